What follows belongs to an exercise in optimizing a design on an open flow for small area, a short achievable clock period and few clock cycles per item; a production flow would make more cautious choices.
Function was checked by simulation only, so behaviour that the tests miss may differ from the original.
Runs are listed by start time; runs that overlapped did not see each other's results, and the first one shown may already differ from the original design.
The series may have gaps, and a smaller design here may also do less where the tests do not look.
Power figures rest on the tool's default switching activity, not on a simulated workload.

==> flow/design.v <==
module gf2_divider #(
    parameter W  = 86,              
    parameter DW = 7                
) (
    input  wire          clk,
    input  wire          load,      
    input  wire [W-1:0]  poly_in,
    input  wire          step,      
    input  wire          bit_in,
    output wire [W-2:0]  rem,       
    output reg           divz       
);
    reg  [W-1:0]  poly;
    reg  [DW-1:0] deg;
    reg  [W-2:0]  r;
    reg  [DW-1:0] deg_in;
    integer i;
    always @* begin
        deg_in = {DW{1'b0}};
        for (i = 0; i < W; i = i + 1)
            if (poly_in[i]) deg_in = i[DW-1:0];
    end
    wire [W-1:0] t      = {r, bit_in};
    wire [W-1:0] t_red  = t[deg] ? (t ^ poly) : t;
    always @(posedge clk) begin
        if (load) begin
            poly <= poly_in;
            deg  <= deg_in;
            divz <= (poly_in == {W{1'b0}});
            r    <= {(W-1){1'b0}};
        end else if (step && !divz) begin
            r    <= t_red[W-2:0];
        end
    end
    assign rem = r;
endmodule
module syndrome_unit (
    input  wire         clk,
    input  wire         rst,           
    input  wire         start,
    output wire         ready,
    input  wire         fmt,           
    input  wire [16:0]  f_poly,
    input  wire [85:0]  g_poly,
    input  wire [85:0]  fg_poly,
    input  wire         in_valid,
    output wire         in_ready,
    input  wire [31:0]  in_data,
    output wire         done,
    output wire [15:0]  rem_f,
    output wire [84:0]  rem_g,
    output wire [84:0]  rem_fg,
    output wire [2:0]   divz           
);
    localparam [10:0] N_SHORT = 11'd341;
    localparam [10:0] N_LONG  = 11'd1023;
    localparam [1:0] S_IDLE = 2'd0,
                     S_RUN  = 2'd1,
                     S_DONE = 2'd2;
    reg  [1:0]  state;
    reg  [10:0] bits_left;    
    reg  [31:0] shreg;        
    reg  [5:0]  sh_cnt;       
    wire start_acc = (state == S_IDLE) && start;
    wire word_acc  = in_valid && in_ready;
    wire stepping  = (state == S_RUN) && (sh_cnt != 6'd0);
    wire last_bit  = stepping && (bits_left == 11'd1);
    assign ready    = (state == S_IDLE);
    assign in_ready = (state == S_RUN) && (sh_cnt == 6'd0);
    assign done     = (state == S_DONE);
    always @(posedge clk) begin
        if (rst) begin
            state     <= S_IDLE;
            bits_left <= 11'd0;
            sh_cnt    <= 6'd0;
            shreg     <= 32'd0;
        end else begin
            case (state)
                S_IDLE: if (start) begin
                    state     <= S_RUN;
                    bits_left <= fmt ? N_LONG : N_SHORT;
                    sh_cnt    <= 6'd0;
                end
                S_RUN: begin
                    if (word_acc) begin
                        shreg  <= in_data;
                        sh_cnt <= (bits_left < 11'd32) ? bits_left[5:0] : 6'd32;
                    end else if (stepping) begin
                        shreg     <= {shreg[30:0], 1'b0};
                        sh_cnt    <= sh_cnt - 6'd1;
                        bits_left <= bits_left - 11'd1;
                        if (last_bit)
                            state <= S_DONE;
                    end
                end
                default: state <= S_IDLE;
            endcase
        end
    end
    wire [15:0] rf;
    gf2_divider #(.W(17), .DW(5)) u_div_f (
        .clk(clk), .load(start_acc), .poly_in(f_poly),
        .step(stepping), .bit_in(shreg[31]),
        .rem(rf), .divz(divz[0])
    );
    gf2_divider #(.W(86), .DW(7)) u_div_g (
        .clk(clk), .load(start_acc), .poly_in(g_poly),
        .step(stepping), .bit_in(shreg[31]),
        .rem(rem_g), .divz(divz[1])
    );
    gf2_divider #(.W(86), .DW(7)) u_div_fg (
        .clk(clk), .load(start_acc), .poly_in(fg_poly),
        .step(stepping), .bit_in(shreg[31]),
        .rem(rem_fg), .divz(divz[2])
    );
    assign rem_f = rf;
endmodule
==> flow/run.sh <==
#!/bin/bash
# synth_recipe.tcl (not shown) runs the flow's synth.tcl, then flattens the netlist and writes it again
# the make line also repeats each setting of config.mk as NAME=value (left out here)
make -C /OpenROAD-flow-scripts/flow DESIGN_CONFIG=/design/flow/config.mk WORK_HOME=/design/flow/orfs CLKGATE_MAP_FILE= SYNTH_SCRIPT=/design/flow/synth_recipe.tcl finish
==> flow/config.mk <==
export PLATFORM = sky130hd
export DESIGN_NAME = syndrome_unit
export DESIGN_NICKNAME = syndrome_unit
export VERILOG_FILES = /design/flow/design.v
export SDC_FILE = /design/flow/constraint.sdc
export NUM_CORES = 4
export LEC_CHECK = 0
export CAP_MARGIN = 20
export CORE_MARGIN = 2
export CORE_UTILIZATION = 40
export SLEW_MARGIN = 20
==> flow/constraint.sdc <==
create_clock -name core_clock -period 5.0 [get_ports {clk}]
set_input_delay 1.0000 -clock core_clock [delete_from_list [all_inputs] [get_ports {clk}]]
set_output_delay 1.0000 -clock core_clock [all_outputs]
set_load 0.01 [all_outputs]
==> results of run 1 <==
## state kept, by name (all words and copies together) (netlist names)
| register | cells |
|---|---|
| u_div_f.deg | 5 |
| u_div_g.divz | 1 |
| sh_cnt | 6 |
| u_div_f.poly | 16 |
| bits_left | 11 |
| u_div_g.r | 85 |
| u_div_fg.deg | 7 |
| u_div_g.deg | 7 |
| u_div_fg.poly | 85 |
| u_div_f.divz | 1 |
| u_div_fg.divz | 1 |
| u_div_f.r | 16 |
| state | 2 |
| u_div_fg.r | 85 |
| shreg | 32 |
| u_div_g.poly | 85 |
## cells in the final DEF (no fill, tap or decap), types with 9 or more instances in the layout
cell type          n
o21ai_0          225
mux4_2            47
clkbuf_16         51
xor2_1           192
a311oi_1          36
nor2_1           148
clkbuf_1          20
edfxtp_1         208
nand4_1           10
inv_1             52
a21oi_1          251
buf_4             23
nor3_1            45
dfxtp_1          237
nor4_1            41
a22oi_1           18
o211ai_1          11
nor2b_1           11
o31ai_1            9
clkdlybuf4s50_1  417
nand3_1           12
or4_1              9
o21bai_1           9
nand2_1          301
## worst max-delay path by stage
stage	from	end	slack (ns)	cells past startpoint
after global routing	u_div_fg.deg[0]	u_div_fg.r[17]	0.88	10
final	u_div_fg.deg[0]	u_div_fg.r[36]	1.22	10
after CTS	u_div_fg.deg[0]	u_div_fg.r[38]	1.16	10
after floorplan	start	u_div_f.deg[0]	0.16	3
after detailed placement	start	sh_cnt[5]	1.22	7
after global placement	start	sh_cnt[5]	1.21	7
## logic make-up after synthesis
kind of cell | after synthesis
compound gates | 603
xor+xnor | 193
fa+ha+maj | 3
buf+inv | 166
flops | 445
mux | 51
simple gates | 614
## area by class of cell
cell class | instances | area (um2) | share of cell area [%]
multi-input combinational | 1464 | 8960 | 33.2
inverter | 53 | 203 | 0.752
sequential | 445 | 11000 | 40.7
tap | 680 | 851 | 3.15
clock inverter | 16 | 106 | 0.394
timing repair buffer | 444 | 4420 | 16.4
antenna | 2 | 5.00 | 0.0186
clock buffer | 77 | 1430 | 5.32
## metal layers
metal	part of all wire [%]	vias up	wire [um]
met5	0	-	0
li1	-	8291	-
met4	3.7	0	2450
met3	7.4	128	4860
met2	46	725	30000
met1	43	8423	28400
## power breakdown
group	total, mW	internal, mW	leakage [nW]	switching [mW]
combinational	2.27	1.13	4.59	1.14
clock	3.50	2.02	0.757	1.48
sequential	4.74	4.27	3.92	0.467
total	10.5	7.42	9.27	3.08
## per-stage QoR
stage / power, mW / hold slack, ns / worst slack (ns) / util (%) / instance area [um2]
finish: 10.5 / 0.471 / 1.22 / 52.7 / 27000
global route: 11.0 / 0.503 / 0.878 / 52.7 / 27000
CTS: 10.6 / 0.464 / 1.16 / 52.7 / 27000
detailed placement: 7.07 / 0.473 / 1.22 / 49.7 / 25400
global placement: 7.02 / 0.467 / 1.21 / 49.6 / 25400
floorplan: 5.83 / 0.456 / 0.160 / - / 20700
## worst max-delay path, delay by kind of cell, from the launching register on
family	cells	cell delay, ns
simple gates	1	0.15
mux	1	0.56
xor+xnor	1	0.17
compound gates	5	1.04
buf+inv	2	0.72
flops	1	0.93
==> metrics.md, run 1 <==
| Metric | Value |
|---|---|
| Status | `no timing/DRC/antenna violations` |
| Cell count after synthesis | `2075` |
| H-tree depth | `2` |
| Final clock skew | `approximately 0.015 ns` |
| Critical-path top delay cell | `edfxtp_1` |
| Leakage | `~9.3 nW` |
| Simple-gate share of the synthesized area | `roughly an eighth` |
| Synth Warn # | `3` |
| Initial antenna violation count | `3` |
| Number of flops mapped to enable cells by yosys | `about 210` |
| Hold-fix buffers, CTS | `0` |
| Setup_tns | `0 ns` |
| Synth area leaders | `edfxtp_1 30%, dfxtp_1 23%, xor2_1 8.1%` |
| Die X | `~230 um` |
| Starting DRT DRC Count | `about 1.4k` |
| Synthesized-area fraction occupied by adder cells | `less than 1%` |
| GRT met3 Usage | `approximately 4.4%` |
| Filler instances | `4570` |
| Num CTS Buffers | `50` |
| Busiest layer in global routing | `met2` |
| Die area | `0.0535 mm2` |
| First-pass GRT wire length | `between 90000 and 100000 um` |
| Hold Vio Cnt, Final | `0` |
| Resized Gates After CTS | `0` |
| Post-synthesis sequential area ratio | `between 50 and 60%` |
| Critical path data required time | `about 5.4 ns` |
| Root Buffer | `clkbuf_16` |
| Worst Reg-to-Reg Cells | `10` |
| Clock period minus final worst setup slack | `~3.8 ns` |
| Max_cap viols | `0` |
| CP Class | `reg2reg` |
| Clock latency on the worst-skew pair | `between 0.5 and 0.6 ns` |
| Met1 Track Usage GR | `about 33%` |
| Chip Height | `~230 um` |
| Hold/Removal Path Class | `reg2reg` |
| DR vias/cell | `between 5 and 6` |
| Grt met2 use | `between 30% and 40%` |
| Syn Area/Cell | `about 10 um2` |
| Wire per inst | `around 21 um` |
| Fmax | `about 260 MHz` |
| Port-buffer cells | `417` |
| CTS tree | `done` |
| RSZ-0062 raised after global routing | `false` |
| Placed insts | `3086` |
| Fin crit share | `about 76%` |
| Clock-pin slew on the worst setup and hold paths | `roughly 0.06 ns` |
| Initial core utilization | `about two fifths` |
| Hold path endpoint | `shreg[24]` |
| Worst Setup End Kind | `flop` |
| Flop2flop setup slack | `about 1.2 ns` |
| Compound-cell area share of the yosys netlist | `roughly 17%` |
| Residual DRC | `0` |
| Top-count cell post-synth | `nand2_1` |
| Cell Chain, Critical Path | `buf_4, mux4_2, a22oi_1, a21oi_1, o211ai_1, o31ai_4, buf_4, nand2_1, xor2_1, a21oi_1` |
| Seq cells post-synth | `445` |
| Yosys top cell area share | `a little under a third` |
| Gpl congestion | `0.913` |
| Pwr dens | `389 mW/mm2` |
| Worst hold path depth | `2` |
| Max incr delay on CP | `roughly 0.93 ns` |
| Ys async rst share | `0%` |
| Slew Viols, Final | `0` |
| Dpl hpwl | `~48000 um` |
| Largest net degree at the start of global routing | `roughly 120` |
| Post-synth top flop | `dfxtp_1` |
| Core ar. | `slightly above 0.05 mm2` |
| Finish-stage setup viols | `0` |
| Maximum clock path buffer count | `3` |
| Vias in the first global route | `roughly 17k` |
| # IOs | `about 420` |
| First-pass DRT Iterations | `5` |
| Post-CTS Setup Bufs | `0` |
| Area grow syn2layout | `30.5%` |
| Grt ovf | `0` |
| Critical path data arrival time | `roughly 4.2 ns` |
| Nature of the critical path startpoint | `flop` |
| Post-synth top area cell | `edfxtp_1` |
| Post-route ant nets | `0` |
| Library cells used by synthesis | `53` |
| Mux cell area share after synthesis | `~5.3%` |
| Finished Layout Cells | `about 3.2k` |
| Row count | `83` |
| R2R Path End | `u_div_fg.r[36]` |
| Rel. slew slack | `a little over a quarter` |
| Synth Net Count | `~2.3k` |
| Xor/xnor cell area share of the yosys netlist | `~8.2%` |
| Vias | `approximately 18k` |
| WL final | `around 66000 um` |
| Clock sink count | `445` |
| GRT Overall Usage | `a little under a quarter` |
| R2r startpoint | `u_div_fg.deg[0]` |
| Hold Crit Start | `shreg[23]` |
| Share of cells above drive strength 1 | `approximately 6.3%` |
| Worst Tran Pin Value | `between 1 and 1.5 ns` |
| Main combinational cell family by area after synthesis | `compound AO/OA/AOI/OAI gates` |
| Crit Path Max Fanout | `40` |
| VDD IR max | `263 uV` |
| Synth top cells by count | `302 x nand2_1, 251 x a21oi_1, 237 x dfxtp_1` |
| Post-Synthesis Cell Area | `~0.021 mm2` |
| Layout Nets | `roughly 2.7k` |
Testbench counts, summed over its fixed seeds: cycles 134,753, items 192.
==> run 2, diff against run 1 <==
==> flow/design.v (replaced) <==
module gf2_divider #(
    parameter W  = 85,              
    parameter SW = 7                
) (
    input  wire          clk,
    input  wire          load,      
    input  wire [W:0]    poly,
    input  wire          fine,      
    input  wire          newt,      
    input  wire          swap,      
    input  wire [31:0]   chunk,     
    input  wire          take,
    input  wire [31:0]   x,         
    input  wire          xv,
    input  wire          xfirst,    
    input  wire          xlast,     
    input  wire          fin,       
    output reg  [W-1:0]  rem,
    output reg           dz
);
    localparam integer NCS = (W > 64) ? 3 : 2;    
    reg  [W:0]    pn;
    reg  [SW-1:0] sn;
    reg  [SW-1:0] dn;
    reg           zn;
    reg  [31:0]   un;
    wire [(NCS+1)*(W+1)-1:0] cv;
    wire [SW-1:0] sc_in;
    assign cv[W:0] = poly;
    genvar g, i, j, k;
    generate
        for (g = 0; g < NCS; g = g + 1) begin : gcs
            localparam integer SH = 1 << (SW - 1 - g);
            wire [W:0] vi = cv[g*(W+1) +: (W+1)];
            wire       zz = ~|vi[W -: SH];
            assign cv[(g+1)*(W+1) +: (W+1)] = zz ? (vi << SH) : vi;
            assign sc_in[SW-1-g] = zz;
        end
        for (g = 0; g < SW - NCS; g = g + 1) begin : gcz
            assign sc_in[g] = 1'b0;
        end
    endgenerate
    localparam integer NFS = SW - NCS;
    wire [(NFS+1)*(W+1)-1:0] fv;
    wire [SW-1:0] sf_bits;
    assign fv[W:0] = pn;
    generate
        for (g = 0; g < NFS; g = g + 1) begin : gfs
            localparam integer SH = 1 << (NFS - 1 - g);
            wire [W:0] vi = fv[g*(W+1) +: (W+1)];
            wire       zz = ~|vi[W -: SH];
            assign fv[(g+1)*(W+1) +: (W+1)] = zz ? (vi << SH) : vi;
            assign sf_bits[NFS-1-g] = zz;
        end
        for (g = NFS; g < SW; g = g + 1) begin : gfz
            assign sf_bits[g] = sn[g];
        end
    endgenerate
    wire [W:0]    pn_fine = fv[NFS*(W+1) +: (W+1)];
    wire [SW-1:0] s_full  = sf_bits;
    wire [SW-1:0] d_full  = W - s_full;
    wire [31:0] a;
    assign a[0] = 1'b1;
    generate
        for (i = 1; i < 32; i = i + 1) begin : ga
            if (i <= W) begin : gin
                assign a[i] = pn[W-i];
            end else begin : gout
                assign a[i] = 1'b0;
            end
        end
    endgenerate
    wire [31:0] un_next;
    generate
        for (k = 0; k < 32; k = k + 1) begin : gnw
            wire [k/2:0] tm;
            for (i = 0; i <= k/2; i = i + 1) begin : gt
                assign tm[i] = un[i] & a[k-2*i];
            end
            assign un_next[k] = ^tm;
        end
    endgenerate
    always @(posedge clk) begin
        if (load) begin
            pn <= cv[NCS*(W+1) +: (W+1)];
            sn <= sc_in;
            zn <= ~|poly;
        end else if (fine) begin
            pn <= pn_fine;
            sn <= s_full;
            dn <= d_full;
            un <= 32'd1;
        end else if (newt) begin
            un <= un_next;
        end
    end
    reg  [W-1:0]  pc;
    reg  [SW-1:0] scur;
    reg  [SW-1:0] dcur;
    reg           zc;
    reg  [31:0]   uc;
    always @(posedge clk) begin
        if (swap) begin
            pc   <= pn[W-1:0];
            scur <= sn;
            dcur <= dn;
            zc   <= zn;
            uc   <= un;
        end
    end
    reg  [31:0] dh;
    wire [SW-1:0] dsel = swap ? dn : dcur;
    always @(posedge clk) begin
        if (take)
            dh <= (dsel >= 32) ? 32'd0 : (chunk >> dsel[4:0]);
    end
    reg  [W-1:0] r;
    wire [W-1:0] rm = xfirst ? {W{1'b0}} : r;
    wire [W+31:0] injw = {{W{1'b0}}, x} << scur;
    wire [W-1:0]  inj  = injw[W-1:0];
    wire [31:0] th;      
    wire [W-1:0] tl;     
    generate
        for (k = 0; k < 32; k = k + 1) begin : gth
            if (W + k - 32 >= 0) begin : gr
                assign th[k] = rm[W+k-32] ^ dh[k];
            end else begin : gz
                assign th[k] = dh[k];
            end
        end
        for (i = 0; i < W; i = i + 1) begin : gtl
            if (i >= 32) begin : gr
                assign tl[i] = rm[i-32] ^ inj[i];
            end else begin : gz
                assign tl[i] = inj[i];
            end
        end
    endgenerate
    wire [31:0] q;
    generate
        for (k = 0; k < 32; k = k + 1) begin : gq
            wire [k:0] tm;
            for (i = 0; i <= k; i = i + 1) begin : gt
                assign tm[i] = th[31-i] & uc[k-i];
            end
            assign q[31-k] = ^tm;
        end
    endgenerate
    wire [W-1:0] rn;
    generate
        for (i = 0; i < W; i = i + 1) begin : grn
            localparam integer JN = (i < 32) ? i + 1 : 32;
            wire [JN-1:0] tm;
            for (j = 0; j < JN; j = j + 1) begin : gt
                assign tm[j] = q[j] & pc[i-j];
            end
            assign rn[i] = tl[i] ^ (^tm);
        end
    endgenerate
    always @(posedge clk) begin
        if (xv)
            r <= rn;
    end
    reg  [SW-1:0] sfin;
    reg           zfin;
    always @(posedge clk) begin
        if (xv && xlast) begin
            sfin <= scur;
            zfin <= zc;
        end
        if (fin) begin
            rem <= r >> sfin;
            dz  <= zfin;
        end
    end
endmodule
module syndrome_unit (
    input  wire         clk,
    input  wire         rst,           
    input  wire         start,
    output wire         ready,
    input  wire         fmt,           
    input  wire [16:0]  f_poly,
    input  wire [85:0]  g_poly,
    input  wire [85:0]  fg_poly,
    input  wire         in_valid,
    output wire         in_ready,
    input  wire [31:0]  in_data,
    output wire         done,
    output wire [15:0]  rem_f,
    output wire [84:0]  rem_g,
    output wire [84:0]  rem_fg,
    output wire [2:0]   divz           
);
    reg         nv;           
    reg  [2:0]  nc;           
    reg         nfmt;
    reg  [4:0]  cleft;
    reg         cfmt;
    reg  [31:0] x;
    reg         xv, xfirst, xlast;
    reg  [10:0] prevw;        
    reg         fin, done_r;
    wire start_acc = start && !nv;
    wire cur_take  = (cleft != 5'd0);
    wire nxt_take  = nv && (nc == 3'd0);
    assign ready    = !nv;
    assign in_ready = cur_take || nxt_take;
    wire take = in_valid && (cur_take || nxt_take);
    wire swap = in_valid && !cur_take && nxt_take;
    wire        wfmt  = swap ? nfmt : cfmt;
    wire [10:0] pv    = swap ? 11'd0 : prevw;
    wire [31:0] chunk = wfmt ? {pv[0], in_data[31:1]} : {pv, in_data[31:11]};
    wire fine = (nc == 3'd6);
    wire newt = (nc != 3'd0) && (nc != 3'd6);
    always @(posedge clk) begin
        if (rst) begin
            nv     <= 1'b0;
            nc     <= 3'd0;
            cleft  <= 5'd0;
            xv     <= 1'b0;
            fin    <= 1'b0;
            done_r <= 1'b0;
        end else begin
            if (start_acc) begin
                nv   <= 1'b1;
                nc   <= 3'd6;
                nfmt <= fmt;
            end else begin
                if (nc != 3'd0)
                    nc <= nc - 3'd1;
                if (swap)
                    nv <= 1'b0;
            end
            if (swap) begin
                cleft <= nfmt ? 5'd31 : 5'd10;
                cfmt  <= nfmt;
            end else if (take) begin
                cleft <= cleft - 5'd1;
            end
            xv     <= take;
            fin    <= xv && xlast;
            done_r <= fin;
        end
        if (take) begin
            x      <= chunk;
            xfirst <= swap;
            xlast  <= !swap && (cleft == 5'd1);
            prevw  <= in_data[10:0];
        end
    end
    assign done = done_r;
    gf2_divider #(.W(16), .SW(5)) u_f (
        .clk(clk), .load(start_acc), .poly(f_poly), .fine(fine), .newt(newt),
        .swap(swap), .chunk(chunk), .take(take), .x(x), .xv(xv),
        .xfirst(xfirst), .xlast(xlast), .fin(fin), .rem(rem_f), .dz(divz[0])
    );
    gf2_divider #(.W(85), .SW(7)) u_g (
        .clk(clk), .load(start_acc), .poly(g_poly), .fine(fine), .newt(newt),
        .swap(swap), .chunk(chunk), .take(take), .x(x), .xv(xv),
        .xfirst(xfirst), .xlast(xlast), .fin(fin), .rem(rem_g), .dz(divz[1])
    );
    gf2_divider #(.W(85), .SW(7)) u_fg (
        .clk(clk), .load(start_acc), .poly(fg_poly), .fine(fine), .newt(newt),
        .swap(swap), .chunk(chunk), .take(take), .x(x), .xv(xv),
        .xfirst(xfirst), .xlast(xlast), .fin(fin), .rem(rem_fg), .dz(divz[2])
    );
endmodule
==> run 2 against run 1 <==
Effect of this change: the layout now fails its checks (setup timing); synthesized cell count increased to 11 times the previous value; worst setup slack got worse by 1.3 ns; global-route usage is 13 points higher; largest cell class is now multi-input gates.
==> metrics.md, run 2 <==
| Metric | Value |
|---|---|
| Fin crit share | `101%` |
| Crit Path Max Fanout | `17` |
| Chip Height | `660 um` |
| Initial antenna violation count | `between 50 and 60` |
| CTS tree | `done` |
| RSZ-0062 raised after global routing | `true` |
| H-tree depth | `4` |
| Rel. slew slack | `between 10% and 20%` |
| Top cell family by delay on the critical path | `XOR/XNOR gates` |
| Hold Vio Cnt, Final | `0` |
| WP buf/inv | `6` |
| Final Util | `47.0%` |
| Nature of the critical path startpoint | `flop` |
| Final clock skew | `about 0.086 ns` |
| Syn Area/Cell | `slightly below 8 um2` |
| Hold/Removal Path Class | `reg2reg` |
| Area grow syn2layout | `17.2%` |
| Num CTS Buffers | `approximately 160` |
| Post-synth top flop | `edfxtp_1` |
| Gpl congestion | `about 1.0` |
| Placed insts | `about 29k` |
| Grt ovf | `0` |
| Synth area leaders | `xnor2_1 22%, edfxtp_1 20%, nand2_1 16%` |
| Root Buffer | `clkbuf_16` |
| Post-synthesis sequential area ratio | `roughly 21%` |
| Number of flops mapped to enable cells by yosys | `1153` |
| Die X | `between 600 and 700 um` |
| Cell count after synthesis | `approximately 22k` |
| Top-count cell post-synth | `nand2_1` |
| SO Faults | `setup timing` |
| WL final | `838000 um` |
| Post-synth top area cell | `xnor2_1` |
| Port-buffer cells | `approximately 420` |
| Maximum clock path buffer count | `4` |
| Starting DRT DRC Count | `around 27k` |
| Clock-pin slew on the worst setup and hold paths | `0.07 ns` |
| Residual DRC | `0` |
| Worst hold path depth | `0` |
| # IOs | `~420` |
| DR vias/cell | `roughly 5.8` |
| Critical-path top delay cell | `xnor3_1` |
| Clock sink count | `~1.2k` |
| Most frequent cells in the layout | `7388 x nand2_1, 4317 x xnor2_1, 1885 x buf_4, 1306 x nor2_1, 1227 x xor2_1` |
| CP Class | `reg2reg` |
| Crit path depth | `17` |
| Share of cells above drive strength 1 | `a little over an eighth` |
| Library cells used by synthesis | `83` |
| Ys async rst share | `0%` |
| Vias | `roughly 170k` |
| Most common cell after layout, fill and taps aside | `nand2_1` |
| Setup_tns | `-0.126 ns` |
| Yosys top cell area share | `22.3%` |
| Worst Setup End Kind | `flop` |
| Synth Net Count | `around 23k` |
| First-pass DRT Iterations | `9` |
| Max incr delay on CP | `slightly above 0.5 ns` |
| Post-Synthesis Cell Area | `between 0.15 and 0.2 mm2` |
| Critical path data arrival time | `5.73 ns` |
| Wire per inst | `a little under 30 um` |
| Seq cells post-synth | `around 1.2k` |
| First-pass GRT wire length | `about 1200000 um` |
| Row count | `roughly 240` |
| Smallest setup slack after layout | `-0.0463 ns` |
| Initial core utilization | `40.1%` |
| Post-Place Setup Slack | `-0.317 ns` |
| Vias in the first global route | `between 150k and 200k` |
| Clock latency on the worst-skew pair | `between 0.9 and 1 ns` |
| Fmax | `just under 200 MHz` |
| Die area | `~0.44 mm2` |
| Worst Reg-to-Reg Cells | `17` |
| Status | `complete, but fails checks` |
| Layout Nets | `~23k` |
| Synth top cells by count | `7391 x nand2_1, 4387 x xnor2_1, 1313 x nor2_1` |
| Finished Layout Cells | `29.0k` |
| Core ar. | `~0.43 mm2` |
| Slew Viols, Final | `0` |
| Finish-stage setup viols | `5` |
| Synth Warn # | `3` |
| Post-route ant nets | `0` |
| GRT Overall Usage | `about 37%` |
| Largest net degree at the start of global routing | `around 180` |
| Max_cap viols | `0` |
| Cell Chain, Critical Path | `buf_12, buf_4, nor2b_1, xnor2_1, buf_4, buf_4, nor2_1, xnor3_1, xnor3_1, xnor3_2, buf_12, buf_4, nand2_1, xor2_1, xnor2_1, xnor3_1, xnor3_1` |
| Top flop regs | `u_fg.pn (86), u_g.pn (86)` |
| Dpl hpwl | `~620000 um` |
| Clock period minus final worst setup slack | `slightly above 5 ns` |
| Critical path data required time | `5.68 ns` |
| Worst Tran Pin Value | `1.27 ns` |
run 2: cell types whose count changed after synthesis, moves of 586 or more:
cell | previous run | this run
xor2_1 | 192 | 1236
xnor3_1 | 0 | 586
mux2i_1 | 0 | 790
nand2_1 | 302 | 7391
xnor2_1 | 1 | 4387
clkbuf_1 | 79 | 1185
nor2_1 | 151 | 1313
edfxtp_1 | 208 | 1153
run 2: cell type report:
class / count / area, um2
Tap cell: 5710 / 7140
Clock inverter: 110 / 1210
Sequential cell: 1195 / 35500
Timing Repair Buffer: 2584 / 23900
Clock buffer: 182 / 4200
Multi-Input combinational cell: 19000 / 129000
Antenna cell: 59 / 148
Fill cell: 42300 / 228000
Inverter: 168 / 657
run 2: final timing paths:
check | to | startpoint | slack (ns)
max | u_g.r[39] | xfirst | -0.05
max reg2reg | u_g.r[39] | xfirst | -0.05
min | u_f.uc[22] | u_f.un[22] | 0.41
min reg2reg | u_f.uc[22] | u_f.un[22] | 0.41
run 2: logic make-up after synthesis:
logic type | count (synthesis) | share of synthesized area (%)
xor+xnor | 6246 | 36.6
flops | 1195 | 20.6
compound gates | 2108 | 7.34
fa+ha+maj | 10 | 0.0726
buf+inv | 2133 | 5.21
mux | 1095 | 7.87
simple gates | 9515 | 22.3
run 2: through the flow:
stage	hold WS, ns	area, um2
floorplan	0.400	172000
global placement	0.401	195000
detailed placement	0.405	195000
CTS	0.416	201000
global route	0.418	202000
finish	0.411	202000
run 2: what timing repair did:
action / in CTS / in global routing
gates resized for setup: 15 / 111
gates cloned: 0 / 2
setup buffers: 5 / 20
hold buffers: 0 / 0
pin swaps: 3 / 35
setup endpoints to repair: 47 / 130
run 2: metal layers:
| metal | track usage, % | up-vias | share of wire (%) |
|---|---|---|---|
| li1 | - | 73900 | - |
| met1 | 51.6 | 81400 | 41 |
| met2 | 51.1 | 11900 | 40 |
| met3 | 12.6 | 1917 | 15 |
| met4 | 15.0 | 32 | 4.8 |
| met5 | 0 | - | 0.047 |
Testbench counts for the RTL of run 2, summed over its fixed seeds: cycles 4,187, items 192.
Power of run 2 is not shown: default switching activity piles up to over one toggle a cycle in this logic, so the estimate is an artifact.
==> run 3, diff against run 2 <==
==> flow/design.v (replaced) <==
module gf2_divider #(
    parameter W  = 85,              
    parameter SW = 7                
) (
    input  wire          clk,
    input  wire          rst,
    input  wire          load,      
    input  wire [W:0]    poly,
    input  wire          norm1,     
    input  wire          norm2,     
    input  wire          lstep,     
    input  wire          swap,      
    input  wire [31:0]   x,         
    input  wire          xv,
    input  wire          xlast,     
    output reg  [W-1:0]  rem,
    output reg           dz
);
    localparam integer M   = W + 32;
    localparam integer NCS = (W > 64) ? 3 : 2;    
    localparam integer NFS = SW - NCS;            
    genvar g, i, j, k;
    function [W-1:0] step4;
        input [W-1:0] rr;
        input [W-1:0] pp;
        reg   [3:0]   t, u, qq;
        reg   [W-1:0] acc;
        integer a, b;
        begin
            t = {rr[W-4], rr[W-3], rr[W-2], rr[W-1]};     
            u = {pp[W-1] ^ pp[W-3], pp[W-1] ^ pp[W-2], pp[W-1], 1'b1};
            for (a = 0; a < 4; a = a + 1) begin
                qq[3-a] = 1'b0;
                for (b = 0; b <= a; b = b + 1)
                    qq[3-a] = qq[3-a] ^ (t[b] & u[a-b]);
            end
            acc = {rr[W-5:0], 4'b0000};
            for (a = 0; a < 4; a = a + 1)
                acc = acc ^ ((qq[a] ? pp : {W{1'b0}}) << a);
            step4 = acc;
        end
    endfunction
    reg  [W:0]    pn;
    reg  [SW-1:0] sn;
    reg           zn;
    reg  [W-1:0]  ln;
    wire [(NCS+1)*(W+1)-1:0] cv;
    wire [SW-1:0] sc_bits;
    assign cv[W:0] = pn;
    generate
        for (g = 0; g < NCS; g = g + 1) begin : gcs
            localparam integer SH = 1 << (SW - 1 - g);
            wire [W:0] vi = cv[g*(W+1) +: (W+1)];
            wire       zz = ~|vi[W -: SH];
            assign cv[(g+1)*(W+1) +: (W+1)] = zz ? (vi << SH) : vi;
            assign sc_bits[SW-1-g] = zz;
        end
        for (g = 0; g < NFS; g = g + 1) begin : gcz
            assign sc_bits[g] = 1'b0;
        end
    endgenerate
    wire [(NFS+1)*(W+1)-1:0] fv;
    wire [SW-1:0] sf_bits;
    assign fv[W:0] = pn;
    generate
        for (g = 0; g < NFS; g = g + 1) begin : gfs
            localparam integer SH = 1 << (NFS - 1 - g);
            wire [W:0] vi = fv[g*(W+1) +: (W+1)];
            wire       zz = ~|vi[W -: SH];
            assign fv[(g+1)*(W+1) +: (W+1)] = zz ? (vi << SH) : vi;
            assign sf_bits[NFS-1-g] = zz;
        end
        for (g = NFS; g < SW; g = g + 1) begin : gfz
            assign sf_bits[g] = sn[g];
        end
    endgenerate
    wire [W:0] pn_fine = fv[NFS*(W+1) +: (W+1)];
    always @(posedge clk) begin
        if (load) begin
            pn <= poly;
            zn <= ~|poly;
        end else if (norm1) begin
            pn <= cv[NCS*(W+1) +: (W+1)];
            sn <= sc_bits;
        end else if (norm2) begin
            pn <= pn_fine;
            sn <= sf_bits;
            ln <= pn_fine[W-1:0];             
        end else if (lstep) begin
            ln <= step4(ln, pn[W-1:0]);       
        end
    end
    reg  [W-1:0]  lc;
    reg  [W-1:0]  pc;
    reg  [SW-1:0] scur;
    reg           zc;
    always @(posedge clk) begin
        if (swap) begin
            lc   <= ln;
            pc   <= pn[W-1:0];
            scur <= sn;
            zc   <= zn;
        end
    end
    reg  [M-1:0] s;
    wire [M+31:0] injw = {{M{1'b0}}, x} << scur;
    wire [M-1:0]  inj  = injw[M-1:0];
    wire [31:0]   vh   = s[M-1:W];
    wire [M-1:0] sn_next;
    generate
        for (i = 0; i < M; i = i + 1) begin : gsn
            localparam integer JLO = (i - (W - 1) > 0) ? i - (W - 1) : 0;
            localparam integer JHI = (i < 31) ? i : 31;
            localparam integer JN  = (JHI >= JLO) ? JHI - JLO + 1 : 1;
            wire [JN-1:0] tm;
            if (JHI >= JLO) begin : gp
                for (j = JLO; j <= JHI; j = j + 1) begin : gt
                    assign tm[j-JLO] = vh[j] & lc[i-j];
                end
            end else begin : gnp
                assign tm = 1'b0;
            end
            if (i >= 32) begin : gsh
                assign sn_next[i] = s[i-32] ^ inj[i] ^ (^tm);
            end else begin : gns
                assign sn_next[i] = inj[i] ^ (^tm);
            end
        end
    endgenerate
    always @(posedge clk) begin
        if (rst || (xv && xlast))
            s <= {M{1'b0}};
        else if (xv)
            s <= sn_next;
    end
    reg  [M-1:0]  fr;
    reg  [W-1:0]  pf;
    reg  [SW-1:0] sfin;
    reg           zfin;
    wire [W-1:0]  fr_top  = step4(fr[M-1:32], pf);
    wire [M-1:0]  fr_step = {fr_top[W-1:4], fr_top[3:0] ^ fr[31:28], fr[27:0], 4'b0000};
    always @(posedge clk) begin
        if (xv && xlast) begin
            fr   <= sn_next;
            pf   <= pc;
            sfin <= scur;
            zfin <= zc;
        end else begin
            fr   <= fr_step;
        end
        rem <= fr[M-1:32] >> sfin;
        dz  <= zfin;
    end
endmodule
module syndrome_unit (
    input  wire         clk,
    input  wire         rst,           
    input  wire         start,
    output wire         ready,
    input  wire         fmt,           
    input  wire [16:0]  f_poly,
    input  wire [85:0]  g_poly,
    input  wire [85:0]  fg_poly,
    input  wire         in_valid,
    output wire         in_ready,
    input  wire [31:0]  in_data,
    output wire         done,
    output wire [15:0]  rem_f,
    output wire [84:0]  rem_g,
    output wire [84:0]  rem_fg,
    output wire [2:0]   divz           
);
    reg         nv;           
    reg  [3:0]  nc;           
    reg         nfmt;
    reg  [4:0]  cleft;
    reg         cfmt;
    reg  [31:0] x;
    reg         xv, xlast;
    reg  [10:0] prevw;        
    reg  [3:0]  fc;           
    reg         fpend, done_r;
    wire cur_take  = (cleft != 5'd0);
    wire nxt_take  = nv && (nc == 4'd0);
    assign ready    = !nv || swap;
    assign in_ready = cur_take || nxt_take;
    wire take = in_valid && (cur_take || nxt_take);
    wire swap = in_valid && !cur_take && nxt_take;
    wire start_acc = start && (!nv || swap);
    wire        wfmt  = swap ? nfmt : cfmt;
    wire [10:0] pv    = swap ? 11'd0 : prevw;
    wire [31:0] chunk = wfmt ? {pv[0], in_data[31:1]} : {pv, in_data[31:11]};
    wire norm1 = (nc == 4'd10);
    wire norm2 = (nc == 4'd9);
    wire lstep = (nc != 4'd0) && (nc < 4'd9);
    always @(posedge clk) begin
        if (rst) begin
            nv     <= 1'b0;
            nc     <= 4'd0;
            cleft  <= 5'd0;
            xv     <= 1'b0;
            fc     <= 4'd0;
            fpend  <= 1'b0;
            done_r <= 1'b0;
        end else begin
            if (start_acc) begin
                nv   <= 1'b1;
                nc   <= 4'd10;
                nfmt <= fmt;
            end else begin
                if (nc != 4'd0)
                    nc <= nc - 4'd1;
                if (swap)
                    nv <= 1'b0;
            end
            if (swap) begin
                cleft <= nfmt ? 5'd31 : 5'd10;
                cfmt  <= nfmt;
            end else if (take) begin
                cleft <= cleft - 5'd1;
            end
            xv     <= take;
            if (xv && xlast)
                fc <= 4'd8;
            else if (fc != 4'd0)
                fc <= fc - 4'd1;
            fpend  <= (fc == 4'd1);
            done_r <= fpend;
        end
        x      <= chunk;
        xlast  <= !swap && (cleft == 5'd1);
        if (take)
            prevw  <= in_data[10:0];
    end
    assign done = done_r;
    gf2_divider #(.W(16), .SW(5)) u_f (
        .clk(clk), .rst(rst), .load(start_acc), .poly(f_poly), .norm1(norm1), .norm2(norm2), .lstep(lstep),
        .swap(swap), .x(x), .xv(xv), .xlast(xlast), .rem(rem_f), .dz(divz[0])
    );
    gf2_divider #(.W(85), .SW(7)) u_g (
        .clk(clk), .rst(rst), .load(start_acc), .poly(g_poly), .norm1(norm1), .norm2(norm2), .lstep(lstep),
        .swap(swap), .x(x), .xv(xv), .xlast(xlast), .rem(rem_g), .dz(divz[1])
    );
    gf2_divider #(.W(85), .SW(7)) u_fg (
        .clk(clk), .rst(rst), .load(start_acc), .poly(fg_poly), .norm1(norm1), .norm2(norm2), .lstep(lstep),
        .swap(swap), .x(x), .xv(xv), .xlast(xlast), .rem(rem_fg), .dz(divz[2])
    );
endmodule
==> run 3 against run 2 <==
Effect of this change: clock skew is 0.052 ns higher; now clean on timing, DRC and antenna; first-iteration DRC count is 17% higher; hold slack worse by 0.063 ns; core utilization is 2.4 points lower; flip-flop and latch count is 620 higher; worst setup slack better by 0.60 ns; sequential share of layout area is 4.3 points higher; synthesized cell count is 16% higher.
==> metrics.md, run 3 <==
| Metric | Value |
|---|---|
| Status | `no timing/DRC/antenna violations` |
| Final Util | `~45%` |
| Port-buffer cells | `between 400 and 500` |
| Pwr dens | `just under 800 mW/mm2` |
| Chip Height | `698 um` |
| Share of cells above drive strength 1 | `approximately 7.9%` |
| VDD IR max | `a little over 700 uV` |
| Vias in the first global route | `around 170k` |
| Busiest layer in global routing | `met2` |
| Row count | `254` |
| Vias | `approximately 190k` |
| # IOs | `about 420` |
| Clock latency on the worst-skew pair | `approximately 1.0 ns` |
| Synth top cells by count | `8891 x nand2_1, 5869 x xnor2_1, 1621 x xor2_1` |
| WP buf/inv | `2` |
| Worst Tran Pin Value | `1.32 ns` |
| Initial antenna violation count | `between 90 and 100` |
| Cell count after synthesis | `25.8k` |
| Clock-pin slew on the worst setup and hold paths | `approximately 0.060 ns` |
| CTS tree | `done` |
| Post-Synthesis Cell Area | `roughly 0.19 mm2` |
| Synth Net Count | `about 26k` |
| H-tree depth | `4` |
| Cell Chain, Critical Path | `inv_1, ha_1, nor4b_1, nand4_1, nand2_1, clkdlybuf4s50_1` |
| First-pass DRT Iterations | `9` |
| Post-synth top flop | `edfxtp_1` |
| Grt met2 use | `about 50%` |
| Crit Path Max Fanout | `6` |
| Library cells used by synthesis | `89` |
| Die area | `around 0.49 mm2` |
| Residual DRC | `0` |
| Finish-stage setup viols | `0` |
| R2r startpoint | `u_fg.pn[24]` |
| GRT met3 Usage | `~15%` |
| Slew Viols, Final | `0` |
| Leakage | `around 70 nW` |
| Ys async rst share | `0%` |
| Post-CTS Setup Bufs | `0` |
| Critical path data required time | `~4 ns` |
| Finished Layout Cells | `~32k` |
| Synth area leaders | `xnor2_1 27%, nand2_1 17%, edfxtp_1 16%` |
| First-pass GRT wire length | `between 1000000 and 1500000 um` |
| Hold Vio Cnt, Final | `0` |
| Synth Warn # | `3` |
| Area grow syn2layout | `10.7%` |
| Post-synthesis sequential area ratio | `about a quarter` |
| Filler instances | `between 40k and 50k` |
| Placed insts | `31.4k` |
| Starting DRT DRC Count | `between 30k and 40k` |
| Core ar. | `0.479 mm2` |
| Layout Nets | `~25k` |
| Post-synth top area cell | `xnor2_1` |
| Critical path data arrival time | `about 3.5 ns` |
| Number of flops mapped to enable cells by yosys | `~1.0k` |
| Most frequent cells in the layout | `8884 x nand2_1, 5857 x xnor2_1, 1620 x xor2_1, 1034 x nor2_1, 1012 x edfxtp_1` |
| Hold Crit Start | `u_fg.zfin` |
| Seq cells post-synth | `1815` |
| Hold slack | `between 0.3 and 0.4 ns` |
| Critical-path top delay cell | `clkdlybuf4s50_1` |
| Resized Gates After CTS | `0` |
| Initial core utilization | `about 40%` |
| Wire per inst | `29.6 um` |
| Fin crit share | `between 80% and 90%` |
| Clock period minus final worst setup slack | `4.45 ns` |
| RSZ-0062 raised after global routing | `false` |
| Maximum clock path buffer count | `4` |
| DR vias/cell | `5.97` |
| Max_cap viols | `0` |
| Worst setup startpoint | `cleft[0]` |
| Most common cell after layout, fill and taps aside | `nand2_1` |
| Met1 Track Usage GR | `roughly 50%` |
| Hold-fix buffers, CTS | `0` |
| Largest net degree at the start of global routing | `between 150 and 200` |
| Clock sink count | `roughly 1.8k` |
| Post-route ant nets | `0` |
| CP Class | `reg2out` |
| Dpl hpwl | `~670000 um` |
| Fmax | `roughly 220 MHz` |
| Top-count cell post-synth | `nand2_1` |
| Die X | `between 600 and 700 um` |
| Worst Setup End Kind | `output pin` |
| Nature of the critical path startpoint | `flop` |
| Num CTS Buffers | `~210` |
| Syn Area/Cell | `about 7.5 um2` |
| Max incr delay on CP | `between 0.6 and 0.7 ns` |
| WL final | `~940000 um` |
| Hold/Removal Path Class | `reg2reg` |
| Grt ovf | `0` |
| Root Buffer | `clkbuf_16` |
| Yosys top cell area share | `a little over a quarter` |
| Rel. slew slack | `a little over a tenth` |
| GRT Overall Usage | `36.8%` |
| Gpl congestion | `between 1 and 1.5` |
| Final clock skew | `0.138 ns` |
| Top cell family by delay on the critical path | `simple AND/OR/NAND/NOR gates` |
run 3: cell types whose count changed in the layout (fill, tap and decap cells not counted), sizes merged, moves of 269 or more:
cell / before / now
nand2: 7391 / 8891
xnor2: 4406 / 5869
buf: 2165 / 1079
dfxtp: 42 / 803
xnor3: 593 / 61
xor2: 1245 / 1621
nor2: 1313 / 1044
run 3: stage by stage:
stage / worst slack (ns) / setup TNS (ns) / power (mW) / cell area (um2)
5_1_grt: 0.404 / 0 / 170 / 213000
2_1_floorplan: -2.99 / -2455.97 / 104 / 193000
3_3_place_gp: 0.756 / 0 / 142 / 206000
6_report: 0.554 / 0 / 164 / 213000
4_1_cts: 0.524 / 0 / 160 / 213000
3_5_place_dp: 0.773 / 0 / 143 / 206000
run 3: kinds of logic (layout without fill, tap and decap cells):
logic type / Yosys count / count (layout) / synth area share, %
multiplexers: 1158 / 1158 / 7.48
adder cells (fa/ha/maj): 5 / 5 / 0.0325
AO/OA/AOI/OAI: 2331 / 2331 / 7.55
AND/OR/NAND/NOR: 10500 / 10500 / 21.1
flip-flops: 1815 / 1815 / 24.1
buffers and inverters: 2415 / 1986 / 4.95
XOR/XNOR: 7551 / 7551 / 34.7
other: 0 / 44 / 0
run 3: report_power, final:
part | total (mW) | switching (mW) | internal, mW | leakage (nW)
Clock | 16.7 | 7.25 | 9.47 | 3.55
Combinational | 118 | 69.8 | 48.1 | 48.6
Sequential | 29.8 | 8.55 | 21.3 | 16.0
run 3: worst paths after layout:
path | to | slack [ns] | cells past startpoint
max reg2reg | u_fg.pn[6] | 0.58 | 7
min reg2reg | u_fg.dz | 0.35 | 0
max | ready | 0.55 | 6
min | u_fg.dz | 0.35 | 0
run 3: metal layers:
layer  routed length [um]  share of wire [%]
met1               366000                 39
met2               362000                 38
met3               155000                 16
met4                58000                6.2
met5                  701              0.075
run 3: layout make-up:
| cell class | instances | area, um2 | area share (%) |
|---|---|---|---|
| multi-input cells | 21500 | 137000 | 64.3 |
| inverters | 108 | 419 | 0.196 |
| clock buffers | 253 | 5700 | 2.67 |
| diodes | 44 | 110 | 0.0516 |
| flip-flops and latches | 1815 | 46700 | 21.9 |
| repair buffers | 1496 | 13700 | 6.43 |
| well taps | 6400 | 8010 | 3.75 |
| clock inverters | 129 | 1620 | 0.757 |
Testbench counts for the RTL of run 3, summed over its fixed seeds: cycles 4,283, items 192.
==> run 4, diff against run 3 <==
--- a/flow/design.v
+++ b/flow/design.v
@@ -17,8 +17,6 @@
     output reg           dz
 );
     localparam integer M   = W + 32;
-    localparam integer NCS = (W > 64) ? 3 : 2;    
-    localparam integer NFS = SW - NCS;            
     genvar g, i, j, k;
     function [W-1:0] step4;
         input [W-1:0] rr;
@@ -44,47 +42,41 @@
     reg  [SW-1:0] sn;
     reg           zn;
     reg  [W-1:0]  ln;
-    wire [(NCS+1)*(W+1)-1:0] cv;
-    wire [SW-1:0] sc_bits;
-    assign cv[W:0] = pn;
+    localparam integer NG = (W + 16) / 16;        
+    localparam integer CW = SW - 4;               
+    wire [NG-1:0] gnz;
     generate
-        for (g = 0; g < NCS; g = g + 1) begin : gcs
-            localparam integer SH = 1 << (SW - 1 - g);
-            wire [W:0] vi = cv[g*(W+1) +: (W+1)];
-            wire       zz = ~|vi[W -: SH];
-            assign cv[(g+1)*(W+1) +: (W+1)] = zz ? (vi << SH) : vi;
-            assign sc_bits[SW-1-g] = zz;
-        end
-        for (g = 0; g < NFS; g = g + 1) begin : gcz
-            assign sc_bits[g] = 1'b0;
+        for (g = 0; g < NG; g = g + 1) begin : ggz
+            localparam integer HI = W - 16 * g;
+            localparam integer WD = (HI + 1 < 16) ? HI + 1 : 16;
+            assign gnz[g] = |pn[HI -: WD];
         end
     endgenerate
-    wire [(NFS+1)*(W+1)-1:0] fv;
-    wire [SW-1:0] sf_bits;
-    assign fv[W:0] = pn;
-    generate
-        for (g = 0; g < NFS; g = g + 1) begin : gfs
-            localparam integer SH = 1 << (NFS - 1 - g);
-            wire [W:0] vi = fv[g*(W+1) +: (W+1)];
-            wire       zz = ~|vi[W -: SH];
-            assign fv[(g+1)*(W+1) +: (W+1)] = zz ? (vi << SH) : vi;
-            assign sf_bits[NFS-1-g] = zz;
-        end
-        for (g = NFS; g < SW; g = g + 1) begin : gfz
-            assign sf_bits[g] = sn[g];
-        end
-    endgenerate
-    wire [W:0] pn_fine = fv[NFS*(W+1) +: (W+1)];
+    reg  [CW-1:0] cz;
+    reg  [3:0]    fz;
+    integer n;
+    always @* begin
+        cz = NG - 1;
+        for (n = NG - 1; n >= 0; n = n - 1)
+            if (gnz[n]) cz = n;
+    end
+    wire [W:0] pn_coarse = pn << {cz, 4'b0000};
+    always @* begin
+        fz = 4'd15;
+        for (n = 15; n >= 0; n = n - 1)
+            if (pn[W-n]) fz = n;
+    end
+    wire [W:0] pn_fine = pn << fz;
     always @(posedge clk) begin
         if (load) begin
             pn <= poly;
             zn <= ~|poly;
         end else if (norm1) begin
-            pn <= cv[NCS*(W+1) +: (W+1)];
-            sn <= sc_bits;
+            pn <= pn_coarse;
+            sn <= {cz, 4'b0000};
         end else if (norm2) begin
             pn <= pn_fine;
-            sn <= sf_bits;
+            sn <= zn ? {SW{1'b1}} : {sn[SW-1:4], fz};
             ln <= pn_fine[W-1:0];             
         end else if (lstep) begin
             ln <= step4(ln, pn[W-1:0]);       
@@ -180,8 +172,8 @@
     reg  [10:0] prevw;        
     reg  [3:0]  fc;           
     reg         fpend, done_r;
-    wire cur_take  = (cleft != 5'd0);
-    wire nxt_take  = nv && (nc == 4'd0);
+    reg  cur_take;            
+    reg  nxt_take;            
     assign ready    = !nv || swap;
     assign in_ready = cur_take || nxt_take;
     wire take = in_valid && (cur_take || nxt_take);
@@ -198,6 +190,8 @@
             nv     <= 1'b0;
             nc     <= 4'd0;
             cleft  <= 5'd0;
+            cur_take <= 1'b0;
+            nxt_take <= 1'b0;
             xv     <= 1'b0;
             fc     <= 4'd0;
             fpend  <= 1'b0;
@@ -216,9 +210,12 @@
             if (swap) begin
                 cleft <= nfmt ? 5'd31 : 5'd10;
                 cfmt  <= nfmt;
+                cur_take <= 1'b1;
             end else if (take) begin
                 cleft <= cleft - 5'd1;
-            end
+                cur_take <= (cleft != 5'd1);
+            end
+            nxt_take <= !start_acc && !swap && nv && (nc <= 4'd1);
             xv     <= take;
             if (xv && xlast)
                 fc <= 4'd8;
--- a/flow/config.mk
+++ b/flow/config.mk
@@ -7,5 +7,6 @@
 export LEC_CHECK = 0
 export CAP_MARGIN = 20
 export CORE_MARGIN = 2
-export CORE_UTILIZATION = 40
+export CORE_UTILIZATION = 50
+export SETUP_SLACK_MARGIN = 1.0
 export SLEW_MARGIN = 20
==> run 4 against run 3 <==
Effect of this change: first-iteration DRC count fell by 8.7%; global-route usage is 7.4 points higher; clock-buffer cell count is 16 higher; final area decreased by 1.4%; clock power hardly changed; non-clock buffer count fell by 104; still clean on timing, DRC and antenna.
==> metrics.md, run 4 <==
| Metric | Value |
|---|---|
| Status | `no timing/DRC/antenna violations` |
| VDD IR max | `approximately 820 uV` |
| First-pass DRT Iterations | `7` |
| First-pass GRT wire length | `between 1000000 and 1500000 um` |
| CTS tree | `done` |
| Residual DRC | `0` |
| Final Cell Area | `0.210 mm2` |
| Hold Vio Cnt, Final | `0` |
| Tot Pwr | `~92 mW` |
| Worst Tran Pin Value | `about 1.4 ns` |
| Clock-pin slew on the worst setup and hold paths | `approximately 0.08 ns` |
| Post-synthesis sequential area ratio | `between 20 and 25%` |
| Synth Warn # | `3` |
| Top-count cell post-synth | `nand2_1` |
| RSZ-0062 raised after global routing | `true` |
| Pwr dens | `roughly 440 mW/mm2` |
| Most common cell after layout, fill and taps aside | `nand2_1` |
| Number of flops mapped to enable cells by yosys | `approximately 1.0k` |
| Post-synth top flop | `edfxtp_1` |
| Max_cap viols | `0` |
| Most frequent CP cell | `xnor2_1` |
| Slew Viols, Final | `0` |
| Nature of the critical path startpoint | `flop` |
| Final clock skew | `just under 0.1 ns` |
| Area grow syn2layout | `9.66%` |
| Critical-path top delay cell | `edfxtp_1` |
| Num CTS Buffers | `roughly 210` |
| Fmax | `roughly 240 MHz` |
| H-tree depth | `4` |
| Post-DP Area | `just over 0.2 mm2` |
| Rel. slew slack | `6.35%` |
| Post-route ant nets | `0` |
| Worst Reg-to-Reg Cells | `10` |
| Library cells used by synthesis | `93` |
| Synth Net Count | `roughly 25k` |
| Cell count after synthesis | `about 25k` |
| Clock latency on the worst-skew pair | `1.00 ns` |
| Crit Path Max Fanout | `14` |
| Hold/Removal Path Class | `reg2reg` |
| Layout Nets | `approximately 25k` |
| # IOs | `~420` |
| Max incr delay on CP | `slightly above 1 ns` |
| Root Buffer | `clkbuf_16` |
| Yosys top cell area share | `about a quarter` |
| Finished Layout Cells | `between 20k and 30k` |
| Wire per inst | `slightly below 30 um` |
| WL final | `893000 um` |
| Row count | `about 230` |
| Share of cells above drive strength 1 | `roughly 7.9%` |
| Vias | `approximately 180k` |
| Clock sink count | `between 1.5k and 2k` |
| Maximum clock path buffer count | `4` |
| Vias in the first global route | `between 150k and 200k` |
| Synth area leaders | `xnor2_1 27%, nand2_1 17%, edfxtp_1 16%` |
| Leakage | `about 67 nW` |
| Worst hold path depth | `0` |
| Dpl hpwl | `~620000 um` |
| Chip Height | `between 600 and 700 um` |
| Die X | `about 620 um` |
| Critical path data required time | `5.90 ns` |
| Clock period minus final worst setup slack | `between 4 and 5 ns` |
| Post-Synthesis Cell Area | `between 0.15 and 0.2 mm2` |
| Core ar. | `around 0.38 mm2` |
| GRT Overall Usage | `44.2%` |
| Placed insts | `29.4k` |
| Ys async rst share | `0%` |
| CP Class | `reg2reg` |
| Post-synth top area cell | `xnor2_1` |
| Starting DRT DRC Count | `29.0k` |
| Synth top cells by count | `8736 x nand2_1, 5853 x xnor2_1, 1621 x xor2_1` |
| DR vias/cell | `6.12` |
| Largest net degree at the start of global routing | `168` |
| Most frequent cells in the layout | `8730 x nand2_1, 5840 x xnor2_1, 1621 x xor2_1, 1012 x edfxtp_1, 965 x mux2i_1` |
| Filler instances | `35.9k` |
| Initial antenna violation count | `82` |
| Fin crit share | `between 80% and 90%` |
| Initial core utilization | `between 50% and 60%` |
| Port-buffer cells | `~420` |
| Cell Chain, Critical Path | `buf_4, nand2_1, xnor2_1, xnor2_1, xnor2_1, xnor2_1, xnor2_1, xnor2_1, mux2i_1, nor2_1` |
| Die area | `about 0.39 mm2` |
| Critical path data arrival time | `between 5 and 6 ns` |
| Syn Area/Cell | `about 7.6 um2` |
| Seq cells post-synth | `approximately 1.8k` |
| Grt ovf | `0` |
| Finish-stage setup viols | `0` |
| Worst Setup End Kind | `flop` |
| Setup_tns | `0 ns` |
| Gpl congestion | `1.05` |
==> run 4: report_power, final <==
group | internal (mW) | switching [mW]
combinational | 22.3 | 27.8
clock | 9.44 | 7.28
sequential | 20.1 | 4.63
==> run 4: metal layers <==
| metal | track usage [%] | part of all wire (%) |
|---|---|---|
| met3 | 21.2 | 17 |
| met1 | 58.7 | 38 |
| met4 | 19.5 | 5.6 |
| met5 | 1.90 | 0.15 |
| met2 | 59.7 | 39 |
==> run 4: final cells by class <==
cell class,instances,area (um2),area share (%)
Antenna cell,97,243,0.115
Tap cell,5038,6300,3.00
Inverter,124,485,0.231
Multi-Input combinational cell,21100,136000,64.8
Sequential cell,1817,46800,22.2
Clock inverter,124,1430,0.679
Timing Repair Buffer,1392,12800,6.09
Clock buffer,269,5940,2.83
==> run 4: final timing paths <==
| path | startpoint | to | slack (ns) |
|---|---|---|---|
| worst max register to register | u_fg.lc[43] | u_fg.s[72] | 0.88 |
| worst max-delay path | u_fg.lc[43] | u_fg.s[72] | 0.88 |
| worst min-delay path | u_fg.sn[3] | u_fg.scur[3] | 0.40 |
| worst min register to register | u_fg.sn[3] | u_fg.scur[3] | 0.40 |
==> run 4: cells by family (layout without fill, tap and decap cells) <==
| family | after synthesis | in the layout | synth area share [%] |
|---|---|---|---|
| AO/OA/AOI/OAI | 2020 | 2022 | 6.53 |
| XOR/XNOR | 7543 | 7543 | 34.9 |
| adder cells (fa/ha/maj) | 5 | 5 | 0.0326 |
| buffers and inverters | 2374 | 1909 | 4.90 |
| flip-flops | 1817 | 1817 | 24.2 |
| multiplexers | 1417 | 1417 | 8.96 |
| other | 0 | 97 | 0 |
| AND/OR/NAND/NOR | 10100 | 10100 | 20.4 |
==> run 4: repair_timing <==
action / 4_1_cts / 5_1_grt
hold buffers: 0 / 0
gates resized for setup: 5 / 21
pin swaps: 0 / 4
cloned: 1 / 3
setup buffers: 0 / 23
setup endpoints to repair: 29 / 187
==> run 4: through the flow <==
stage                     setup WS (ns)  hold slack, ns  util, %
final                             0.881           0.404     55.1
after global routing              0.984           0.406     55.0
after CTS                          1.00           0.406     54.9
after detailed placement          0.188           0.405     53.0
after global placement            0.150           0.401     53.0
after floorplan                   -3.03           0.323        -
==> run 4: worst max-delay path, delay by kind of cell (launching register included) <==
family                    cells  cell delay (ns)
buffers and inverters         1             0.29
and+or+nand+nor               2             0.21
DFF                           1             1.03
muxes                         1             0.14
xor gates and xnor gates      6             2.37
Testbench counts for the RTL of run 4, summed over its fixed seeds: cycles 4,283, items 192.
==> run 5, diff against run 4 <==
--- a/flow/design.v
+++ b/flow/design.v
@@ -13,6 +13,7 @@
     input  wire [31:0]   x,         
     input  wire          xv,
     input  wire          xlast,     
+    input  wire          rload,     
     output reg  [W-1:0]  rem,
     output reg           dz
 );
@@ -44,40 +45,48 @@
     reg  [W-1:0]  ln;
     localparam integer NG = (W + 16) / 16;        
     localparam integer CW = SW - 4;               
-    wire [NG-1:0] gnz;
+    wire [NG-1:0]   gnz;
+    wire [4*NG-1:0] glz;
     generate
         for (g = 0; g < NG; g = g + 1) begin : ggz
             localparam integer HI = W - 16 * g;
             localparam integer WD = (HI + 1 < 16) ? HI + 1 : 16;
-            assign gnz[g] = |pn[HI -: WD];
+            wire [15:0] grp;
+            if (WD < 16) begin : gpad
+                assign grp = {pn[HI -: WD], {(16-WD){1'b0}}};
+            end else begin : gfull
+                assign grp = pn[HI -: 16];
+            end
+            reg [3:0] lz;
+            integer m;
+            always @* begin
+                lz = 4'd15;
+                for (m = 15; m >= 0; m = m - 1)
+                    if (grp[15-m]) lz = m;
+            end
+            assign gnz[g] = |grp;
+            assign glz[4*g +: 4] = lz;
         end
     endgenerate
     reg  [CW-1:0] cz;
-    reg  [3:0]    fz;
     integer n;
     always @* begin
         cz = NG - 1;
         for (n = NG - 1; n >= 0; n = n - 1)
             if (gnz[n]) cz = n;
     end
-    wire [W:0] pn_coarse = pn << {cz, 4'b0000};
-    always @* begin
-        fz = 4'd15;
-        for (n = 15; n >= 0; n = n - 1)
-            if (pn[W-n]) fz = n;
-    end
-    wire [W:0] pn_fine = pn << fz;
+    wire [3:0]    fz   = glz[4*cz +: 4];
+    wire [SW-1:0] s_lz = (|gnz) ? {cz, fz} : {SW{1'b1}};
+    wire [W:0] sh_out;
     always @(posedge clk) begin
         if (load) begin
             pn <= poly;
             zn <= ~|poly;
         end else if (norm1) begin
-            pn <= pn_coarse;
-            sn <= {cz, 4'b0000};
+            sn <= s_lz;
         end else if (norm2) begin
-            pn <= pn_fine;
-            sn <= zn ? {SW{1'b1}} : {sn[SW-1:4], fz};
-            ln <= pn_fine[W-1:0];             
+            pn <= sh_out;
+            ln <= sh_out[W-1:0];              
         end else if (lstep) begin
             ln <= step4(ln, pn[W-1:0]);       
         end
@@ -129,6 +138,18 @@
     reg  [W-1:0]  pf;
     reg  [SW-1:0] sfin;
     reg           zfin;
+    wire [W-1:0]  fres = fr[M-1:32];
+    wire [W-1:0]  frev;
+    wire [W-1:0]  rrev;
+    generate
+        for (i = 0; i < W; i = i + 1) begin : grv
+            assign frev[i] = fres[W-1-i];
+            assign rrev[i] = sh_out[W-1-i];
+        end
+    endgenerate
+    wire [W:0]    sh_in  = rload ? {1'b0, frev} : pn;
+    wire [SW-1:0] sh_amt = rload ? sfin : sn;
+    assign sh_out = sh_in << sh_amt;
     wire [W-1:0]  fr_top  = step4(fr[M-1:32], pf);
     wire [M-1:0]  fr_step = {fr_top[W-1:4], fr_top[3:0] ^ fr[31:28], fr[27:0], 4'b0000};
     always @(posedge clk) begin
@@ -140,7 +161,7 @@
         end else begin
             fr   <= fr_step;
         end
-        rem <= fr[M-1:32] >> sfin;
+        rem <= rrev;
         dz  <= zfin;
     end
 endmodule
@@ -183,7 +204,7 @@
     wire [10:0] pv    = swap ? 11'd0 : prevw;
     wire [31:0] chunk = wfmt ? {pv[0], in_data[31:1]} : {pv, in_data[31:11]};
     wire norm1 = (nc == 4'd10);
-    wire norm2 = (nc == 4'd9);
+    wire norm2 = (nc == 4'd9) && !fpend;      
     wire lstep = (nc != 4'd0) && (nc < 4'd9);
     always @(posedge clk) begin
         if (rst) begin
@@ -202,7 +223,7 @@
                 nc   <= 4'd10;
                 nfmt <= fmt;
             end else begin
-                if (nc != 4'd0)
+                if (nc != 4'd0 && !(nc == 4'd9 && fpend))
                     nc <= nc - 4'd1;
                 if (swap)
                     nv <= 1'b0;
@@ -232,14 +253,14 @@
     assign done = done_r;
     gf2_divider #(.W(16), .SW(5)) u_f (
         .clk(clk), .rst(rst), .load(start_acc), .poly(f_poly), .norm1(norm1), .norm2(norm2), .lstep(lstep),
-        .swap(swap), .x(x), .xv(xv), .xlast(xlast), .rem(rem_f), .dz(divz[0])
+        .swap(swap), .x(x), .xv(xv), .xlast(xlast), .rload(fpend), .rem(rem_f), .dz(divz[0])
     );
     gf2_divider #(.W(85), .SW(7)) u_g (
         .clk(clk), .rst(rst), .load(start_acc), .poly(g_poly), .norm1(norm1), .norm2(norm2), .lstep(lstep),
-        .swap(swap), .x(x), .xv(xv), .xlast(xlast), .rem(rem_g), .dz(divz[1])
+        .swap(swap), .x(x), .xv(xv), .xlast(xlast), .rload(fpend), .rem(rem_g), .dz(divz[1])
     );
     gf2_divider #(.W(85), .SW(7)) u_fg (
         .clk(clk), .rst(rst), .load(start_acc), .poly(fg_poly), .norm1(norm1), .norm2(norm2), .lstep(lstep),
-        .swap(swap), .x(x), .xv(xv), .xlast(xlast), .rem(rem_fg), .dz(divz[2])
+        .swap(swap), .x(x), .xv(xv), .xlast(xlast), .rload(fpend), .rem(rem_fg), .dz(divz[2])
     );
 endmodule
--- a/flow/config.mk
+++ b/flow/config.mk
@@ -8,5 +8,5 @@
 export CAP_MARGIN = 20
 export CORE_MARGIN = 2
 export CORE_UTILIZATION = 50
-export SETUP_SLACK_MARGIN = 1.0
+export SETUP_SLACK_MARGIN = 1.5
 export SLEW_MARGIN = 20
==> run 5 against run 4 <==
Effect of this change: first-iteration DRC count up 9.9%; area after synthesis down 2.4%; core utilization up 1.7 points; non-clock buffer count up 378; die area down 2.4%; final cell count down 1.5%; sequential power up 17%; hold slack worse by 0.068 ns; clock-buffer cell count up 7; highest routed layer unchanged; global-route usage up 3.1 points.
==> metrics.md, run 5 <==
| Metric | Value |
|---|---|
| Status | `no timing/DRC/antenna violations` |
| Final Cell Area | `about 0.21 mm2` |
| Row count | `between 200 and 250` |
| Fin crit share | `between 70% and 80%` |
| Largest net degree at the start of global routing | `between 200 and 250` |
| Fmax | `around 280 MHz` |
| Chip Height | `slightly above 600 um` |
| Share of cells above drive strength 1 | `around a tenth` |
| Die area | `~0.38 mm2` |
| Vias in the first global route | `~160k` |
| Initial core utilization | `50.2%` |
| RSZ-0062 raised after global routing | `true` |
| Layout Nets | `about 25k` |
| CTS tree | `done` |
| Setup_tns | `0 ns` |
| Top-count cell post-synth | `nand2_1` |
| Hold/Removal Path Class | `reg2reg` |
| Root Buffer | `clkbuf_16` |
| Port-buffer cells | `417` |
| First-pass GRT wire length | `between 1000000 and 1500000 um` |
| Clock sink count | `roughly 1.8k` |
| CP Class | `reg2reg` |
| Seq cells post-synth | `around 1.8k` |
| Ys async rst share | `0%` |
| Residual DRC | `0` |
| Core ar. | `0.372 mm2` |
| DR vias/cell | `between 6 and 7` |
| Starting DRT DRC Count | `~32k` |
| Final clock skew | `roughly 0.072 ns` |
| R2R Path End | `u_g.s[39]` |
| Most frequent cells in the layout | `8554 x nand2_1, 5716 x xnor2_1, 1666 x xor2_1, 1094 x buf_4, 1012 x edfxtp_1` |
| Slew Viols, Final | `0` |
| Post-synthesis sequential area ratio | `24.9%` |
| Rel. slew slack | `19.5%` |
| Post-route ant nets | `0` |
| Crit path depth | `11` |
| Syn Area/Cell | `7.67 um2` |
| First-pass DRT Iterations | `9` |
| Gpl congestion | `1.05` |
| Post-DP Area | `0.199 mm2` |
| Wire per inst | `approximately 32 um` |
| Max incr delay on CP | `~0.80 ns` |
| Clock latency on the worst-skew pair | `~0.95 ns` |
| Clock period minus final worst setup slack | `around 3.6 ns` |
| Initial antenna violation count | `around 110` |
| Cell Chain, Critical Path | `buf_12, nand2_1, xor2_1, xnor2_1, xnor2_1, xnor2_1, xnor2_1, xnor2_1, buf_4, xnor2_1, a211oi_1` |
| Worst setup startpoint | `u_g.s[87]` |
| Worst Tran Pin Value | `between 1 and 1.5 ns` |
| Post-synth top area cell | `xnor2_1` |
| Synth top cells by count | `8561 x nand2_1, 5818 x xnor2_1, 1670 x xor2_1` |
| VDD IR max | `roughly 650 uV` |
| Num CTS Buffers | `just over 200` |
| CP endpoint | `u_g.s[39]` |
| WP buf/inv | `2` |
| Worst Reg-to-Reg Cells | `11` |
| Most frequent CP cell | `xnor2_1` |
| Dpl hpwl | `roughly 660000 um` |
| Grt ovf | `0` |
| Flop2flop setup slack | `around 1.4 ns` |
| Finish-stage setup viols | `0` |
| Synth Warn # | `3` |
| Synth area leaders | `xnor2_1 27%, nand2_1 17%, edfxtp_1 16%` |
| Die X | `approximately 600 um` |
| Vias | `182k` |
| # IOs | `418` |
| Critical path data arrival time | `roughly 4.4 ns` |
| Area grow syn2layout | `13.0%` |
| Pwr dens | `516 mW/mm2` |
| Nature of the critical path startpoint | `flop` |
| GRT Overall Usage | `roughly 47%` |
| Post-Synthesis Cell Area | `approximately 0.19 mm2` |
| Hold Vio Cnt, Final | `0` |
| Leakage | `67.6 nW` |
| Hold-fix buffers, CTS | `0` |
| Critical-path top delay cell | `dfxtp_4` |
| Synth Net Count | `around 25k` |
| Most common cell after layout, fill and taps aside | `nand2_1` |
| Max_cap viols | `0` |
| H-tree depth | `4` |
| Final Util | `roughly 57%` |
| Worst Setup End Kind | `flop` |
| Cell count after synthesis | `24.4k` |
| Post-synth top flop | `edfxtp_1` |
| Critical path data required time | `5.76 ns` |
| Yosys top cell area share | `27.2%` |
| Library cells used by synthesis | `100` |
| WL final | `943000 um` |
| R2r startpoint | `u_g.s[87]` |
| Maximum clock path buffer count | `4` |
| Number of flops mapped to enable cells by yosys | `between 1k and 1.5k` |
| Crit Path Max Fanout | `25` |
| Top cell family by delay on the critical path | `XOR/XNOR gates` |
| Clock-pin slew on the worst setup and hold paths | `roughly 0.070 ns` |
==> run 5: changes by cell type in the layout (fill, tap and decap cells not counted), sizes merged, moves of 39 or more <==
cell / previous run / this run
buf: 974 / 1348
o21ai: 856 / 605
nand2: 8737 / 8562
mux2i: 969 / 831
mux2: 232 / 360
a22oi: 115 / 56
a211oi: 226 / 173
xor2: 1621 / 1670
mux4: 216 / 168
nor2: 840 / 793
a21oi: 302 / 262
a221oi: 48 / 9
inv: 149 / 188
==> run 5: what timing repair did <==
item                       CTS  global route
pin swaps                    5             7
setup buffers              115           167
hold endpoints to repair     0             0
resized for setup          107           176
gates cloned                 6             5
setup endpoints to repair  757           372
==> run 5: through the flow <==
step,std cells,setup slack [ns],hold WS [ns],power (mW)
detailed placement,28800,0.471,0.336,88.5
global route,29400,1.42,0.350,113
floorplan,24400,-2.26,0.323,66.3
global placement,28800,0.432,0.326,88.2
CTS,29300,1.47,0.339,105
finish,29500,1.38,0.336,109
==> run 5: final cells by class <==
cell class,instances,area (um2)
Antenna cell,63,158
Clock buffer,276,5800
Clock inverter,101,1090
Fill cell,34600,161000
Inverter,169,678
Multi-Input combinational cell,20300,133000
Sequential cell,1817,46800
Tap cell,4972,6220
Timing Repair Buffer,1770,17600
Timing Repair inverter,1,7.51
==> run 5: how the worst min path moves through the flow <==
stage | startpoint | end | slack, ns | cells past startpoint
6_report | u_fg.zfin | u_fg.dz | 0.34 | 0
2_1_floorplan | u_f.zfin | u_f.dz | 0.32 | 0
3_3_place_gp | u_fg.zfin | u_fg.dz | 0.33 | 0
4_1_cts | u_fg.zfin | u_fg.dz | 0.34 | 0
5_1_grt | u_fg.zfin | u_fg.dz | 0.35 | 0
3_5_place_dp | u_fg.zfin | u_fg.dz | 0.34 | 0
==> run 5: kinds of logic (layout without fill, tap and decap cells) <==
logic type / after synthesis / count (layout) / synth area share, %
compound gates: 1560 / 1560 / 5.22
fa+ha+maj: 10 / 10 / 0.0669
other cells: 0 / 63 / 0
mux: 1354 / 1359 / 8.68
simple gates: 9850 / 9850 / 20.3
xor+xnor: 7551 / 7551 / 35.8
flops: 1817 / 1817 / 24.9
buf+inv: 2258 / 2317 / 5.02
==> run 5: power breakdown <==
group / switching (mW) / internal [mW] / leakage [nW]
logic: 37.4 / 26.9 / 48.2
registers: 7.79 / 21.0 / 16.1
clock network: 6.99 / 8.99 / 3.37
total: 52.1 / 56.9 / 67.6
==> run 5: layer usage <==
metal  vias to the layer above  global-route usage, %  routed length [um]
met5                         -                  0.202                 491
met4                        66                   22.1               57200
met3                      3042                   18.6              159000
met2                     14800                   63.8              360000
met1                     87500                   65.1              366000
li1                      76900                      -                   -
==> run 5: worst register-to-register path, stage by stage, from the launching register on <==
cell,delay (ns)
dfxtp_4,0.80
buf_12,0.34
nand2_1,0.11
xor2_1,0.17
xnor2_1,0.20
xnor2_1,0.10
xnor2_1,0.67
xnor2_1,0.19
xnor2_1,0.17
buf_4,0.18
xnor2_1,0.38
a211oi_1,0.13
Testbench counts for the RTL of run 5, summed over its fixed seeds: cycles 4,283, items 192.

re-timing with driven ports:
Ports are ideal in the flow. The routed layouts listed here were re-timed in OpenROAD.
Step 1 (the two cells are an assumption about what drives the block):
set clk [get_ports {clk}]
set_driving_cell -lib_cell sky130_fd_sc_hd__clkbuf_16 $clk
set_driving_cell -lib_cell sky130_fd_sc_hd__buf_2 [delete_from_list [all_inputs] $clk]
Step 2 moves the port delays by t, midway between the first and last clock arrival at a register: inputs arrive t later, outputs are due t later. That takes back most of the time a late clock gives input paths.
Three values: ideal, step 1, step 2; two values: the first two.
run | shift t [ns] | slack for setup (ns) | pins driven straight from the clock port
run 1 | 0.639 | 1.220 / 1.220 / 1.176 | 1
run 2 | 1.027 | -0.046 / -0.046 / -0.099 | 1
run 3 | 1.112 | 0.554 / 0.412 / 0.581 | 1
run 4 | 1.075 | 0.881 / 0.881 / 0.219 | 1
run 5 | 1.018 | 1.384 / 1.384 / 1.257 | 1
For run 4, which loses most, drivers alone change the setup slack by 0.000 ns; drivers and shift together by -0.662 ns.
